Source: an optimization exercise on an open RTL-to-GDS flow (aim: small area, a short achievable clock period and few clock cycles). Production flows keep margins and buffers that such runs may drop.
At most, simulation tests tie the RTL to the original design; equivalence was not proved.
The runs stand in the order in which they began. Some may have run side by side, so a run need not build on the results above it, and the first need not be the original design.
Not every run is shown, and edits may drop behaviour that the tests do not exercise.
The RTL of runs 2, 5, 6 and 8 was laid out without a check of its function.
Power and IR drop assume default switching activity.

`design/flow/config.mk`:
```
export PLATFORM = sky130hd
export DESIGN_NAME = enigma_core
export DESIGN_NICKNAME = enigma_core
export VERILOG_FILES = /design/flow/design.v
export SDC_FILE = /design/flow/constraint.sdc
export NUM_CORES = 4
export LEC_CHECK = 0
export CAP_MARGIN = 20
export CORE_MARGIN = 2
export CORE_UTILIZATION = 40
export SLEW_MARGIN = 20
```
`design/flow/constraint.sdc`:
```
create_clock -name core_clock -period 30.0 [get_ports {clk}]
set_input_delay 6.0000 -clock core_clock [delete_from_list [all_inputs] [get_ports {clk}]]
set_output_delay 6.0000 -clock core_clock [all_outputs]
set_load 0.01 [all_outputs]
```
`design/flow/design.v`:
```
module enigma_core (
    input  wire       clk,
    input  wire       rst,
    input  wire       cfg_we,
    input  wire [2:0] cfg_sel,
    input  wire [4:0] cfg_idx,
    input  wire [4:0] cfg_data,
    input  wire       in_valid,
    input  wire [7:0] in_data,
    output wire       in_ready,
    output reg        out_valid,
    output reg  [7:0] out_data,
    input  wire       out_ready
);
    reg [4:0] rw0  [0:25];
    reg [4:0] rw1  [0:25];
    reg [4:0] rw2  [0:25];
    reg [4:0] refl [0:25];
    reg [4:0] plg  [0:25];
    reg [4:0] notch [0:2];
    reg [4:0] pos   [0:2];
    function [4:0] add26;
        input [4:0] a;
        input [4:0] b;
        reg [5:0] s;
        begin
            s = a + b;
            add26 = (s >= 6'd26) ? s - 6'd26 : s[4:0];
        end
    endfunction
    function [4:0] sub26;
        input [4:0] a;
        input [4:0] b;
        begin
            sub26 = (a >= b) ? a - b : a + 5'd26 - b;
        end
    endfunction
    wire a0 = (pos[0] == add26(notch[0], 5'd19));
    wire a1 = (pos[1] == add26(notch[1], 5'd19));
    wire a2 = (pos[2] == add26(notch[2], 5'd19));
    wire [4:0] np0 = (a0 | a1) ? add26(pos[0], 5'd1) : pos[0];
    wire [4:0] np1 = (a1 | a2) ? add26(pos[1], 5'd1) : pos[1];
    wire [4:0] np2 = add26(pos[2], 5'd1);
    wire is_upper  = (in_data >= 8'h41) && (in_data <= 8'h5A);
    wire is_lower  = (in_data >= 8'h61) && (in_data <= 8'h7A);
    wire is_letter = is_upper | is_lower;
    wire [7:0] lc  = is_upper ? in_data + 8'h20 : in_data;
    wire [4:0] x   = lc[4:0] - 5'd1;       
    wire [4:0] x1 = plg[x];
    wire [4:0] f2 = rw2[add26(x1, np2)];
    wire [4:0] f1 = rw1[add26(f2, np1)];
    wire [4:0] f0 = rw0[add26(f1, np0)];
    wire [4:0] r  = refl[f0];
    reg  [4:0] j0, j1, j2;
    wire [4:0] i0 = sub26(j0, np0);
    wire [4:0] i1 = sub26(j1, np1);
    wire [4:0] i2 = sub26(j2, np2);
    integer k;
    always @* begin
        j0 = 5'd0;
        for (k = 0; k < 26; k = k + 1)
            if (rw0[k] == r) j0 = k;
        j1 = 5'd0;
        for (k = 0; k < 26; k = k + 1)
            if (rw1[k] == i0) j1 = k;
        j2 = 5'd0;
        for (k = 0; k < 26; k = k + 1)
            if (rw2[k] == i1) j2 = k;
    end
    wire [4:0] o = plg[i2];
    assign in_ready = !out_valid || out_ready;
    wire take = in_valid && in_ready;
    always @(posedge clk) begin
        if (rst) begin
            out_valid <= 1'b0;
            pos[0] <= 5'd0;
            pos[1] <= 5'd0;
            pos[2] <= 5'd0;
        end else begin
            if (out_valid && out_ready)
                out_valid <= 1'b0;
            if (take && is_letter) begin
                pos[0]    <= np0;
                pos[1]    <= np1;
                pos[2]    <= np2;
                out_valid <= 1'b1;
                out_data  <= 8'h61 + {3'd0, o};
            end
            if (cfg_we && cfg_sel == 3'd6 && cfg_idx < 5'd3)
                pos[cfg_idx] <= cfg_data;
        end
    end
    always @(posedge clk) begin
        if (cfg_we && cfg_idx < 5'd26) begin
            case (cfg_sel)
                3'd0: rw0[cfg_idx]  <= cfg_data;
                3'd1: rw1[cfg_idx]  <= cfg_data;
                3'd2: rw2[cfg_idx]  <= cfg_data;
                3'd3: refl[cfg_idx] <= cfg_data;
                3'd4: plg[cfg_idx]  <= cfg_data;
                3'd5: if (cfg_idx < 5'd3) notch[cfg_idx] <= cfg_data;
                default: ;
            endcase
        end
    end
endmodule
```
`design/flow/run.sh`:
```
#!/bin/bash
# synth_recipe.tcl (not shown) runs the flow's synth.tcl, then flattens the netlist and writes it again
# the make line also repeats each setting of config.mk as NAME=value (left out here)
make -C /OpenROAD-flow-scripts/flow DESIGN_CONFIG=/design/flow/config.mk WORK_HOME=/design/flow/orfs CLKGATE_MAP_FILE= SYNTH_SCRIPT=/design/flow/synth_recipe.tcl finish
```
==> results.cfg, run 1 <==
[run_status]
result_of_the_run = no timing/DRC/antenna violations

[logic_synthesis]
synth_seq_area_share = 0.5648
yosys.area.top_type = sky130_fd_sc_hd__edfxtp_1
synth_cell_type_count = 97
yosysTopAreaCellShare = 0.5643
post_synth_main_area_contributors = sky130_fd_sc_hd__edfxtp_1, sky130_fd_sc_hd__mux4_2, sky130_fd_sc_hd__xnor2_1, sky130_fd_sc_hd__xor2_1, sky130_fd_sc_hd__mux2i_1
synth-seq-cells = 779
post_synth_most_frequent_cells = sky130_fd_sc_hd__edfxtp_1, sky130_fd_sc_hd__xnor2_1, sky130_fd_sc_hd__nor2_1
synthesis.yosys.warnings = 1
synth_async_sr_flop_share = 0
synthFlopType = sky130_fd_sc_hd__edfxtp_1
post_synth_instance_area_sq_um = 41400
synth_enable_flop_cells = 778
synthCells = 3020
synthMostInstantiatedCell = sky130_fd_sc_hd__edfxtp_1
avgSynthCellArea_sq_um = 13.71

[grt]
number_of_global_route_vias_before_repair = 27370
grt-ovfl-total = 0
antenna_found_initial = 3
globalRouteTotalUtil = 0.2197
grt_first_pass_wirelength_microns = 176100
largest_net_degree_at_the_start_of_global_routing = 101

[sta]
slew_viol_final = 0
worst_slew_margin_rel = 0.2928
finalSetupTns_ps = 0
timing.final.crit_share = 0.9671
clock.fmax_ghz = 0.03447
finalSetupViolCount = 0
period_minus_slack_ps = 29010
fin_worst_hold_slack_ps = 526.4
final.setup_skew_ps = 33.03
worstMarginPinSlew_ps = 1061
finalHoldViolCount = 0

[cts]
cts_tree = done
cts-hold-fix-buffers = 0
clock_transition_at_the_register_clock_pins_on_the_worst_setup_and_hold_paths_after_cts_ps = 50
cts-root-to-sink-buffers = 3
clk_root_buffer_cell = sky130_fd_sc_hd__clkbuf_16
htreeDepth = 3
clock_latency_ps = 680
cts_made_buffers = 83
clock_sinks = 779

[min_path]
worst_min_delay_path_category = flip-flop to flip-flop

[placed_design]
finalWeightedCongestion = 0.9164
io_buffers = 35
hpwlAfterDp_microns = 83100

[routing]
route.layer.met1.wl_microns = 51210
met2RoutedLength_microns = 55340
routed.top_layer = met5
detailroute.via_count = 27670
routed_wl_microns = 118700
viasPerCell = 5.551
dr.first_iter.drc_count = 2741
first_pass_iters = 5
drt_drc_violations_left = 0
number_of_routed_nets_with_antenna_violations = 0
detailroute.wirelength.met3_microns = 8502
route.detailed.wl_per_inst_microns = 23.81

[floorplanning]
core.rowCount = 118
core_sq_um = 103100
top_level_pins = 36
die_y_microns = 325.7
die_w_microns = 325.7
initial_utilization = 0.4017
die_area_sq_um = 106100

[critical_path]
cp_data_arrival_time_ps = 29420
cpMostUsedCell = sky130_fd_sc_hd__buf_4
path_max_fanout = 10
cp_data_required_time_ps = 30410
kind_of_launch_point_of_the_worst_setup_path = primary input
cp-end-kind = flip-flop
slowest_delay_ps = 560
path_class = primary input to flip-flop
cell_with_the_largest_stage_delay_on_the_worst_path = sky130_fd_sc_hd__or4_1

[layout]
area_delta_synth_final_pct = 21.72
drive_above_1_share = 0.2496
nets = 3644

[flow_run]
max-cap-violations = 0
what timing repair did:
| item | in CTS | in global routing |
|---|---|---|
| setup buffers | 1 | 36 |
| gates resized for setup | 3 | 100 |
| pin swaps | 1 | 54 |
| gates cloned | 0 | 3 |
| setup endpoints to repair | 7 | 8 |
area by class of cell:
type,instances,area (sq um)
repair buffers,484,4187
multi-input cells,2105,17950
clock buffers,100,2162
fillers,9077,52660
flip-flops and latches,779,23380
inverters,84,315.3
well taps,1380,1727
diodes,2,5.005
clock inverters,50,663.1
per-layer routing:
metal / up-vias / global-route usage
met2: 1120 / 0.3515
met5: - / 0
li1: 12440 / -
met1: 13900 / 0.3068
met3: 204 / 0.03483
met4: 4 / 0.07223
flip-flops by register name, summed over array words and instances (netlist names):
| register | flops |
|---|---|
| notch | 15 |
| out_data | 8 |
| out_valid | 1 |
| plg | 130 |
| pos | 15 |
| refl | 130 |
| rw0 | 160 |
| rw1 | 160 |
| rw2 | 160 |
stage by stage:
step	std cells	instance area [sq um]	setup slack, ps	utilization
after floorplan	3109	41990	36.98	-
after global placement	4791	46730	-470.4	0.4534
after detailed placement	4791	46730	-748.9	0.4534
after CTS	4942	49580	10.78	0.4811
after global routing	4982	50390	-65.11	0.4889
final	4984	50390	986.1	0.4890
path summary, 6_finish.rpt:
path                                             start  cells past startpoint                     end  slack [ps]
worst max register to register     pos[2][0]$_DFFE_PP_                    121   out_data[7]$_DFFE_PP_        6290
worst min register to register  out_valid$_SDFFE_PP0P_                      2  out_valid$_SDFFE_PP0P_         530
worst min-delay path            out_valid$_SDFFE_PP0P_                      2  out_valid$_SDFFE_PP0P_         530
worst max-delay path                        in_data[1]                    122   out_data[7]$_DFFE_PP_         990
cells in the final DEF (no fill, tap or decap), types with 23 or more instances in the layout:
master                            Yosys  final
sky130_fd_sc_hd__nor2b_1             23     23
sky130_fd_sc_hd__ha_1                69     62
sky130_fd_sc_hd__nand4_1             49     49
sky130_fd_sc_hd__nand3_1             35     33
sky130_fd_sc_hd__mux2_2              34     32
sky130_fd_sc_hd__nor3_1              23     23
sky130_fd_sc_hd__xnor2_1            252    244
sky130_fd_sc_hd__edfxtp_1           778    778
sky130_fd_sc_hd__conb_1               1     90
sky130_fd_sc_hd__clkdlybuf4s50_1      0     29
sky130_fd_sc_hd__o21ai_0             80     66
sky130_fd_sc_hd__inv_1               84     83
sky130_fd_sc_hd__buf_12               0     25
sky130_fd_sc_hd__mux2i_1            102     92
sky130_fd_sc_hd__clkbuf_16            0     87
sky130_fd_sc_hd__nor2_1             244    244
sky130_fd_sc_hd__a211oi_1            42     36
sky130_fd_sc_hd__mux4_2             175    175
sky130_fd_sc_hd__nand2_1            216    213
sky130_fd_sc_hd__nor4_1              24     23
sky130_fd_sc_hd__a21oi_1             96     81
sky130_fd_sc_hd__buf_4               12    403
sky130_fd_sc_hd__xor2_1             204    199
worst max-delay path: cells and delay by family:
family / cells / cell delay (ps)
compound gates: 43 / 6660
fa+ha+maj: 10 / 2970
buf+inv: 27 / 3920
mux: 12 / 4550
xor+xnor: 10 / 1960
simple gates: 20 / 3330
cell families (layout without fill, tap and decap cells):
logic type,Yosys count,after routing,synth area share
buffers and inverters,225,718,0.02388
XOR/XNOR,459,459,0.09783
adder cells (fa/ha/maj),82,82,0.02690
multiplexers,319,319,0.1320
other,1,92,0.00009058
flip-flops,779,779,0.5648
AO/OA/AOI/OAI,429,429,0.07133
AND/OR/NAND/NOR,726,726,0.08318
Testbench counts, summed over its fixed seeds: cycles 8,218.
Power of run 1 is left out: the tool's default activity adds up to more than one toggle a clock period on the data nets, which glitch-free logic cannot reach.
==> inputs of run 2 (changes only) <==
==> design/flow/design.v (replaced) <==
module enigma_core (
    input  wire       clk,
    input  wire       rst,
    input  wire       cfg_we,
    input  wire [2:0] cfg_sel,
    input  wire [4:0] cfg_idx,
    input  wire [4:0] cfg_data,
    input  wire       in_valid,
    input  wire [7:0] in_data,
    output reg        in_ready,
    output wire       out_valid,
    output wire [7:0] out_data,
    input  wire       out_ready
);
    localparam integer QN = 6;           
    reg [129:0] rw0, rw1, rw2, refl, plg;
    reg [4:0]   nt0, nt1, nt2;
    reg [4:0]   pos0, pos1, pos2;
    function [4:0] mod26;
        input [5:0] s;
        begin
            mod26 = (s >= 6'd26) ? s - 6'd26 : s[4:0];
        end
    endfunction
    function [4:0] sub26;
        input [4:0] a;
        input [4:0] b;
        begin
            sub26 = (a >= b) ? a - b : a + 5'd26 - b;
        end
    endfunction
    function [4:0] mux32;
        input [159:0] a;
        input [4:0]   i;
        reg [79:0] b;
        reg [39:0] c;
        reg [19:0] d;
        reg [9:0]  e;
        integer k;
        begin
            for (k = 0; k < 16; k = k + 1)
                b[5*k +: 5] = i[0] ? a[10*k+5 +: 5] : a[10*k +: 5];
            for (k = 0; k < 8; k = k + 1)
                c[5*k +: 5] = i[1] ? b[10*k+5 +: 5] : b[10*k +: 5];
            for (k = 0; k < 4; k = k + 1)
                d[5*k +: 5] = i[2] ? c[10*k+5 +: 5] : c[10*k +: 5];
            for (k = 0; k < 2; k = k + 1)
                e[5*k +: 5] = i[3] ? d[10*k+5 +: 5] : d[10*k +: 5];
            mux32 = i[4] ? e[9:5] : e[4:0];
        end
    endfunction
    function [4:0] rd;
        input [129:0] t;
        input [4:0]   i;
        begin
            rd = mux32({t[129:120], t[129:120], t[129:120], t}, i);
        end
    endfunction
    function [4:0] rd1;
        input [129:0] t;
        input [4:0]   i;
        begin
            rd1 = mux32({t[129:125], t[129:125], t[124:115], t[129:125], t, t[4:0]}, i);
        end
    endfunction
    function [4:0] inv;
        input [129:0] t;
        input [4:0]   v;
        integer k;
        begin
            inv = 5'd0;
            for (k = 1; k < 26; k = k + 1)
                inv = inv | ({5{t[5*k +: 5] == v}} & k[4:0]);
        end
    endfunction
    reg       v0;
    reg [4:0] d0;
    reg       cw;
    reg [2:0] cs;
    reg [4:0] ci, cd;
    always @(posedge clk) begin
        v0 <= in_valid & in_ready & ~in_data[7] & in_data[6];
        d0 <= in_data[4:0];
        cw <= cfg_we;
        cs <= cfg_sel;
        ci <= cfg_idx;
        cd <= cfg_data;
    end
    wire [4:0] cd_nt = (cd >= 5'd7) ? cd - 5'd7 : cd + 5'd19;
    genvar g;
    generate
        for (g = 0; g < 26; g = g + 1) begin : tbl
            always @(posedge clk) begin
                if (cw && ci == g) begin
                    case (cs)
                        3'd0: rw0[5*g +: 5]  <= cd;
                        3'd1: rw1[5*g +: 5]  <= cd;
                        3'd2: rw2[5*g +: 5]  <= cd;
                        3'd3: refl[5*g +: 5] <= cd;
                        3'd4: plg[5*g +: 5]  <= cd + 5'd1;
                        default: ;
                    endcase
                end
            end
        end
    endgenerate
    always @(posedge clk) begin
        if (cw && cs == 3'd5) begin
            if (ci == 5'd0) nt0 <= cd_nt;
            if (ci == 5'd1) nt1 <= cd_nt;
            if (ci == 5'd2) nt2 <= cd_nt;
        end
    end
    wire let1 = v0 && d0 != 5'd0 && d0 <= 5'd26;
    wire a0 = (pos0 == nt0);
    wire a1 = (pos1 == nt1);
    wire a2 = (pos2 == nt2);
    wire st0 = a0 | a1;
    wire st1 = a1 | a2;
    always @(posedge clk) begin
        if (rst) begin
            pos0 <= 5'd0;
            pos1 <= 5'd0;
            pos2 <= 5'd0;
        end else begin
            if (let1) begin
                if (st0) pos0 <= (pos0 == 5'd25) ? 5'd0 : pos0 + 5'd1;
                if (st1) pos1 <= (pos1 == 5'd25) ? 5'd0 : pos1 + 5'd1;
                pos2 <= (pos2 == 5'd25) ? 5'd0 : pos2 + 5'd1;
            end
            if (cw && cs == 3'd6) begin
                if (ci == 5'd0) pos0 <= cd;
                if (ci == 5'd1) pos1 <= cd;
                if (ci == 5'd2) pos2 <= cd;
            end
        end
    end
    wire [4:0] x1p = rd1(plg, d0);
    wire [4:0] e2  = mod26({1'b0, x1p} + {1'b0, pos2});
    wire [4:0] f2  = rd(rw2, e2);
    wire [4:0] e1  = mod26({1'b0, f2} + {1'b0, pos1} + {5'd0, st1});
    reg       v1;
    reg [4:0] e1r;
    always @(posedge clk) begin
        v1  <= let1 & ~rst;
        e1r <= e1;
    end
    wire [4:0] f1 = rd(rw1, e1r);
    wire [4:0] e0 = mod26({1'b0, f1} + {1'b0, pos0});
    wire [4:0] f0 = rd(rw0, e0);
    wire [4:0] rr = rd(refl, f0);
    reg       v2;
    reg [4:0] r2, p20, p21, p22;
    always @(posedge clk) begin
        v2  <= v1 & ~rst;
        r2  <= rr;
        p20 <= pos0;
        p21 <= pos1;
        p22 <= pos2;
    end
    wire [4:0] i0 = sub26(inv(rw0, r2), p20);
    wire [4:0] i1 = sub26(inv(rw1, i0), p21);
    reg       v3;
    reg [4:0] i1r, p32;
    always @(posedge clk) begin
        v3  <= v2 & ~rst;
        i1r <= i1;
        p32 <= p22;
    end
    wire [4:0] i2 = sub26(inv(rw2, i1r), p32);
    wire [4:0] o1 = rd(plg, i2);         
    reg [QN-1:0] qv;
    reg [4:0]    qd [0:QN-1];
    wire         pop  = qv[0] & out_ready;
    wire         push = v3;
    assign out_data = {3'b011, qd[0]};
    integer k;
    always @(posedge clk) begin
        for (k = 0; k < QN; k = k + 1) begin
            if (pop) begin
                if (k < QN - 1 && qv[(k + 1) % QN])
                    qd[k] <= qd[(k + 1) % QN];
                else if (push && qv[k])
                    qd[k] <= o1;
            end else begin
                if (push && !qv[k] && (k == 0 || qv[(k + QN - 1) % QN]))
                    qd[k] <= o1;
            end
        end
        if (rst) begin
            qv <= {QN{1'b0}};
        end else begin
            for (k = 0; k < QN; k = k + 1) begin
                if (pop)
                    qv[k] <= (k < QN - 1 && qv[(k + 1) % QN]) || (push && qv[k]);
                else
                    qv[k] <= qv[k] || (push && (k == 0 || qv[(k + QN - 1) % QN]));
            end
        end
    end
    assign out_valid = qv[0];
    wire [3:0] qn = qv[0] + qv[1] + qv[2] + qv[3] + qv[4] + qv[5];
    wire [3:0] lr = qn + let1 + v1 + v2 + v3;
    wire take = in_valid & in_ready;
    always @(posedge clk) begin
        if (rst)
            in_ready <= 1'b0;
        else if (take)
            in_ready <= out_ready & qv[0] ? (lr < QN) : (lr < QN - 1);
        else
            in_ready <= out_ready & qv[0] ? (lr < QN + 1) : (lr < QN);
    end
endmodule
==> run 2 against run 1 <==
Via count fell by 8.6%. Synthesized cell count is 2.4% lower. Count of clock-buffer cells in the layout increased by 23. Flip-flop and latch count fell by 4. First-iteration DRC count is 8.5% higher. Non-clock buffer count decreased by 400. Core utilization shrank 3.4 points. Routed wire length shrank 6.4%. Sequential share of layout area is 4.8 points higher. Cell area down 13%. Die area fell by 5.5%. Critical path depth fell by 104.
==> results.cfg, run 2 <==
[run_status]
result_of_the_run = no timing/DRC/antenna violations

[logic_synthesis]
post_synth_instance_area_sq_um = 39090
synth_enable_flop_cells = 695
synth-seq-cells = 775
synthesis.yosys.warnings = 2
avgSynthCellArea_sq_um = 13.26
synthFlopType = sky130_fd_sc_hd__edfxtp_1
synthMostInstantiatedCell = sky130_fd_sc_hd__edfxtp_1
synth_async_sr_flop_share = 0
post_synth_most_frequent_cells = sky130_fd_sc_hd__edfxtp_1, sky130_fd_sc_hd__nor2_1, sky130_fd_sc_hd__xor2_1
yosys.area.top_type = sky130_fd_sc_hd__edfxtp_1
post_synth_main_area_contributors = sky130_fd_sc_hd__edfxtp_1, sky130_fd_sc_hd__mux4_2, sky130_fd_sc_hd__xor2_1, sky130_fd_sc_hd__xnor2_1, sky130_fd_sc_hd__dfxtp_1
synth_cell_type_count = 92
synthCells = 2947
synth_seq_area_share = 0.5749
yosysTopAreaCellShare = 0.5339

[min_path]
sink_of_the_worst_hold_path = p32[0]$_DFF_P_
timing.hold.worst.start = p22[0]$_DFF_P_
worstHoldPathCells = 0
worst_min_delay_path_category = flip-flop to flip-flop

[routing]
first_pass_iters = 6
route.detailed.wl_per_inst_microns = 25.83
viasPerCell = 5.876
routed_wl_microns = 111100
detailroute.via_count = 25280
dr.first_iter.drc_count = 2973
drt_drc_violations_left = 0
number_of_routed_nets_with_antenna_violations = 0

[cts]
cts-hold-fix-buffers = 0
clock_latency_ps = 680
htreeDepth = 3
clk_root_buffer_cell = sky130_fd_sc_hd__clkbuf_16
postCtsSetupBuffers = 0
cts.repair.resized = 0
cts_made_buffers = 87
clock_sinks = 775
clock_transition_at_the_register_clock_pins_on_the_worst_setup_and_hold_paths_after_cts_ps = 60
cts-root-to-sink-buffers = 3
cts_tree = done

[layout]
area_taken_by_multi_input_logic_gates_sq_um = 15710
area_delta_synth_final_pct = 12.49
fillerInstances = 8474
layout_common_cells = sky130_fd_sc_hd__edfxtp_1, sky130_fd_sc_hd__nor2_1, sky130_fd_sc_hd__xor2_1
final_common_cell = sky130_fd_sc_hd__edfxtp_1
regArea_sq_um = 22490
finish.utilization = 0.4546
drive_above_1_share = 0.1398
nets = 3060

[floorplanning]
die_area_sq_um = 100200
core_sq_um = 96710
die_w_microns = 316.6
die_y_microns = 316.6
core.rowCount = 114
initial_utilization = 0.4042
top_level_pins = 36

[sta]
rsz0062_at_grt = false
finalSetupViolCount = 0
worstMarginPinSlew_ps = 1152
worst_slew_margin_rel = 0.2270
finalSetupTns_ps = 0
timing.final.crit_share = 0.2938
finalHoldViolCount = 0
slew_viol_final = 0
post-route-worst-setup-slack_ps = 21190
clock.fmax_ghz = 0.1135
period_minus_slack_ps = 8814
final.setup_skew_ps = 29.11

[grt]
number_of_global_route_vias_before_repair = 25290
grt-ovfl-total = 0
antenna_found_initial = 6
grt_first_pass_wirelength_microns = 164200
globalRouteTotalUtil = 0.2212
largest_net_degree_at_the_start_of_global_routing = 75

[placed_design]
io_buffers = 31
post-place-ws_ps = 21350
finalWeightedCongestion = 0.9281
hpwlAfterDp_microns = 73360

[critical_path]
worstPathCellList = buf_4 -> mux4_2 -> mux4_2 -> mux2_2 -> ha_1 -> fa_2 -> buf_4 -> clkinv_1 -> ha_1 -> a21boi_2 -> nor2_2 -> mux2_2 -> a221oi_1 -> a211oi_2 -> nor2_1 -> nand3_1 -> a21o_1 -> o2111a_1
cp_data_required_time_ps = 30560
path_max_fanout = 36
cp-end-kind = flip-flop
r2r_setup_slack_ps = 21190
slowest_delay_ps = 800
timing.reg2reg.worst_path_depth = 18
cell_with_the_largest_stage_delay_on_the_worst_path = sky130_fd_sc_hd__nor2_1
crit_reg_reg_startpoint = e1r[0]$_DFF_P_
path_class = flip-flop to flip-flop
kind_of_launch_point_of_the_worst_setup_path = flip-flop
cpLargestDelayFamily = simple AND/OR/NAND/NOR gates
cp.buffers_inverters = 3
critical_path.reg2reg.endpoint = r2[2]$_DFF_P_
cp_data_arrival_time_ps = 9370

[flow_run]
max-cap-violations = 0
==> run 2: cell type report <==
type | count | share of cell area
flip-flops and latches | 775 | 0.5116
clock inverters | 36 | 0.01076
diodes | 1 | 0.00005692
well taps | 1276 | 0.03631
multi-input cells | 1911 | 0.3572
clock buffers | 123 | 0.05896
repair buffers | 84 | 0.01690
inverters | 96 | 0.008196
==> run 2: cells by family (layout without fill, tap and decap cells) <==
kind of cell,count (synthesis),after routing,share of synthesized area
xor gates and xnor gates,425,425,0.09578
AOI/OAI and AO/OA,428,428,0.07465
other,2,4,0.0001921
adders and majority gates,79,79,0.02894
muxes,251,251,0.1099
DFF,775,775,0.5749
and+or+nand+nor,725,725,0.08842
buffers and inverters,262,339,0.02724
==> run 2: worst max path at each step <==
stage	from	end	slack, ps	cells past startpoint
global route	e1r[0]$_DFF_P_	r2[2]$_DFF_P_	20800	18
global placement	e1r[0]$_DFF_P_	r2[1]$_DFF_P_	21390	18
detailed placement	e1r[0]$_DFF_P_	r2[2]$_DFF_P_	21350	18
finish	e1r[0]$_DFF_P_	r2[2]$_DFF_P_	21190	18
floorplan	d0[1]$_DFF_P_	e1r[3]$_DFF_P_	22280	28
CTS	e1r[0]$_DFF_P_	r2[2]$_DFF_P_	21270	18
==> run 2: worst reg2reg max path: stages, from the launching register on <==
cell,delay [ps]
sky130_fd_sc_hd__dfxtp_2,320
sky130_fd_sc_hd__buf_4,540
sky130_fd_sc_hd__mux4_2,680
sky130_fd_sc_hd__mux4_2,500
sky130_fd_sc_hd__mux2_2,310
sky130_fd_sc_hd__ha_1,230
sky130_fd_sc_hd__fa_2,530
sky130_fd_sc_hd__buf_4,440
sky130_fd_sc_hd__clkinv_1,660
sky130_fd_sc_hd__ha_1,760
sky130_fd_sc_hd__a21boi_2,360
sky130_fd_sc_hd__nor2_2,790
sky130_fd_sc_hd__mux2_2,430
sky130_fd_sc_hd__a221oi_1,350
sky130_fd_sc_hd__a211oi_2,240
sky130_fd_sc_hd__nor2_1,800
sky130_fd_sc_hd__nand3_1,320
sky130_fd_sc_hd__a21o_1,260
sky130_fd_sc_hd__o2111a_1,150
==> run 2: through the flow <==
stage | area (sq um) | hold slack [ps] | std cells
2_1_floorplan | 39090 | 309.6 | 2948
3_3_place_gp | 40820 | 320.7 | 4140
3_5_place_dp | 40880 | 319.7 | 4142
4_1_cts | 43940 | 336.1 | 4301
5_1_grt | 43960 | 339.2 | 4301
6_report | 43970 | 331.5 | 4302
==> run 2: per-layer routing <==
metal | global-route usage | part of all wire | vias to the layer above
met2 | 0.3512 | 0.46 | 1186
met1 | 0.3022 | 0.41 | 12760
met5 | 0 | 0.00023 | -
li1 | - | - | 11090
met4 | 0.08223 | 0.037 | 4
met3 | 0.04290 | 0.086 | 230
Power of run 2 is left out for the same reason.
==> inputs of run 3 (changes only) <==
--- a/design/flow/design.v
+++ b/design/flow/design.v
@@ -12,7 +12,6 @@
     output wire [7:0] out_data,
     input  wire       out_ready
 );
-    localparam integer QN = 6;           
     reg [129:0] rw0, rw1, rw2, refl, plg;
     reg [4:0]   nt0, nt1, nt2;
     reg [4:0]   pos0, pos1, pos2;
@@ -73,14 +72,20 @@
                 inv = inv | ({5{t[5*k +: 5] == v}} & k[4:0]);
         end
     endfunction
+    reg  stall;
+    wire adv = ~stall;
     reg       v0;
     reg [4:0] d0;
     reg       cw;
     reg [2:0] cs;
     reg [4:0] ci, cd;
     always @(posedge clk) begin
-        v0 <= in_valid & in_ready & ~in_data[7] & in_data[6];
-        d0 <= in_data[4:0];
+        if (rst)
+            v0 <= 1'b0;
+        else if (adv)
+            v0 <= in_valid & in_ready & ~in_data[7] & in_data[6];
+        if (adv)
+            d0 <= in_data[4:0];
         cw <= cfg_we;
         cs <= cfg_sel;
         ci <= cfg_idx;
@@ -115,17 +120,15 @@
     wire a0 = (pos0 == nt0);
     wire a1 = (pos1 == nt1);
     wire a2 = (pos2 == nt2);
-    wire st0 = a0 | a1;
-    wire st1 = a1 | a2;
     always @(posedge clk) begin
         if (rst) begin
             pos0 <= 5'd0;
             pos1 <= 5'd0;
             pos2 <= 5'd0;
         end else begin
-            if (let1) begin
-                if (st0) pos0 <= (pos0 == 5'd25) ? 5'd0 : pos0 + 5'd1;
-                if (st1) pos1 <= (pos1 == 5'd25) ? 5'd0 : pos1 + 5'd1;
+            if (let1 && adv) begin
+                if (a0 | a1) pos0 <= (pos0 == 5'd25) ? 5'd0 : pos0 + 5'd1;
+                if (a1 | a2) pos1 <= (pos1 == 5'd25) ? 5'd0 : pos1 + 5'd1;
                 pos2 <= (pos2 == 5'd25) ? 5'd0 : pos2 + 5'd1;
             end
             if (cw && cs == 3'd6) begin
@@ -138,76 +141,104 @@
     wire [4:0] x1p = rd1(plg, d0);
     wire [4:0] e2  = mod26({1'b0, x1p} + {1'b0, pos2});
     wire [4:0] f2  = rd(rw2, e2);
-    wire [4:0] e1  = mod26({1'b0, f2} + {1'b0, pos1} + {5'd0, st1});
     reg       v1;
-    reg [4:0] e1r;
-    always @(posedge clk) begin
-        v1  <= let1 & ~rst;
-        e1r <= e1;
-    end
-    wire [4:0] f1 = rd(rw1, e1r);
+    reg [4:0] f2r;
+    always @(posedge clk) begin
+        if (rst)
+            v1 <= 1'b0;
+        else if (adv)
+            v1 <= let1;
+        if (adv)
+            f2r <= f2;
+    end
+    wire [4:0] e1 = mod26({1'b0, f2r} + {1'b0, pos1});
+    wire [4:0] f1 = rd(rw1, e1);
     wire [4:0] e0 = mod26({1'b0, f1} + {1'b0, pos0});
-    wire [4:0] f0 = rd(rw0, e0);
-    wire [4:0] rr = rd(refl, f0);
     reg       v2;
-    reg [4:0] r2, p20, p21, p22;
-    always @(posedge clk) begin
-        v2  <= v1 & ~rst;
-        r2  <= rr;
-        p20 <= pos0;
-        p21 <= pos1;
-        p22 <= pos2;
-    end
-    wire [4:0] i0 = sub26(inv(rw0, r2), p20);
-    wire [4:0] i1 = sub26(inv(rw1, i0), p21);
+    reg [4:0] e0r, p20, p21, p22;
+    always @(posedge clk) begin
+        if (rst)
+            v2 <= 1'b0;
+        else if (adv)
+            v2 <= v1;
+        if (adv) begin
+            e0r <= e0;
+            p20 <= pos0;
+            p21 <= pos1;
+            p22 <= pos2;
+        end
+    end
+    wire [4:0] rr = rd(refl, rd(rw0, e0r));
     reg       v3;
-    reg [4:0] i1r, p32;
-    always @(posedge clk) begin
-        v3  <= v2 & ~rst;
-        i1r <= i1;
-        p32 <= p22;
-    end
-    wire [4:0] i2 = sub26(inv(rw2, i1r), p32);
+    reg [4:0] r3, p30, p31, p32;
+    always @(posedge clk) begin
+        if (rst)
+            v3 <= 1'b0;
+        else if (adv)
+            v3 <= v2;
+        if (adv) begin
+            r3  <= rr;
+            p30 <= p20;
+            p31 <= p21;
+            p32 <= p22;
+        end
+    end
+    wire [4:0] i0 = sub26(inv(rw0, r3), p30);
+    reg       v4;
+    reg [4:0] i0r, p41, p42;
+    always @(posedge clk) begin
+        if (rst)
+            v4 <= 1'b0;
+        else if (adv)
+            v4 <= v3;
+        if (adv) begin
+            i0r <= i0;
+            p41 <= p31;
+            p42 <= p32;
+        end
+    end
+    wire [4:0] i1 = sub26(inv(rw1, i0r), p41);
+    reg       v5;
+    reg [4:0] i1r, p52;
+    always @(posedge clk) begin
+        if (rst)
+            v5 <= 1'b0;
+        else if (adv)
+            v5 <= v4;
+        if (adv) begin
+            i1r <= i1;
+            p52 <= p42;
+        end
+    end
+    wire [4:0] i2 = sub26(inv(rw2, i1r), p52);
     wire [4:0] o1 = rd(plg, i2);         
-    reg [QN-1:0] qv;
-    reg [4:0]    qd [0:QN-1];
-    wire         pop  = qv[0] & out_ready;
-    wire         push = v3;
-    assign out_data = {3'b011, qd[0]};
-    integer k;
-    always @(posedge clk) begin
-        for (k = 0; k < QN; k = k + 1) begin
-            if (pop) begin
-                if (k < QN - 1 && qv[(k + 1) % QN])
-                    qd[k] <= qd[(k + 1) % QN];
-                else if (push && qv[k])
-                    qd[k] <= o1;
-            end else begin
-                if (push && !qv[k] && (k == 0 || qv[(k + QN - 1) % QN]))
-                    qd[k] <= o1;
-            end
-        end
+    reg       qv0, qv1;
+    reg [4:0] q0, q1;
+    wire      pop  = qv0 & out_ready;
+    wire      push = v5 & adv;
+    assign out_valid = qv0;
+    assign out_data  = {3'b011, q0};
+    always @(posedge clk) begin
+        if (pop) begin
+            q0 <= qv1 ? q1 : o1;
+        end else if (!qv0) begin
+            q0 <= o1;
+        end
+        if (push && (pop ? qv1 : qv0))
+            q1 <= o1;
+    end
+    wire [1:0] qn = {1'b0, qv0} + {1'b0, qv1} + {1'b0, push} - {1'b0, pop};
+    always @(posedge clk) begin
         if (rst) begin
-            qv <= {QN{1'b0}};
+            qv0      <= 1'b0;
+            qv1      <= 1'b0;
+            stall    <= 1'b0;
+            in_ready <= 1'b0;
         end else begin
-            for (k = 0; k < QN; k = k + 1) begin
-                if (pop)
-                    qv[k] <= (k < QN - 1 && qv[(k + 1) % QN]) || (push && qv[k]);
-                else
-                    qv[k] <= qv[k] || (push && (k == 0 || qv[(k + QN - 1) % QN]));
-            end
-        end
-    end
-    assign out_valid = qv[0];
-    wire [3:0] qn = qv[0] + qv[1] + qv[2] + qv[3] + qv[4] + qv[5];
-    wire [3:0] lr = qn + let1 + v1 + v2 + v3;
-    wire take = in_valid & in_ready;
-    always @(posedge clk) begin
-        if (rst)
-            in_ready <= 1'b0;
-        else if (take)
-            in_ready <= out_ready & qv[0] ? (lr < QN) : (lr < QN - 1);
-        else
-            in_ready <= out_ready & qv[0] ? (lr < QN + 1) : (lr < QN);
+            qv0      <= qn != 2'd0;
+            qv1      <= qn == 2'd2;
+            stall    <= qn == 2'd2;
+            in_ready <= qn != 2'd2;
+        end
     end
 endmodule
==> run 3 against run 2 <==
Still clean on timing, DRC and antenna. Via count decreased by 9.1%. Cell count decreased by 6.1%. Die area down 1.5%. Fmax grew 17%. Register-to-register slack gained 2200 ps. Non-clock buffer count fell by 12. Worst hold slack improved by 87 ps. Core utilization down 0.34 points. Critical path depth shrank 17. Global-route usage is 1.4 points lower. Sequential share of layout area increased by 3.1 points. Critical path type is now flip-flop to primary output.
==> results.cfg, run 3 <==
[run_status]
result_of_the_run = no timing/DRC/antenna violations

[placed_design]
finalWeightedCongestion = 0.8863
io_buffers = 31
hpwlAfterDp_microns = 67060
postPlaceCellArea_sq_um = 40150

[logic_synthesis]
yosysTopAreaCellShare = 0.5848
synth_comb_area_leader = multiplexers
synth_enable_flop_cells = 750
synth_seq_area_share = 0.6045
yosys.area.top_type = sky130_fd_sc_hd__edfxtp_1
post_synth_fa_ha_maj_area_fraction = 0.02495
synthMostInstantiatedCell = sky130_fd_sc_hd__edfxtp_1
synth.mux.area_fraction = 0.1283
post_synth_instance_area_sq_um = 38510
avgSynthCellArea_sq_um = 14.39
synth_cell_type_count = 80
post_synth_most_frequent_cells = sky130_fd_sc_hd__edfxtp_1, sky130_fd_sc_hd__nor2_1, sky130_fd_sc_hd__xnor2_1
synth_simple_gate_area_share = 0.06894
synthCells = 2677
synth-seq-cells = 788
synthFlopType = sky130_fd_sc_hd__edfxtp_1
post_synth_main_area_contributors = sky130_fd_sc_hd__edfxtp_1, sky130_fd_sc_hd__mux4_2, sky130_fd_sc_hd__xnor2_1, sky130_fd_sc_hd__xor2_1, sky130_fd_sc_hd__mux2i_1
synthXorXnorAreaFrac = 0.09737
synth_compound_gate_area_share = 0.05283
synthesis.yosys.warnings = 1
synth_async_sr_flop_share = 0

[floorplanning]
core.rowCount = 113
core_sq_um = 95150
initial_utilization = 0.4047
die_w_microns = 314.3
die_area_sq_um = 98780
die_y_microns = 314.3
top_level_pins = 36

[cts]
clk_root_buffer_cell = sky130_fd_sc_hd__clkbuf_16
cts_made_buffers = 86
htreeDepth = 3
clock_transition_at_the_register_clock_pins_on_the_worst_setup_and_hold_paths_after_cts_ps = 60
postCtsSetupBuffers = 0
cts_tree = done
cts-hold-fix-buffers = 0
cts.repair.resized = 0
cts-root-to-sink-buffers = 3
clock_latency_ps = 660
clock_sinks = 788

[layout]
nets = 2798
finish.utilization = 0.4512
area_delta_synth_final_pct = 11.49
area_taken_by_multi_input_logic_gates_sq_um = 14430
fillerInstances = 8266
final_common_cell = sky130_fd_sc_hd__edfxtp_1
drive_above_1_share = 0.1330
layout_common_cells = sky130_fd_sc_hd__edfxtp_1, sky130_fd_sc_hd__nor2_1, sky130_fd_sc_hd__xnor2_1
finish.instance_area_sq_um = 42940
regArea_sq_um = 23300

[routing]
drt_drc_violations_left = 0
dr.first_iter.drc_count = 2171
detailroute.via_count = 22970
routed_wl_microns = 102200
viasPerCell = 5.684
route.detailed.wl_per_inst_microns = 25.29
number_of_routed_nets_with_antenna_violations = 0
first_pass_iters = 6

[sta]
final.setup_skew_ps = 28.90
rsz0062_at_grt = false
clock.fmax_ghz = 0.1325
period_minus_slack_ps = 7548
worst_slew_margin_rel = 0.2850
slew_viol_final = 0
timing.final.crit_share = 0.2516
worstMarginPinSlew_ps = 1070
finalSetupViolCount = 0
finalHoldViolCount = 0
finalSetupTns_ps = 0

[min_path]
sink_of_the_worst_hold_path = p41[2]$_DFFE_PN_
timing.hold.worst.start = p31[2]$_DFFE_PN_
worst_min_delay_path_category = flip-flop to flip-flop
worstHoldPathCells = 0

[power_and_ir_drop]
power.density_cell_area_nw_per_um2 = 109.2
vdd.ir_drop.worst_uv = 186.6
p_leak_nw = 14.48

[grt]
antenna_found_initial = 3
grt-ovfl-total = 0
largest_net_degree_at_the_start_of_global_routing = 71
number_of_global_route_vias_before_repair = 23650
grt_first_pass_wirelength_microns = 152400
globalRouteTotalUtil = 0.2068

[critical_path]
cp_data_arrival_time_ps = 1550
timing.reg2reg.worst_path_depth = 18
crit_reg_reg_startpoint = i1r[2]$_DFFE_PN_
critical_path.reg2reg.endpoint = q0[4]$_DFFE_PP_
path_max_fanout = 3
cell_with_the_largest_stage_delay_on_the_worst_path = sky130_fd_sc_hd__clkdlybuf4s50_1
cpLargestDelayFamily = buffers and inverters
slowest_delay_ps = 550
cp_data_required_time_ps = 24000
worstPathCellList = clkdlybuf4s50_1
kind_of_launch_point_of_the_worst_setup_path = flip-flop
cp.buffers_inverters = 1
r2r_setup_slack_ps = 23340
path_class = flip-flop to primary output
cp-end-kind = primary output

[flow_run]
max-cap-violations = 0
## run 3: cell type report
class | count | share of cell area
clock buffer | 106 | 0.05210
sequential | 788 | 0.5427
timing repair buffer | 72 | 0.01440
inverter | 64 | 0.005653
tap | 1265 | 0.03686
antenna | 2 | 0.0001166
multi-input combinational | 1691 | 0.3360
clock inverter | 53 | 0.01215
## run 3: metrics by stage
| step | hold WS, ps | worst slack [ps] | total power (W) | cells |
|---|---|---|---|---|
| global route | 422.2 | 22400 | 0.004935 | 4039 |
| detailed placement | 404.5 | 22420 | 0.003678 | 3880 |
| CTS | 418.0 | 22410 | 0.004726 | 4039 |
| floorplan | 400.3 | 22980 | 0.003087 | 2678 |
| global placement | 403.3 | 22440 | 0.003630 | 3880 |
| finish | 418.2 | 22450 | 0.004691 | 4041 |
## run 3: metal layers
layer	GRT usage	wire [microns]	vias to the layer above
li1	-	-	10170
met1	0.2787	43840	11780
met2	0.3418	48740	840
met3	0.03162	6314	183
met4	0.07090	3297	0
met5	0	0	-
## run 3: how the worst max path moves through the flow
stage,cells past startpoint,endpoint,startpoint,slack [ps]
2_1_floorplan,3,stall$_SDFF_PP0_,out_ready,22980
3_3_place_gp,4,stall$_SDFF_PP0_,out_ready,22440
3_5_place_dp,4,stall$_SDFF_PP0_,out_ready,22420
4_1_cts,1,out_valid,qv0$_SDFF_PP0_,22410
5_1_grt,1,out_valid,qv0$_SDFF_PP0_,22400
6_report,1,out_valid,qv0$_SDFF_PP0_,22450
## run 3: cells by family after synthesis
| logic type | after synthesis |
|---|---|
| AOI/OAI and AO/OA | 291 |
| xor gates and xnor gates | 426 |
| adders and majority gates | 69 |
| buffers and inverters | 199 |
| DFF | 788 |
| muxes | 329 |
| other | 2 |
| and+or+nand+nor | 573 |
## run 3: report_power, final
part           internal, W  switching (W)  leakage, nW
clock             0.000596       0.000444         1.34
sequential         0.00129      0.0000236         7.26
combinational     0.000999        0.00134         5.88
total              0.00289        0.00180         14.5
Testbench counts for the RTL of run 3, summed over its fixed seeds: cycles 8,408.
==> inputs of run 4 (changes only) <==
==> design/flow/flow/run.sh (new file) <==
#!/bin/bash
# Layout: the standard flow (standard.sh, unchanged synthesis) with two
# settings changed:
#  - the port buffers are buf_2 cells instead of the delay cells that
#    buffer_ports picks by default (same number of buffers, one per port)
#  - repair_timing aims at SETUP_SLACK_MARGIN ns of setup slack, so the
#    resizer keeps working on paths the 30 ns clock leaves slack on
# The clock period and constraint.sdc are the design's, unchanged.
set -euo pipefail
MARGIN=${MARGIN:-22.8}
bash standard.sh SETUP_SLACK_MARGIN=$MARGIN \
    "BUFFER_PORTS_ARGS=-buffer_cell sky130_fd_sc_hd__buf_2" \
    finish > standard_flow.log 2>&1
==> design/flow/standard.sh (new file) <==
#!/bin/bash
# synth_recipe.tcl (not shown) runs the flow's synth.tcl, then flattens the netlist and writes it again
# the make line also repeats each setting of config.mk as NAME=value (left out here)
make -C /OpenROAD-flow-scripts/flow DESIGN_CONFIG=/design/flow/config.mk WORK_HOME=/design/flow/orfs CLKGATE_MAP_FILE= SYNTH_SCRIPT=/design/flow/synth_recipe.tcl "${@:-finish}"
removed: design/flow/run.sh
==> run 4 against run 3 <==
Still clean on timing, DRC and antenna. Routed wire length increased by 0.82%. Cell area down 0.33%. Non-clock buffer count grew 1. First-iteration DRC count is 4.7% higher. Fmax increased by 5.5%. Combinational power is essentially flat. Synthesized cell count did not move. Core utilization shrank 0.15 points. Critical path type unchanged. Largest cell class unchanged.
==> results.cfg, run 4 <==
[cts]
clk_root_buffer_cell = sky130_fd_sc_hd__clkbuf_16
cts_made_buffers = 86
cts-hold-fix-buffers = 0
cts_tree = done
cts-root-to-sink-buffers = 3
clock_transition_at_the_register_clock_pins_on_the_worst_setup_and_hold_paths_after_cts_ps = 60
cts.repair.resized = 0
clock_sinks = 788
clock_latency_ps = 660
htreeDepth = 3
postCtsSetupBuffers = 0

[floorplanning]
die_w_microns = 314.3
die_y_microns = 314.3
die_area_sq_um = 98780
initial_utilization = 0.4047
top_level_pins = 36
core_sq_um = 95150
core.rowCount = 113

[routing]
drt_drc_violations_left = 0
number_of_routed_nets_with_antenna_violations = 0
dr.first_iter.drc_count = 2272
detailroute.via_count = 23160
viasPerCell = 5.732
route.detailed.wl_per_inst_microns = 25.50
routed_wl_microns = 103000
first_pass_iters = 6

[logic_synthesis]
avgSynthCellArea_sq_um = 14.39
synthFlopType = sky130_fd_sc_hd__edfxtp_1
post_synth_instance_area_sq_um = 38510
synth-seq-cells = 788
post_synth_most_frequent_cells = sky130_fd_sc_hd__edfxtp_1, sky130_fd_sc_hd__nor2_1, sky130_fd_sc_hd__xnor2_1
post_synth_main_area_contributors = sky130_fd_sc_hd__edfxtp_1, sky130_fd_sc_hd__mux4_2, sky130_fd_sc_hd__xnor2_1, sky130_fd_sc_hd__xor2_1, sky130_fd_sc_hd__mux2i_1
synthMostInstantiatedCell = sky130_fd_sc_hd__edfxtp_1
synthCells = 2677
yosys.area.top_type = sky130_fd_sc_hd__edfxtp_1
synthesis.yosys.warnings = 1
synth_cell_type_count = 80
synth_enable_flop_cells = 750
yosysTopAreaCellShare = 0.5848
synth_seq_area_share = 0.6045
synth_async_sr_flop_share = 0

[sta]
slew_viol_final = 0
finalHoldViolCount = 0
worstMarginPinSlew_ps = 1044
clock.fmax_ghz = 0.1398
final.setup_skew_ps = 38.67
finalSetupTns_ps = 0
fin_worst_hold_slack_ps = 410.2
finalSetupViolCount = 0
worst_slew_margin_rel = 0.3023
rsz0062_at_grt = false
timing.final.crit_share = 0.2385
period_minus_slack_ps = 7154

[layout]
layout_common_cells = sky130_fd_sc_hd__edfxtp_1, sky130_fd_sc_hd__nor2_1, sky130_fd_sc_hd__xnor2_1
drive_above_1_share = 0.1420
area_delta_synth_final_pct = 11.12
finish.utilization = 0.4498
fillerInstances = 8295
final_common_cell = sky130_fd_sc_hd__edfxtp_1
fin_cells = 4040
regArea_sq_um = 23300
area_taken_by_multi_input_logic_gates_sq_um = 14430
nets = 2799

[grt]
grt_first_pass_wirelength_microns = 153100
grt-ovfl-total = 0
antenna_found_initial = 3
largest_net_degree_at_the_start_of_global_routing = 71
number_of_global_route_vias_before_repair = 23770
globalRouteTotalUtil = 0.2082

[placed_design]
post-place-cells = 3881
hpwlAfterDp_microns = 67510
io_buffers = 31
finalWeightedCongestion = 0.8490

[flow_run]
max-cap-violations = 0

[critical_path]
path_max_fanout = 1
slowest_delay_ps = 370
worstPathCellList = buf_2
path_class = flip-flop to primary output
cpLargestDelayFamily = flip-flops
kind_of_launch_point_of_the_worst_setup_path = flip-flop
cp.buffers_inverters = 1
cp-end-kind = primary output
cp_data_required_time_ps = 24000
cp_data_arrival_time_ps = 1150
cell_with_the_largest_stage_delay_on_the_worst_path = sky130_fd_sc_hd__edfxtp_1

[run_status]
result_of_the_run = no timing/DRC/antenna violations

[power_and_ir_drop]
power.density_cell_area_nw_per_um2 = 109.3
vdd.ir_drop.worst_uv = 181.4
p_leak_nw = 14.48

[min_path]
worst_min_delay_path_category = flip-flop to flip-flop
==> run 4: metrics by stage <==
stage | instance area [sq um] | total power (W) | setup WS [ps]
after detailed placement | 40010 | 0.003653 | 22760
after global routing | 42790 | 0.004911 | 22820
final | 42800 | 0.004676 | 22850
after global placement | 39980 | 0.003617 | 22800
after CTS | 42770 | 0.004693 | 22820
after floorplan | 38520 | 0.003087 | 22980
==> run 4: cell type report <==
cell class,count,area share
antenna,1,0.00005847
clock buffer,110,0.05409
clock inverter,48,0.01044
inverter,64,0.005643
multi-input combinational,1691,0.3371
sequential,788,0.5445
tap,1265,0.03698
timing repair buffer,73,0.01126
==> run 4: logic make-up (layout without fill, tap and decap cells) <==
group | after synthesis | in the layout | share of synthesized area
AO/OA/AOI/OAI | 291 | 291 | 0.05283
XOR/XNOR | 426 | 426 | 0.09737
adder cells (fa/ha/maj) | 69 | 69 | 0.02495
buffers and inverters | 199 | 295 | 0.02290
flip-flops | 788 | 788 | 0.6045
multiplexers | 329 | 329 | 0.1283
other | 2 | 4 | 0.0001950
AND/OR/NAND/NOR | 573 | 573 | 0.06894
==> run 4: worst paths after layout <==
kind | start | endpoint | slack [ps] | depth (start not counted)
hold reg to reg | p20[2]$_DFFE_PN_ | p30[2]$_DFFE_PN_ | 410 | 0
setup reg to reg | i1r[4]$_DFFE_PN_ | q0[4]$_DFFE_PP_ | 23550 | 18
setup / recovery | q0[4]$_DFFE_PP_ | out_data[4] | 22850 | 1
hold / removal | p20[2]$_DFFE_PN_ | p30[2]$_DFFE_PN_ | 410 | 0
==> run 4: metal layers <==
| layer | routed length, microns | global-route usage | vias up |
|---|---|---|---|
| li1 | - | - | 10180 |
| met1 | 43340 | 0.2841 | 11880 |
| met2 | 49660 | 0.3438 | 896 |
| met3 | 6699 | 0.02872 | 192 |
| met4 | 3288 | 0.06851 | 8 |
| met5 | 50 | 0 | - |
==> run 4: report_power, final <==
part | total, W | internal, W | switching (W)
clock network | 0.00104 | 0.000593 | 0.000442
logic | 0.00232 | 0.000993 | 0.00133
registers | 0.00132 | 0.00129 | 0.0000273
==> inputs of run 5 (changes only) <==
--- a/design/flow/design.v
+++ b/design/flow/design.v
@@ -168,54 +168,40 @@
             p22 <= pos2;
         end
     end
-    wire [4:0] rr = rd(refl, rd(rw0, e0r));
+    wire [4:0] j0 = inv(rw0, rd(refl, rd(rw0, e0r)));
     reg       v3;
-    reg [4:0] r3, p30, p31, p32;
+    reg [4:0] j3, p30, p31, p32;
     always @(posedge clk) begin
         if (rst)
             v3 <= 1'b0;
         else if (adv)
             v3 <= v2;
         if (adv) begin
-            r3  <= rr;
+            j3  <= j0;
             p30 <= p20;
             p31 <= p21;
             p32 <= p22;
         end
     end
-    wire [4:0] i0 = sub26(inv(rw0, r3), p30);
+    wire [4:0] i1 = sub26(inv(rw1, sub26(j3, p30)), p31);
     reg       v4;
-    reg [4:0] i0r, p41, p42;
+    reg [4:0] i1r, p42;
     always @(posedge clk) begin
         if (rst)
             v4 <= 1'b0;
         else if (adv)
             v4 <= v3;
         if (adv) begin
-            i0r <= i0;
-            p41 <= p31;
+            i1r <= i1;
             p42 <= p32;
         end
     end
-    wire [4:0] i1 = sub26(inv(rw1, i0r), p41);
-    reg       v5;
-    reg [4:0] i1r, p52;
-    always @(posedge clk) begin
-        if (rst)
-            v5 <= 1'b0;
-        else if (adv)
-            v5 <= v4;
-        if (adv) begin
-            i1r <= i1;
-            p52 <= p42;
-        end
-    end
-    wire [4:0] i2 = sub26(inv(rw2, i1r), p52);
+    wire [4:0] i2 = sub26(inv(rw2, i1r), p42);
     wire [4:0] o1 = rd(plg, i2);         
     reg       qv0, qv1;
     reg [4:0] q0, q1;
     wire      pop  = qv0 & out_ready;
-    wire      push = v5 & adv;
+    wire      push = v4 & adv;
     assign out_valid = qv0;
     assign out_data  = {3'b011, q0};
     always @(posedge clk) begin
==> design/flow/flow/run.sh (replaced) <==
#!/bin/bash
# Layout: the standard flow (standard.sh, unchanged synthesis) with these
# settings changed:
#  - the port buffers are buf_2 cells instead of the delay cells that
#    buffer_ports picks by default (same number of buffers, one per port)
#  - repair_timing aims at SETUP_SLACK_MARGIN ns of setup slack, so the
#    resizer keeps working on paths the 30 ns clock leaves slack on
#  - larger clock-tree sink clusters (fewer, fuller leaf buffers)
# The clock period and constraint.sdc are the design's, unchanged.
set -euo pipefail
bash standard.sh SETUP_SLACK_MARGIN=22.9 \
    "BUFFER_PORTS_ARGS=-buffer_cell sky130_fd_sc_hd__buf_2" \
    CTS_CLUSTER_SIZE=30 CTS_CLUSTER_DIAMETER=100 \
    finish > standard_flow.log 2>&1
==> run 5 against run 4 <==
Synthesized cell count down 3.2%. Largest cell class unchanged. Core utilization fell by 2.1 points. Sequential share of layout area grew 1.8 points. Still clean.
==> results.cfg, run 5 <==
[run_status]
result_of_the_run = no timing/DRC/antenna violations

[critical_path]
cp.buffers_inverters = 1
cell_with_the_largest_stage_delay_on_the_worst_path = sky130_fd_sc_hd__edfxtp_1
crit_reg_reg_startpoint = i1r[0]$_DFFE_PN_
cp-end-kind = primary output
critical_path.startpoint = q0[0]$_DFFE_PP_
kind_of_launch_point_of_the_worst_setup_path = flip-flop
path_max_fanout = 1
worstPathCellList = buf_2
cp_data_arrival_time_ps = 1190
slowest_delay_ps = 390
cp_data_required_time_ps = 24000
path_class = flip-flop to primary output
cpLargestDelayFamily = flip-flops

[cts]
clk_root_buffer_cell = sky130_fd_sc_hd__clkbuf_16
clock_latency_ps = 670
clock_sinks = 772
cts_tree = done
cts_made_buffers = 31
cts-root-to-sink-buffers = 3
htreeDepth = 1
clock_transition_at_the_register_clock_pins_on_the_worst_setup_and_hold_paths_after_cts_ps = 110
cts-hold-fix-buffers = 0

[grt]
grt_first_pass_wirelength_microns = 145800
number_of_global_route_vias_before_repair = 21850
largest_net_degree_at_the_start_of_global_routing = 79
antenna_found_initial = 0
grt-ovfl-total = 0
globalRouteTotalUtil = 0.1983

[logic_synthesis]
synthCells = 2590
synthMostInstantiatedCell = sky130_fd_sc_hd__edfxtp_1
synth_cell_type_count = 81
synth_async_sr_flop_share = 0
synthesis.yosys.warnings = 1
post_synth_instance_area_sq_um = 38090
yosys.area.top_type = sky130_fd_sc_hd__edfxtp_1
synth-seq-cells = 772
synth_seq_area_share = 0.5989
avgSynthCellArea_sq_um = 14.71
post_synth_most_frequent_cells = sky130_fd_sc_hd__edfxtp_1, sky130_fd_sc_hd__xor2_1, sky130_fd_sc_hd__nor2_1
post_synth_main_area_contributors = sky130_fd_sc_hd__edfxtp_1, sky130_fd_sc_hd__mux4_2, sky130_fd_sc_hd__xor2_1, sky130_fd_sc_hd__xnor2_1, sky130_fd_sc_hd__mux2i_1
synth_enable_flop_cells = 735
synthFlopType = sky130_fd_sc_hd__edfxtp_1
yosysTopAreaCellShare = 0.5794

[sta]
clock.fmax_ghz = 0.1390
fin_worst_hold_slack_ps = 428.5
finalHoldViolCount = 0
rsz0062_at_grt = true
worst_slew_margin_rel = 0.2679
finalSetupViolCount = 0
slew_viol_final = 0
final.setup_skew_ps = 26.35
timing.final.crit_share = 0.2398
worstMarginPinSlew_ps = 1098
finalSetupTns_ps = 0
period_minus_slack_ps = 7194

[layout]
area_delta_synth_final_pct = 6.569
nets = 2663
layout_common_cells = sky130_fd_sc_hd__edfxtp_1, sky130_fd_sc_hd__xor2_1, sky130_fd_sc_hd__nor2_1
drive_above_1_share = 0.1397
final_common_cell = sky130_fd_sc_hd__edfxtp_1
num_antenna_cells = 0
fin_cells = 3857
finish.utilization = 0.4285

[routing]
route.detailed.wl_per_inst_microns = 25.70
drt_drc_violations_left = 0
number_of_routed_nets_with_antenna_violations = 0
viasPerCell = 5.695
detailroute.via_count = 21970
first_pass_iters = 6
routed_wl_microns = 99120
dr.first_iter.drc_count = 2334

[floorplanning]
initial_utilization = 0.4021
die_area_sq_um = 97710
die_y_microns = 312.6
top_level_pins = 36
core.rowCount = 113
core_sq_um = 94730
die_w_microns = 312.6

[min_path]
timing.hold.worst.start = p21[1]$_DFFE_PN_
worst_min_delay_path_category = flip-flop to flip-flop

[placed_design]
io_buffers = 31
hpwlAfterDp_microns = 67130
post-place-cells = 3796
finalWeightedCongestion = 0.8896

[flow_run]
max-cap-violations = 0
==> run 5: cell types whose count changed after synthesis, moves of 16 or more <==
cell,change
sky130_fd_sc_hd__o21ai_0,+18
sky130_fd_sc_hd__nand2_1,+17
sky130_fd_sc_hd__nor2_1,-18
sky130_fd_sc_hd__nand4_1,+24
sky130_fd_sc_hd__nor3_1,-28
sky130_fd_sc_hd__mux2_2,+19
sky130_fd_sc_hd__mux4_2,+20
sky130_fd_sc_hd__nand3_1,-36
sky130_fd_sc_hd__xor2_1,+16
sky130_fd_sc_hd__a22oi_1,-28
sky130_fd_sc_hd__a21oi_1,-16
sky130_fd_sc_hd__mux2i_1,-51
==> run 5: layout make-up <==
type	count	area, sq um
sequential	772	22830
inverter	61	229.0
multi-input combinational	1625	14490
tap	1265	1583
clock buffer	50	857.1
timing repair buffer	76	509.2
fill	8504	54130
clock inverter	8	92.59
==> run 5: kinds of logic (layout without fill, tap and decap cells) <==
logic type      Yosys count  after routing  share of synthesized area
compound gates          266            266                    0.04888
other cells               2              3                  0.0001972
xor+xnor                428            428                    0.09861
fa+ha+maj                70             70                    0.02536
flops                   772            772                     0.5989
buf+inv                 194            195                    0.02470
mux                     315            315                     0.1358
simple gates            543            543                    0.06760
==> run 5: per-stage QoR <==
stage,area [sq um],setup slack [ps]
after detailed placement,39570,22740
final,40590,22810
after CTS,40540,22770
after floorplan,38100,22990
after global placement,39560,22820
after global routing,40590,22760
==> run 5: worst register-to-register path, cell delays in order (launching register included) <==
cell and delay, ps:
sky130_fd_sc_hd__edfxtp_1 350, sky130_fd_sc_hd__buf_4 450, sky130_fd_sc_hd__xnor2_1 190, sky130_fd_sc_hd__nand3_1 90
sky130_fd_sc_hd__nor3_1 540, sky130_fd_sc_hd__a31o_2 250, sky130_fd_sc_hd__nor2_1 90, sky130_fd_sc_hd__o311ai_0 210
sky130_fd_sc_hd__nor4_1 230, sky130_fd_sc_hd__ha_2 370, sky130_fd_sc_hd__buf_4 580, sky130_fd_sc_hd__a31oi_1 180
sky130_fd_sc_hd__nor2_1 120, sky130_fd_sc_hd__o21ai_0 80, sky130_fd_sc_hd__nand2b_1 360, sky130_fd_sc_hd__xor2_4 170
sky130_fd_sc_hd__buf_4 460, sky130_fd_sc_hd__mux4_2 590, sky130_fd_sc_hd__mux2i_1 340, sky130_fd_sc_hd__a211oi_1 140
sky130_fd_sc_hd__a21o_1 240, sky130_fd_sc_hd__mux2_2 270
==> run 5: metal layers <==
layer | share of wire | vias up | track usage
met3 | 0.058 | 108 | 0.01845
met1 | 0.44 | 11380 | 0.2814
li1 | - | 9682 | -
met5 | 0 | - | 0
met2 | 0.48 | 800 | 0.3331
met4 | 0.020 | 0 | 0.04241
==> run 5: timing repair <==
item / 4_1_cts / 5_1_grt
gates resized for setup: 4 / 0
setup buffers: 1 / 1
endpoints found under the setup margin: 7 / 7
==> run 5: final timing paths <==
kind,to,depth (start not counted),slack [ps]
setup / recovery,out_data[0],1,22810
setup reg to reg,q0[4]$_DFFE_PP_,21,23450
hold / removal,p31[1]$_DFFE_PN_,0,430
hold reg to reg,p31[1]$_DFFE_PN_,0,430
Power of run 5 is not shown: the default activity estimate is doubtful for this run.
==> inputs of run 6 (changes only) <==
--- a/design/flow/design.v
+++ b/design/flow/design.v
@@ -141,36 +141,40 @@
     wire [4:0] x1p = rd1(plg, d0);
     wire [4:0] e2  = mod26({1'b0, x1p} + {1'b0, pos2});
     wire [4:0] f2  = rd(rw2, e2);
-    reg       v1;
+    reg       v1, s10, s11;
     reg [4:0] f2r;
     always @(posedge clk) begin
-        if (rst)
-            v1 <= 1'b0;
-        else if (adv)
-            v1 <= let1;
+        if (rst) begin
+            v1  <= 1'b0;
+            s10 <= 1'b0;
+            s11 <= 1'b0;
+        end else if (adv) begin
+            v1  <= let1;
+            s10 <= let1 & (a0 | a1);
+            s11 <= let1 & (a1 | a2);
+        end
         if (adv)
             f2r <= f2;
     end
     wire [4:0] e1 = mod26({1'b0, f2r} + {1'b0, pos1});
     wire [4:0] f1 = rd(rw1, e1);
     wire [4:0] e0 = mod26({1'b0, f1} + {1'b0, pos0});
-    reg       v2;
-    reg [4:0] e0r, p20, p21, p22;
-    always @(posedge clk) begin
-        if (rst)
-            v2 <= 1'b0;
-        else if (adv)
-            v2 <= v1;
-        if (adv) begin
+    reg       v2, s21;
+    reg [4:0] e0r;
+    always @(posedge clk) begin
+        if (rst) begin
+            v2  <= 1'b0;
+            s21 <= 1'b0;
+        end else if (adv) begin
+            v2  <= v1;
+            s21 <= s11;
+        end
+        if (adv)
             e0r <= e0;
-            p20 <= pos0;
-            p21 <= pos1;
-            p22 <= pos2;
-        end
     end
     wire [4:0] j0 = inv(rw0, rd(refl, rd(rw0, e0r)));
     reg       v3;
-    reg [4:0] j3, p30, p31, p32;
+    reg [4:0] j3, p30;
     always @(posedge clk) begin
         if (rst)
             v3 <= 1'b0;
@@ -178,26 +182,24 @@
             v3 <= v2;
         if (adv) begin
             j3  <= j0;
-            p30 <= p20;
-            p31 <= p21;
-            p32 <= p22;
-        end
-    end
-    wire [4:0] i1 = sub26(inv(rw1, sub26(j3, p30)), p31);
+            p30 <= sub26(pos0, {4'd0, s10});
+        end
+    end
+    wire [4:0] p41 = sub26(pos1, {4'd0, s11} + {4'd0, s21});
+    wire [4:0] i1  = sub26(inv(rw1, sub26(j3, p30)), p41);
     reg       v4;
-    reg [4:0] i1r, p42;
+    reg [4:0] i1r;
     always @(posedge clk) begin
         if (rst)
             v4 <= 1'b0;
         else if (adv)
             v4 <= v3;
-        if (adv) begin
+        if (adv)
             i1r <= i1;
-            p42 <= p32;
-        end
-    end
-    wire [4:0] i2 = sub26(inv(rw2, i1r), p42);
-    wire [4:0] o1 = rd(plg, i2);         
+    end
+    wire [4:0] p52 = sub26(pos2, {4'd0, v1} + {4'd0, v2} + {4'd0, v3});
+    wire [4:0] i2  = sub26(inv(rw2, i1r), p52);
+    wire [4:0] o1  = rd(plg, i2);        
     reg       qv0, qv1;
     reg [4:0] q0, q1;
     wire      pop  = qv0 & out_ready;
==> run 6 against run 5 <==
Still clean on timing, DRC and antenna. Cell area up 0.62%. Core utilization up 0.33 points. Non-clock buffer count up 2. Synthesized cell count up 5.0%. Setup slack better by 71 ps. Worst hold slack better by 49 ps. Fmax up 1.0%. Count of clock-buffer cells in the layout down 9. Register-to-register slack worse by 230 ps. Flip-flop and latch count down 27. Routed wire length up 3.6%. Global-route usage up 0.80 points. Largest cell class unchanged.
==> results.cfg, run 6 <==
[logic_synthesis]
synthFlopType = sky130_fd_sc_hd__edfxtp_1
avgSynthCellArea_sq_um = 13.99
yosys.area.top_type = sky130_fd_sc_hd__edfxtp_1
synth-seq-cells = 745
synthCells = 2719
post_synth_most_frequent_cells = sky130_fd_sc_hd__edfxtp_1, sky130_fd_sc_hd__xnor2_1, sky130_fd_sc_hd__nor2_1, sky130_fd_sc_hd__xor2_1, sky130_fd_sc_hd__nand2_1
synth_cell_type_count = 91
post_synth_instance_area_sq_um = 38040
post_synth_main_area_contributors = sky130_fd_sc_hd__edfxtp_1, sky130_fd_sc_hd__mux4_2, sky130_fd_sc_hd__xnor2_1, sky130_fd_sc_hd__xor2_1, sky130_fd_sc_hd__mux2i_1
synth_seq_area_share = 0.5776
synthMostInstantiatedCell = sky130_fd_sc_hd__edfxtp_1
yosysTopAreaCellShare = 0.5566
synthesis.yosys.warnings = 1
synth_enable_flop_cells = 705
synth_async_sr_flop_share = 0

[grt]
number_of_global_route_vias_before_repair = 23200
grt_first_pass_wirelength_microns = 151300
globalRouteTotalUtil = 0.2063
largest_net_degree_at_the_start_of_global_routing = 81
grt-ovfl-total = 0
antenna_found_initial = 3

[routing]
viasPerCell = 5.787
dr.first_iter.drc_count = 2551
first_pass_iters = 5
detailroute.via_count = 23080
number_of_routed_nets_with_antenna_violations = 0
routed_wl_microns = 102700
route.detailed.wl_per_inst_microns = 25.74
drt_drc_violations_left = 0

[sta]
finalHoldViolCount = 0
worst_slew_margin_rel = 0.2272
slew_viol_final = 0
clock.fmax_ghz = 0.1404
worstMarginPinSlew_ps = 1149
final.setup_skew_ps = 46.24
period_minus_slack_ps = 7122
timing.final.crit_share = 0.2374
finalSetupTns_ps = 0
finalSetupViolCount = 0
rsz0062_at_grt = true

[cts]
clk_root_buffer_cell = sky130_fd_sc_hd__clkbuf_16
clock_latency_ps = 610
cts_tree = done
cts_made_buffers = 35
clock_sinks = 745
cts-root-to-sink-buffers = 3
clock_transition_at_the_register_clock_pins_on_the_worst_setup_and_hold_paths_after_cts_ps = 100
htreeDepth = 2

[layout]
area_taken_by_multi_input_logic_gates_sq_um = 15220
layout_common_cells = sky130_fd_sc_hd__edfxtp_1, sky130_fd_sc_hd__xnor2_1, sky130_fd_sc_hd__nor2_1
drive_above_1_share = 0.1386
finish.instance_area_sq_um = 40840
fillerInstances = 8409
finish.utilization = 0.4318
final_common_cell = sky130_fd_sc_hd__edfxtp_1
nets = 2827
area_delta_synth_final_pct = 7.382
regArea_sq_um = 21990

[floorplanning]
core_sq_um = 94590
die_w_microns = 312.4
top_level_pins = 36
initial_utilization = 0.4021
core.rowCount = 113
die_area_sq_um = 97580
die_y_microns = 312.4

[critical_path]
slowest_delay_ps = 380
cp.buffers_inverters = 1
cell_with_the_largest_stage_delay_on_the_worst_path = sky130_fd_sc_hd__edfxtp_1
worstPathCellList = buf_2
path_max_fanout = 1
kind_of_launch_point_of_the_worst_setup_path = flip-flop
path_class = flip-flop to primary output
cp_data_required_time_ps = 24000
cpLargestDelayFamily = flip-flops
cp-end-kind = primary output
cp_data_arrival_time_ps = 1120

[flow_run]
max-cap-violations = 0

[placed_design]
hpwlAfterDp_microns = 68830
io_buffers = 31
postPlaceCellArea_sq_um = 39600
finalWeightedCongestion = 0.8691

[run_status]
result_of_the_run = no timing/DRC/antenna violations

[min_path]
worst_min_delay_path_category = flip-flop to flip-flop
-- run 6: cell types whose count changed after synthesis, moves of 11 or more --
cell	previous run	this run
sky130_fd_sc_hd__inv_1	60	89
sky130_fd_sc_hd__xor2_1	224	209
sky130_fd_sc_hd__ha_1	58	86
sky130_fd_sc_hd__nand2_1	107	146
sky130_fd_sc_hd__a22o_1	11	0
sky130_fd_sc_hd__o211ai_1	14	25
sky130_fd_sc_hd__a31oi_1	7	18
sky130_fd_sc_hd__edfxtp_1	735	705
sky130_fd_sc_hd__o21ai_0	57	72
sky130_fd_sc_hd__nand4_1	28	39
-- run 6: kinds of logic (layout without fill, tap and decap cells) --
logic type      count (synthesis)  count (layout)  synth area share
compound gates                305             305           0.05457
flops                         745             745            0.5776
buf+inv                       227             228           0.02602
xor+xnor                      422             422           0.09717
fa+ha+maj                     103             103           0.03724
mux                           319             319            0.1335
simple gates                  596             596           0.07365
other cells                     2               6         0.0001974
-- run 6: path summary, 6_finish.rpt --
kind / start / endpoint / slack [ps] / depth (start not counted)
min reg2reg: s10$_SDFFE_PP0N_ / s10$_SDFFE_PP0N_ / 480 / 2
max reg2reg: e0r[1]$_DFFE_PN_ / j3[3]$_DFFE_PN_ / 23220 / 15
min: s10$_SDFFE_PP0N_ / s10$_SDFFE_PP0N_ / 480 / 2
max: q0[3]$_DFFE_PP_ / out_data[3] / 22880 / 1
-- run 6: tightest hold or removal path, stage by stage (launching register included) --
cell                      delay, ps
sky130_fd_sc_hd__dfxtp_1        330
sky130_fd_sc_hd__nand2_1         60
sky130_fd_sc_hd__a21oi_1         50
-- run 6: metrics by stage --
stage,hold WS [ps],setup slack (ps),instances
global placement,471.0,22730,3925
global route,511.4,22810,3986
CTS,480.4,22840,3985
finish,477.6,22880,3989
floorplan,449.1,22990,2720
detailed placement,465.9,22690,3925
-- run 6: repair_timing --
item / in CTS / in global routing
hold buffers: 0 / 0
setup buffers: 0 / 1
setup endpoints to repair: 6 / 11
resized for setup: 1 / 4
-- run 6: layout make-up --
type | instances | share of cell area
multi-input cells | 1748 | 0.3727
inverters | 90 | 0.008271
clock inverters | 19 | 0.006556
repair buffers | 78 | 0.01259
clock buffers | 41 | 0.02252
well taps | 1265 | 0.03875
diodes | 3 | 0.0001838
flip-flops and latches | 745 | 0.5384
-- run 6: routing by layer --
metal,vias up,routed length [microns],GRT usage
met5,-,0,0
met4,0,3009,0.06075
met3,147,6529,0.02873
met2,907,48520,0.3353
met1,11880,44600,0.2889
li1,10150,-,-
Power of run 6 is not shown: the default activity estimate is doubtful for this run.
==> inputs of run 7 (changes only) <==
--- a/design/flow/design.v
+++ b/design/flow/design.v
@@ -141,40 +141,36 @@
     wire [4:0] x1p = rd1(plg, d0);
     wire [4:0] e2  = mod26({1'b0, x1p} + {1'b0, pos2});
     wire [4:0] f2  = rd(rw2, e2);
-    reg       v1, s10, s11;
+    reg       v1;
     reg [4:0] f2r;
     always @(posedge clk) begin
-        if (rst) begin
-            v1  <= 1'b0;
-            s10 <= 1'b0;
-            s11 <= 1'b0;
-        end else if (adv) begin
-            v1  <= let1;
-            s10 <= let1 & (a0 | a1);
-            s11 <= let1 & (a1 | a2);
-        end
+        if (rst)
+            v1 <= 1'b0;
+        else if (adv)
+            v1 <= let1;
         if (adv)
             f2r <= f2;
     end
     wire [4:0] e1 = mod26({1'b0, f2r} + {1'b0, pos1});
     wire [4:0] f1 = rd(rw1, e1);
     wire [4:0] e0 = mod26({1'b0, f1} + {1'b0, pos0});
-    reg       v2, s21;
-    reg [4:0] e0r;
-    always @(posedge clk) begin
-        if (rst) begin
-            v2  <= 1'b0;
-            s21 <= 1'b0;
-        end else if (adv) begin
-            v2  <= v1;
-            s21 <= s11;
-        end
-        if (adv)
+    reg       v2;
+    reg [4:0] e0r, p20, p21, p22;
+    always @(posedge clk) begin
+        if (rst)
+            v2 <= 1'b0;
+        else if (adv)
+            v2 <= v1;
+        if (adv) begin
             e0r <= e0;
+            p20 <= pos0;
+            p21 <= pos1;
+            p22 <= pos2;
+        end
     end
     wire [4:0] j0 = inv(rw0, rd(refl, rd(rw0, e0r)));
     reg       v3;
-    reg [4:0] j3, p30;
+    reg [4:0] j3, p30, p31, p32;
     always @(posedge clk) begin
         if (rst)
             v3 <= 1'b0;
@@ -182,40 +178,42 @@
             v3 <= v2;
         if (adv) begin
             j3  <= j0;
-            p30 <= sub26(pos0, {4'd0, s10});
-        end
-    end
-    wire [4:0] p41 = sub26(pos1, {4'd0, s11} + {4'd0, s21});
-    wire [4:0] i1  = sub26(inv(rw1, sub26(j3, p30)), p41);
+            p30 <= p20;
+            p31 <= p21;
+            p32 <= p22;
+        end
+    end
+    wire [4:0] i1 = sub26(inv(rw1, sub26(j3, p30)), p31);
     reg       v4;
-    reg [4:0] i1r;
+    reg [4:0] i1r, p42;
     always @(posedge clk) begin
         if (rst)
             v4 <= 1'b0;
         else if (adv)
             v4 <= v3;
-        if (adv)
+        if (adv) begin
             i1r <= i1;
-    end
-    wire [4:0] p52 = sub26(pos2, {4'd0, v1} + {4'd0, v2} + {4'd0, v3});
-    wire [4:0] i2  = sub26(inv(rw2, i1r), p52);
-    wire [4:0] o1  = rd(plg, i2);        
+            p42 <= p32;
+        end
+    end
+    wire [4:0] i2 = sub26(inv(rw2, i1r), p42);
+    wire [4:0] o1 = rd(plg, i2);         
     reg       qv0, qv1;
     reg [4:0] q0, q1;
-    wire      pop  = qv0 & out_ready;
     wire      push = v4 & adv;
     assign out_valid = qv0;
     assign out_data  = {3'b011, q0};
-    always @(posedge clk) begin
-        if (pop) begin
-            q0 <= qv1 ? q1 : o1;
-        end else if (!qv0) begin
+    wire stall_n = out_ready ? (qv1 & push) : (qv0 & (qv1 ^ push));
+    always @(posedge clk) begin
+        if (qv0) begin
+            if (out_ready)
+                q0 <= qv1 ? q1 : o1;
+        end else begin
             q0 <= o1;
         end
-        if (push && (pop ? qv1 : qv0))
+        if (push && (out_ready ? qv1 : qv0))
             q1 <= o1;
     end
-    wire [1:0] qn = {1'b0, qv0} + {1'b0, qv1} + {1'b0, push} - {1'b0, pop};
     always @(posedge clk) begin
         if (rst) begin
             qv0      <= 1'b0;
@@ -223,10 +221,10 @@
             stall    <= 1'b0;
             in_ready <= 1'b0;
         end else begin
-            qv0      <= qn != 2'd0;
-            qv1      <= qn == 2'd2;
-            stall    <= qn == 2'd2;
-            in_ready <= qn != 2'd2;
+            qv0      <= out_ready ? (qv1 | push) : (qv0 | push);
+            qv1      <= stall_n;
+            stall    <= stall_n;
+            in_ready <= ~stall_n;
         end
     end
 endmodule
==> design/flow/flow/run.sh (replaced) <==
#!/bin/bash
# Layout: the standard flow (standard.sh, unchanged synthesis) with these
# settings changed:
#  - the port buffers are buf_2 cells instead of the delay cells that
#    buffer_ports picks by default (same number of buffers, one per port)
#  - repair_timing aims at SETUP_SLACK_MARGIN ns of setup slack, so the
#    resizer keeps working on paths the 30 ns clock leaves slack on
#  - larger clock-tree sink clusters, no dummy loads
# The clock period and constraint.sdc are the design's, unchanged.
set -euo pipefail
bash standard.sh SETUP_SLACK_MARGIN=22.9 \
    "BUFFER_PORTS_ARGS=-buffer_cell sky130_fd_sc_hd__buf_2" \
    "CTS_ARGS=-sink_clustering_enable -repair_clock_nets -sink_clustering_size 24 -sink_clustering_max_diameter 100 -dont_use_dummy_load" \
    finish > standard_flow.log 2>&1
==> run 7 against run 6 <==
Core utilization down 0.29 points. First-iteration DRC count down 19%. Via count down 4.4%. Die area up 0.30%. Cell count down 2.6%. Worst hold slack worse by 54 ps. Cell area down 0.52%. Synthesized area up 0.31%. Largest cell class unchanged.
==> results.cfg, run 7 <==
[sta]
rsz0062_at_grt = true
final.setup_skew_ps = 32.55
finalSetupViolCount = 0
period_minus_slack_ps = 7120
slew_viol_final = 0
worst_slew_margin_rel = 0.3191
finalHoldViolCount = 0
finalSetupTns_ps = 0
worstMarginPinSlew_ps = 1021
clock.fmax_ghz = 0.1404
timing.final.crit_share = 0.2373

[grt]
grt_first_pass_wirelength_microns = 146400
grt-ovfl-total = 0
largest_net_degree_at_the_start_of_global_routing = 77
antenna_found_initial = 4
globalRouteTotalUtil = 0.1990
number_of_global_route_vias_before_repair = 22480

[layout]
fin_cells = 3885
nets = 2715
layout_common_cells = sky130_fd_sc_hd__edfxtp_1, sky130_fd_sc_hd__xnor2_1, sky130_fd_sc_hd__nor2_1
final_common_cell = sky130_fd_sc_hd__edfxtp_1
drive_above_1_share = 0.1261
area_delta_synth_final_pct = 6.496
finish.instance_area_sq_um = 40630

[cts]
htreeDepth = 2
clock_transition_at_the_register_clock_pins_on_the_worst_setup_and_hold_paths_after_cts_ps = 90
clock_latency_ps = 590
cts_tree = done
cts_made_buffers = 38
clk_root_buffer_cell = sky130_fd_sc_hd__clkbuf_16
cts-hold-fix-buffers = 0
cts-root-to-sink-buffers = 3
clock_sinks = 772

[placed_design]
postPlaceCellArea_sq_um = 39640
hpwlAfterDp_microns = 65810
finalWeightedCongestion = 0.8534
post-place-cells = 3843
io_buffers = 31

[critical_path]
slowest_delay_ps = 380
critical_path.startpoint = q0[4]$_DFFE_PP_
cell_with_the_largest_stage_delay_on_the_worst_path = sky130_fd_sc_hd__edfxtp_1
cp.buffers_inverters = 1
path_max_fanout = 1
cpLargestDelayFamily = flip-flops
crit_reg_reg_startpoint = p30[0]$_DFFE_PN_
worstPathCellList = buf_2
path_class = flip-flop to primary output
cp_data_arrival_time_ps = 1120
cp-end-kind = primary output
cp_data_required_time_ps = 24000
kind_of_launch_point_of_the_worst_setup_path = flip-flop

[routing]
first_pass_iters = 5
drt_drc_violations_left = 0
detailroute.via_count = 22070
number_of_routed_nets_with_antenna_violations = 0
routed_wl_microns = 98510
route.detailed.wl_per_inst_microns = 25.36
viasPerCell = 5.680
dr.first_iter.drc_count = 2078

[logic_synthesis]
synth-seq-cells = 772
post_synth_main_area_contributors = sky130_fd_sc_hd__edfxtp_1, sky130_fd_sc_hd__mux4_2, sky130_fd_sc_hd__xnor2_1, sky130_fd_sc_hd__xor2_1, sky130_fd_sc_hd__mux2i_1
synth_enable_flop_cells = 735
post_synth_most_frequent_cells = sky130_fd_sc_hd__edfxtp_1, sky130_fd_sc_hd__xnor2_1, sky130_fd_sc_hd__nor2_1
post_synth_instance_area_sq_um = 38150
synthMostInstantiatedCell = sky130_fd_sc_hd__edfxtp_1
synth_cell_type_count = 82
synthesis.yosys.warnings = 1
avgSynthCellArea_sq_um = 14.43
synthFlopType = sky130_fd_sc_hd__edfxtp_1
yosys.area.top_type = sky130_fd_sc_hd__edfxtp_1
yosysTopAreaCellShare = 0.5785
synth_seq_area_share = 0.5979
synth_async_sr_flop_share = 0
synthCells = 2644

[flow_run]
max-cap-violations = 0

[run_status]
result_of_the_run = no timing/DRC/antenna violations

[floorplanning]
die_w_microns = 312.8
core.rowCount = 113
die_area_sq_um = 97870
top_level_pins = 36
core_sq_um = 94730
initial_utilization = 0.4028
die_y_microns = 312.8

[min_path]
worst_min_delay_path_category = flip-flop to flip-flop
timing.hold.worst.start = p20[1]$_DFFE_PN_
## run 7: cell types whose count changed after synthesis, moves of 14 or more
cell / previous run / this run
sky130_fd_sc_hd__mux2i_1: 111 / 151
sky130_fd_sc_hd__nand2_1: 146 / 111
sky130_fd_sc_hd__edfxtp_1: 705 / 735
sky130_fd_sc_hd__ha_1: 86 / 58
sky130_fd_sc_hd__inv_1: 89 / 67
sky130_fd_sc_hd__xnor2_1: 213 / 230
sky130_fd_sc_hd__mux2_2: 58 / 44
sky130_fd_sc_hd__nand4_1: 39 / 25
## run 7: logic make-up after synthesis
logic type                 synth area share
AOI/OAI and AO/OA                   0.04870
xor gates and xnor gates            0.09825
adders and majority gates           0.02479
buffers and inverters               0.02545
DFF                                  0.5979
muxes                                0.1352
other                             0.0001968
and+or+nand+nor                     0.06949
## run 7: final timing paths
path / cells past startpoint / end / slack (ps)
setup reg to reg: 26 / i1r[4]$_DFFE_PN_ / 23450
hold reg to reg: 0 / p30[1]$_DFFE_PN_ / 420
hold / removal: 0 / p30[1]$_DFFE_PN_ / 420
setup / recovery: 1 / out_data[4] / 22880
## run 7: area by class of cell
| cell class | count | area, sq um |
|---|---|---|
| Antenna cell | 2 | 5.005 |
| Inverter | 68 | 255.2 |
| Fill cell | 8503 | 54100 |
| Sequential cell | 772 | 22830 |
| Multi-Input combinational cell | 1667 | 14530 |
| Clock buffer | 38 | 950.9 |
| Tap cell | 1265 | 1583 |
| Timing Repair Buffer | 73 | 478.0 |
## run 7: timing repair
item | CTS | global route
endpoints found under the setup margin | 6 | 7
pin swaps | 0 | 0
setup buffers | 0 | 1
gates cloned | 0 | 0
endpoints found under the hold margin | 0 | 0
resized for setup | 1 | 1
## run 7: metrics by stage
stage                     worst slack, ps  utilization  hold slack (ps)
final                               22880       0.4289            423.7
after floorplan                     23100            -            400.3
after global routing                22840       0.4289            433.8
after CTS                           22840       0.4285            426.3
after detailed placement            22730       0.4185            404.5
after global placement              22840       0.4183            403.2
## run 7: per-layer routing
metal | part of all wire | GRT usage | vias up | wire length (microns)
li1 | - | - | 9845 | -
met1 | 0.42 | 0.2669 | 11290 | 41320
met2 | 0.48 | 0.3317 | 774 | 47370
met3 | 0.063 | 0.02733 | 158 | 6202
met4 | 0.037 | 0.07188 | 2 | 3604
met5 | 0.00011 | 0 | - | 11
Testbench counts for the RTL of run 7, summed over its fixed seeds: cycles 8,376.
Power of run 7 is not shown: the default activity estimate is doubtful for this run.
==> inputs of run 8 (changes only) <==
--- a/design/flow/design.v
+++ b/design/flow/design.v
@@ -76,9 +76,10 @@
     wire adv = ~stall;
     reg       v0;
     reg [4:0] d0;
-    reg       cw;
-    reg [2:0] cs;
-    reg [4:0] ci, cd;
+    wire       cw = cfg_we;
+    wire [2:0] cs = cfg_sel;
+    wire [4:0] ci = cfg_idx;
+    wire [4:0] cd = cfg_data;
     always @(posedge clk) begin
         if (rst)
             v0 <= 1'b0;
@@ -86,10 +87,6 @@
             v0 <= in_valid & in_ready & ~in_data[7] & in_data[6];
         if (adv)
             d0 <= in_data[4:0];
-        cw <= cfg_we;
-        cs <= cfg_sel;
-        ci <= cfg_idx;
-        cd <= cfg_data;
     end
     wire [4:0] cd_nt = (cd >= 5'd7) ? cd - 5'd7 : cd + 5'd19;
     genvar g;
==> run 8 against run 7 <==
Still clean. Synthesized area shrank 0.61%. Via count rose by 3.6%. Synthesized cell count is 0.83% higher. Flip-flop and latch count fell by 14. Worst hold slack better by 1.4 ps. Register-to-register slack got worse by 130 ps. Cell area rose by 3.7%. Clock skew rose by 11 ps. Fmax shrank 0.11%. Cell count up 0.98%. Routed wire length grew 6.2%. Die area decreased by 0.61%. Critical path type unchanged.
==> results.cfg, run 8 <==
[run_status]
result_of_the_run = no timing/DRC/antenna violations

[floorplanning]
die_y_microns = 311.9
core.rowCount = 112
die_w_microns = 311.9
core_sq_um = 93610
top_level_pins = 36
initial_utilization = 0.4051
die_area_sq_um = 97280

[grt]
antenna_found_initial = 6
globalRouteTotalUtil = 0.2113
largest_net_degree_at_the_start_of_global_routing = 81
number_of_global_route_vias_before_repair = 22850
grt-ovfl-total = 0
grt_first_pass_wirelength_microns = 154100

[sta]
final.setup_skew_ps = 43.78
clock.fmax_ghz = 0.1403
timing.final.crit_share = 0.2376
finalHoldViolCount = 0
worst_slew_margin_rel = 0.3112
rsz0062_at_grt = true
post-route-worst-setup-slack_ps = 22870
finalSetupTns_ps = 0
slew_viol_final = 0
worstMarginPinSlew_ps = 1033
period_minus_slack_ps = 7128
fin_worst_hold_slack_ps = 425.2
finalSetupViolCount = 0

[logic_synthesis]
yosys.area.top_type = sky130_fd_sc_hd__edfxtp_1
yosysTopAreaCellShare = 0.5820
avgSynthCellArea_sq_um = 14.22
post_synth_most_frequent_cells = sky130_fd_sc_hd__edfxtp_1, sky130_fd_sc_hd__xnor2_1, sky130_fd_sc_hd__xor2_1
post_synth_main_area_contributors = sky130_fd_sc_hd__edfxtp_1, sky130_fd_sc_hd__mux4_2, sky130_fd_sc_hd__xnor2_1, sky130_fd_sc_hd__xor2_1, sky130_fd_sc_hd__mux2i_1
post_synth_instance_area_sq_um = 37920
synth-seq-cells = 758
synth_seq_area_share = 0.5942
synthMostInstantiatedCell = sky130_fd_sc_hd__edfxtp_1
synth_enable_flop_cells = 735
synthesis.yosys.warnings = 1
synthCells = 2666
synthFlopType = sky130_fd_sc_hd__edfxtp_1
synth_cell_type_count = 89
synth_async_sr_flop_share = 0

[cts]
clock_latency_ps = 610
htreeDepth = 2
clock_transition_at_the_register_clock_pins_on_the_worst_setup_and_hold_paths_after_cts_ps = 100
clock_sinks = 758
cts-root-to-sink-buffers = 3
cts-hold-fix-buffers = 0
cts_tree = done
clk_root_buffer_cell = sky130_fd_sc_hd__clkbuf_16
cts_made_buffers = 38

[critical_path]
path_class = flip-flop to primary output
timing.reg2reg.worst_path_depth = 14
cp_data_arrival_time_ps = 1130
kind_of_launch_point_of_the_worst_setup_path = flip-flop
timing.critical_path.depth = 1
critical_path.reg2reg.endpoint = j3[2]$_DFFE_PN_
r2r_setup_slack_ps = 23320
critical_path.startpoint = q0[2]$_DFFE_PP_
cp_data_required_time_ps = 24000
cpLargestDelayFamily = flip-flops
cp-end-kind = primary output
path_max_fanout = 1
slowest_delay_ps = 390
worstPathCellList = buf_2
cell_with_the_largest_stage_delay_on_the_worst_path = sky130_fd_sc_hd__edfxtp_1
cp.buffers_inverters = 1
crit_reg_reg_startpoint = e0r[1]$_DFFE_PN_

[flow_run]
max-cap-violations = 0

[min_path]
timing.hold.worst.start = p20[2]$_DFFE_PN_
worst_min_delay_path_category = flip-flop to flip-flop
sink_of_the_worst_hold_path = p30[2]$_DFFE_PN_
worstHoldPathCells = 0

[placed_design]
postPlaceCellArea_sq_um = 40480
io_buffers = 31
post-place-ws_ps = 21120
finalWeightedCongestion = 0.8327
hpwlAfterDp_microns = 68590

[routing]
number_of_routed_nets_with_antenna_violations = 0
viasPerCell = 5.826
detailroute.via_count = 22860
routed_wl_microns = 104600
route.detailed.wl_per_inst_microns = 26.66
drt_drc_violations_left = 0
dr.first_iter.drc_count = 2356
first_pass_iters = 5

[layout]
area_delta_synth_final_pct = 11.08
area_taken_by_multi_input_logic_gates_sq_um = 15920
fillerInstances = 8227
num_antenna_cells = 0
nets = 2766
layout_common_cells = sky130_fd_sc_hd__edfxtp_1, sky130_fd_sc_hd__xnor2_1, sky130_fd_sc_hd__xor2_1
regArea_sq_um = 22530
drive_above_1_share = 0.2121
final_common_cell = sky130_fd_sc_hd__edfxtp_1
finish.instance_area_sq_um = 42120
run 8: changes by cell type in the layout (fill, tap and decap cells not counted), moves of 23 or more:
cell	before	now
sky130_fd_sc_hd__nand3_1	53	88
sky130_fd_sc_hd__mux2i_1	148	83
sky130_fd_sc_hd__nor2_1	200	61
sky130_fd_sc_hd__nor2_4	1	112
sky130_fd_sc_hd__nor2_2	0	23
sky130_fd_sc_hd__buf_4	41	64
run 8: worst reg2reg max path, cell delays in order (launching register included):
cell,delay [ps]
sky130_fd_sc_hd__edfxtp_1,340
sky130_fd_sc_hd__buf_4,520
sky130_fd_sc_hd__mux4_2,660
sky130_fd_sc_hd__a32o_1,330
sky130_fd_sc_hd__or3_1,580
sky130_fd_sc_hd__nand2_1,440
sky130_fd_sc_hd__buf_4,300
sky130_fd_sc_hd__mux2_2,380
sky130_fd_sc_hd__o2111ai_1,260
sky130_fd_sc_hd__nand3_2,840
sky130_fd_sc_hd__xor2_1,410
sky130_fd_sc_hd__and4_1,310
sky130_fd_sc_hd__a31o_1,280
sky130_fd_sc_hd__or4_1,500
sky130_fd_sc_hd__nand4b_1,240
run 8: per-stage QoR:
stage | utilization | instances
finish | 0.4500 | 3923
detailed placement | 0.4324 | 3855
CTS | 0.4473 | 3908
global placement | 0.4321 | 3854
floorplan | - | 2667
global route | 0.4500 | 3923
run 8: area by class of cell:
cell class	instances	share of cell area
Sequential cell	758	0.5349
Tap cell	1254	0.03725
Clock buffer	38	0.02257
Timing Repair inverter	1	0.0001188
Inverter	63	0.005703
Timing Repair Buffer	106	0.02151
Multi-Input combinational cell	1703	0.3779
run 8: repair_timing:
action,in CTS,in global routing
setup buffers,12,14
resized for setup,63,18
pin swaps,6,7
gates cloned,3,1
endpoints found under the setup margin,756,258
run 8: cells by family after synthesis:
logic type               count (synthesis)  synth area share
AND/OR/NAND/NOR                        622           0.07899
AO/OA/AOI/OAI                          295           0.05147
buffers and inverters                  209           0.02498
adder cells (fa/ha/maj)                 69           0.02494
XOR/XNOR                               420           0.09721
other                                    2         0.0001980
multiplexers                           291            0.1280
flip-flops                             758            0.5942
run 8: worst max path at each step:
stage / end / slack, ps
detailed placement: rw1[71]$_DFFE_PP_ / 21120
floorplan: plg[60]$_DFFE_PP_ / 22710
global route: i1r[4]$_DFFE_PN_ / 22740
finish: out_data[2] / 22870
CTS: plg[108]$_DFFE_PP_ / 22770
global placement: rw1[70]$_DFFE_PP_ / 21260
run 8: layer usage:
metal	GRT usage	wire, microns
met1	0.2871	43850
met2	0.3514	50870
met3	0.03141	6530
met4	0.06337	3282
met5	0	35
Power of run 8 is not shown: the default activity estimate is doubtful for this run.
==> inputs of run 9 (changes only) <==
--- a/design/flow/design.v
+++ b/design/flow/design.v
@@ -76,10 +76,9 @@
     wire adv = ~stall;
     reg       v0;
     reg [4:0] d0;
-    wire       cw = cfg_we;
-    wire [2:0] cs = cfg_sel;
-    wire [4:0] ci = cfg_idx;
-    wire [4:0] cd = cfg_data;
+    reg       cw;
+    reg [2:0] cs;
+    reg [4:0] ci, cd;
     always @(posedge clk) begin
         if (rst)
             v0 <= 1'b0;
@@ -87,6 +86,10 @@
             v0 <= in_valid & in_ready & ~in_data[7] & in_data[6];
         if (adv)
             d0 <= in_data[4:0];
+        cw <= cfg_we;
+        cs <= cfg_sel;
+        ci <= cfg_idx;
+        cd <= cfg_data;
     end
     wire [4:0] cd_nt = (cd >= 5'd7) ? cd - 5'd7 : cd + 5'd19;
     genvar g;
@@ -152,7 +155,7 @@
     wire [4:0] f1 = rd(rw1, e1);
     wire [4:0] e0 = mod26({1'b0, f1} + {1'b0, pos0});
     reg       v2;
-    reg [4:0] e0r, p20, p21, p22;
+    reg [4:0] e0r, p20, p21;
     always @(posedge clk) begin
         if (rst)
             v2 <= 1'b0;
@@ -162,12 +165,11 @@
             e0r <= e0;
             p20 <= pos0;
             p21 <= pos1;
-            p22 <= pos2;
         end
     end
     wire [4:0] j0 = inv(rw0, rd(refl, rd(rw0, e0r)));
     reg       v3;
-    reg [4:0] j3, p30, p31, p32;
+    reg [4:0] j3, p30, p31;
     always @(posedge clk) begin
         if (rst)
             v3 <= 1'b0;
@@ -177,12 +179,11 @@
             j3  <= j0;
             p30 <= p20;
             p31 <= p21;
-            p32 <= p22;
         end
     end
     wire [4:0] i1 = sub26(inv(rw1, sub26(j3, p30)), p31);
     reg       v4;
-    reg [4:0] i1r, p42;
+    reg [4:0] i1r;
     always @(posedge clk) begin
         if (rst)
             v4 <= 1'b0;
@@ -190,8 +191,16 @@
             v4 <= v3;
         if (adv) begin
             i1r <= i1;
-            p42 <= p32;
-        end
+        end
+    end
+    reg [4:0] p42;
+    always @(posedge clk) begin
+        if (rst)
+            p42 <= 5'd0;
+        else if (cw && cs == 3'd6 && ci == 5'd2)
+            p42 <= cd;
+        else if (adv && v3)
+            p42 <= (p42 == 5'd25) ? 5'd0 : p42 + 5'd1;
     end
     wire [4:0] i2 = sub26(inv(rw2, i1r), p42);
     wire [4:0] o1 = rd(plg, i2);         
==> design/flow/flow/run.sh (replaced) <==
#!/bin/bash
# Layout: the standard flow (standard.sh, unchanged synthesis) with these
# settings changed:
#  - the port buffers are buf_2 cells instead of the delay cells that
#    buffer_ports picks by default (same number of buffers, one per port)
#  - repair_timing aims at SETUP_SLACK_MARGIN ns of setup slack, so the
#    resizer keeps working on paths the 30 ns clock leaves slack on
#  - clock tree: larger sink clusters, no dummy loads
# The clock period and constraint.sdc are the design's, unchanged.
set -euo pipefail
bash standard.sh SETUP_SLACK_MARGIN=22.9 \
    "BUFFER_PORTS_ARGS=-buffer_cell sky130_fd_sc_hd__buf_2" \
    "CTS_ARGS=-sink_clustering_enable -repair_clock_nets -sink_clustering_size 24 -sink_clustering_max_diameter 100 -dont_use_dummy_load"  \
    finish > standard_flow.log 2>&1
==> run 9 against run 8 <==
Count of clock-buffer cells in the layout is the same. Core utilization decreased by 1.8 points. Flip-flop and latch count grew 4. Synthesized cell count increased by 0.26%. Critical path depth did not move. Worst hold slack better by 1.9 ps. Routed wire length is 4.1% lower. Critical endpoint unchanged. Global-route usage shrank 0.90 points. Sequential share of layout area is 2.2 points higher. Cell area shrank 4.1%. Highest routed layer is now met4.
==> results.cfg, run 9 <==
[run_status]
result_of_the_run = no timing/DRC/antenna violations

[critical_path]
cell_with_the_largest_stage_delay_on_the_worst_path = sky130_fd_sc_hd__edfxtp_1
cp.buffers_inverters = 1
crit_reg_reg_startpoint = d0[1]$_DFFE_PN_
path_max_fanout = 1
path_class = flip-flop to primary output
cpLargestDelayFamily = flip-flops
r2r_setup_slack_ps = 23450
cp_data_required_time_ps = 24000
slowest_delay_ps = 380
cp-end-kind = primary output
timing.reg2reg.worst_path_depth = 16
kind_of_launch_point_of_the_worst_setup_path = flip-flop
cp_data_arrival_time_ps = 1130
critical_path.reg2reg.endpoint = f2r[0]$_DFFE_PN_
worstPathCellList = buf_2

[cts]
cts-hold-fix-buffers = 0
clock_transition_at_the_register_clock_pins_on_the_worst_setup_and_hold_paths_after_cts_ps = 90
cts-root-to-sink-buffers = 3
cts_tree = done
clk_root_buffer_cell = sky130_fd_sc_hd__clkbuf_16
clock_latency_ps = 600
htreeDepth = 2
clock_sinks = 762
cts_made_buffers = 38

[logic_synthesis]
synth-seq-cells = 762
synth_seq_area_share = 0.5938
synth_async_sr_flop_share = 0
synthMostInstantiatedCell = sky130_fd_sc_hd__edfxtp_1
yosys.area.top_type = sky130_fd_sc_hd__edfxtp_1
synthesis.yosys.warnings = 1
synth_cell_type_count = 76
synth_enable_flop_cells = 720
yosysTopAreaCellShare = 0.5716
post_synth_main_area_contributors = sky130_fd_sc_hd__edfxtp_1, sky130_fd_sc_hd__mux4_2, sky130_fd_sc_hd__xnor2_1, sky130_fd_sc_hd__xor2_1, sky130_fd_sc_hd__mux2i_1
avgSynthCellArea_sq_um = 14.15
post_synth_most_frequent_cells = sky130_fd_sc_hd__edfxtp_1, sky130_fd_sc_hd__xnor2_1, sky130_fd_sc_hd__nor2_1
post_synth_instance_area_sq_um = 37820
synthCells = 2673
synthFlopType = sky130_fd_sc_hd__edfxtp_1

[min_path]
worst_min_delay_path_category = flip-flop to flip-flop
timing.hold.worst.start = p20[0]$_DFFE_PN_
worstHoldPathCells = 0
sink_of_the_worst_hold_path = p30[0]$_DFFE_PN_

[floorplanning]
core.rowCount = 112
top_level_pins = 36
die_y_microns = 311.5
die_area_sq_um = 97040
core_sq_um = 93470
initial_utilization = 0.4047
die_w_microns = 311.5

[sta]
finalHoldViolCount = 0
worstMarginPinSlew_ps = 1096
finalSetupViolCount = 0
period_minus_slack_ps = 7132
finalSetupTns_ps = 0
final.setup_skew_ps = 72.14
slew_viol_final = 0
worst_slew_margin_rel = 0.2691
rsz0062_at_grt = true
clock.fmax_ghz = 0.1402
timing.final.crit_share = 0.2377

[layout]
nets = 2754
final_common_cell = sky130_fd_sc_hd__edfxtp_1
area_delta_synth_final_pct = 6.748
drive_above_1_share = 0.1284
fillerInstances = 8358
layout_common_cells = sky130_fd_sc_hd__edfxtp_1, sky130_fd_sc_hd__xnor2_1, sky130_fd_sc_hd__nor2_1

[placed_design]
hpwlAfterDp_microns = 67310
finalWeightedCongestion = 0.8516
io_buffers = 31

[routing]
viasPerCell = 5.777
routed_wl_microns = 100300
first_pass_iters = 5
dr.first_iter.drc_count = 2466
route.detailed.wl_per_inst_microns = 25.64
number_of_routed_nets_with_antenna_violations = 0
detailroute.via_count = 22590
drt_drc_violations_left = 0

[grt]
globalRouteTotalUtil = 0.2024
number_of_global_route_vias_before_repair = 22800
largest_net_degree_at_the_start_of_global_routing = 84
grt_first_pass_wirelength_microns = 148300
grt-ovfl-total = 0
antenna_found_initial = 0

[flow_run]
max-cap-violations = 0
-- run 9: cell types whose count changed after synthesis, sizes merged, moves of 15 or more --
cell,previous run,this run
inv,62,82
mux2i,86,104
nand2,130,148
a32oi,1,16
edfxtp,735,720
dfxtp,23,42
nand3,99,57
nand4,27,47
o21ai,88,66
-- run 9: through the flow --
stage               utilization  setup slack, ps  cells  hold WS [ps]  instance area (sq um)
floorplan                     -            23100   2674         400.3                  37830
global placement         0.4214            22860   3869         400.2                  39390
detailed placement       0.4214            22780   3869         404.5                  39390
CTS                      0.4317            22810   3908         428.4                  40350
global route             0.4319            22820   3909         436.4                  40370
finish                   0.4320            22870   3910         427.0                  40380
-- run 9: cell type report --
type,count,area (sq um),area share
antenna,1,2.502,0.00006198
timing repair buffer,84,553.0,0.01370
tap,1254,1569,0.03886
sequential,762,22480,0.5568
inverter,82,307.8,0.007623
multi-input combinational,1689,14510,0.3594
clock buffer,38,950.9,0.02355
-- run 9: routing by layer --
metal	vias up	GRT usage	routed length, microns
met5	-	0	0
met2	810	0.3310	47670
met4	0	0.06225	3054
li1	9955	-	-
met1	11670	0.2789	43120
met3	158	0.03035	6412
-- run 9: how the worst max path moves through the flow --
stage                         start         endpoint  depth (start not counted)
global route        q0[4]$_DFFE_PP_      out_data[4]                          1
finish              q0[2]$_DFFE_PP_      out_data[2]                          1
CTS                 q0[2]$_DFFE_PP_      out_data[2]                          1
detailed placement        out_ready  q1[1]$_DFFE_PP_                          3
floorplan                 out_ready  q1[0]$_DFFE_PP_                          2
global placement          out_ready  q1[0]$_DFFE_PP_                          3
-- run 9: repair_timing --
action                     4_1_cts  5_1_grt
setup endpoints to repair        6        7
gates resized for setup          1        1
setup buffers                    1        1
hold endpoints to repair         0        0
gates cloned                     0        0
-- run 9: logic make-up (layout without fill, tap and decap cells) --
group	Yosys count	in the layout	synth area share
muxes	296	296	0.1298
other	2	4	0.0001986
adders and majority gates	71	71	0.02567
buffers and inverters	223	204	0.02607
and+or+nand+nor	616	616	0.07721
xor gates and xnor gates	423	423	0.09815
DFF	762	762	0.5938
AOI/OAI and AO/OA	280	280	0.04909
Testbench counts for the RTL of run 9, summed over its fixed seeds: cycles 8,376.
Power of run 9 is not shown: the default activity estimate is doubtful for this run.
==> inputs of run 10 (changes only) <==
--- a/design/flow/flow/run.sh
+++ b/design/flow/flow/run.sh
@@ -10,5 +10,5 @@
 set -euo pipefail
 bash standard.sh SETUP_SLACK_MARGIN=22.9 \
     "BUFFER_PORTS_ARGS=-buffer_cell sky130_fd_sc_hd__buf_2" \
-    "CTS_ARGS=-sink_clustering_enable -repair_clock_nets -sink_clustering_size 24 -sink_clustering_max_diameter 100 -dont_use_dummy_load"  \
+    "CTS_ARGS=-sink_clustering_enable -repair_clock_nets -sink_clustering_size 32 -sink_clustering_max_diameter 70 -dont_use_dummy_load"  \
     finish > standard_flow.log 2>&1
==> run 10 against run 9 <==
Clock skew increased by 32 ps. Global-route usage is 0.067 points higher. Sequential share of layout area shrank 0.24 points. Fmax is 0.26% lower. Non-clock buffer count decreased by 2. Synthesized cell count stayed put. Cell area is 0.43% higher. Routed wire length is essentially flat. Critical path depth is the same. Flip-flop and latch count did not move. Register-to-register slack about the same.
==> results.cfg, run 10 <==
[run_status]
result_of_the_run = no timing/DRC/antenna violations

[critical_path]
cp_data_arrival_time_ps = 1150
timing.reg2reg.worst_path_depth = 16
cell_with_the_largest_stage_delay_on_the_worst_path = sky130_fd_sc_hd__edfxtp_1
path_max_fanout = 1
cp-end-kind = primary output
kind_of_launch_point_of_the_worst_setup_path = flip-flop
cp_data_required_time_ps = 24000
cpLargestDelayFamily = flip-flops
worstPathCellList = buf_2
path_class = flip-flop to primary output
timing.critical_path.depth = 1
slowest_delay_ps = 380
cp.buffers_inverters = 1

[layout]
regArea_sq_um = 22480
finish.utilization = 0.4338
drive_above_1_share = 0.1301
area_taken_by_multi_input_logic_gates_sq_um = 14510
layout_common_cells = sky130_fd_sc_hd__edfxtp_1, sky130_fd_sc_hd__xnor2_1, sky130_fd_sc_hd__nor2_1
fin_cells = 3915
final_common_cell = sky130_fd_sc_hd__edfxtp_1
area_delta_synth_final_pct = 7.205
fillerInstances = 8344
nets = 2759

[cts]
clk_root_buffer_cell = sky130_fd_sc_hd__clkbuf_16
cts-hold-fix-buffers = 0
htreeDepth = 2
cts-root-to-sink-buffers = 3
cts_made_buffers = 45
clock_transition_at_the_register_clock_pins_on_the_worst_setup_and_hold_paths_after_cts_ps = 80
cts_tree = done
clock_latency_ps = 630
clock_sinks = 762

[sta]
finalHoldViolCount = 0
timing.final.crit_share = 0.2383
clock.fmax_ghz = 0.1399
finalSetupViolCount = 0
final.setup_skew_ps = 103.7
finalSetupTns_ps = 0
slew_viol_final = 0
worst_slew_margin_rel = 0.2809
rsz0062_at_grt = true
worstMarginPinSlew_ps = 1079
period_minus_slack_ps = 7150
fin_worst_hold_slack_ps = 420.7

[min_path]
worst_min_delay_path_category = flip-flop to flip-flop
worstHoldPathCells = 0

[logic_synthesis]
synth-seq-cells = 762
synth_enable_flop_cells = 720
post_synth_most_frequent_cells = sky130_fd_sc_hd__edfxtp_1, sky130_fd_sc_hd__xnor2_1, sky130_fd_sc_hd__nor2_1
synth_seq_area_share = 0.5938
synthMostInstantiatedCell = sky130_fd_sc_hd__edfxtp_1
yosys.area.top_type = sky130_fd_sc_hd__edfxtp_1
synthCells = 2673
post_synth_main_area_contributors = sky130_fd_sc_hd__edfxtp_1, sky130_fd_sc_hd__mux4_2, sky130_fd_sc_hd__xnor2_1, sky130_fd_sc_hd__xor2_1, sky130_fd_sc_hd__mux2i_1
synthesis.yosys.warnings = 1
synth_async_sr_flop_share = 0
avgSynthCellArea_sq_um = 14.15
yosysTopAreaCellShare = 0.5716
post_synth_instance_area_sq_um = 37820
synth_cell_type_count = 76
synthFlopType = sky130_fd_sc_hd__edfxtp_1

[flow_run]
max-cap-violations = 0

[placed_design]
post-place-cells = 3869
finalWeightedCongestion = 0.8516
hpwlAfterDp_microns = 67310
io_buffers = 31

[floorplanning]
core.rowCount = 112
die_w_microns = 311.5
core_sq_um = 93470
die_area_sq_um = 97040
top_level_pins = 36
die_y_microns = 311.5
initial_utilization = 0.4047

[grt]
grt-ovfl-total = 0
antenna_found_initial = 0
grt_first_pass_wirelength_microns = 148600
largest_net_degree_at_the_start_of_global_routing = 84
number_of_global_route_vias_before_repair = 22860
globalRouteTotalUtil = 0.2030

[routing]
drt_drc_violations_left = 0
first_pass_iters = 5
viasPerCell = 5.805
number_of_routed_nets_with_antenna_violations = 0
dr.first_iter.drc_count = 2483
route.detailed.wl_per_inst_microns = 25.62
routed_wl_microns = 100300
detailroute.via_count = 22730
-- run 10: changes by cell type in the layout (fill, tap and decap cells not counted) --
cell / delta
sky130_fd_sc_hd__buf_2: -2
sky130_fd_sc_hd__buf_6: +2
sky130_fd_sc_hd__buf_4: -2
sky130_fd_sc_hd__clkbuf_16: +7
-- run 10: path summary, 6_finish.rpt --
path	from	slack [ps]	to
setup reg to reg	d0[1]$_DFFE_PN_	23450	f2r[0]$_DFFE_PN_
hold reg to reg	p21[2]$_DFFE_PN_	420	p31[2]$_DFFE_PN_
hold / removal	p21[2]$_DFFE_PN_	420	p31[2]$_DFFE_PN_
setup / recovery	q0[2]$_DFFE_PP_	22850	out_data[2]
-- run 10: area by class of cell --
| type | instances | area share |
|---|---|---|
| antenna | 1 | 0.00006171 |
| tap | 1254 | 0.03869 |
| clock buffer | 45 | 0.02777 |
| inverter | 82 | 0.007591 |
| multi-input combinational | 1689 | 0.3578 |
| timing repair buffer | 82 | 0.01358 |
| sequential | 762 | 0.5545 |
-- run 10: cells by family (layout without fill, tap and decap cells) --
| logic type | after synthesis | count (layout) | share of synthesized area |
|---|---|---|---|
| mux | 296 | 296 | 0.1298 |
| simple gates | 616 | 616 | 0.07721 |
| xor+xnor | 423 | 423 | 0.09815 |
| compound gates | 280 | 280 | 0.04909 |
| fa+ha+maj | 71 | 71 | 0.02567 |
| buf+inv | 223 | 209 | 0.02607 |
| flops | 762 | 762 | 0.5938 |
| other cells | 2 | 4 | 0.0001986 |
-- run 10: repair_timing --
item	4_1_cts	5_1_grt
setup buffers	0	0
pin swaps	0	0
endpoints found under the setup margin	7	6
resized for setup	3	1
-- run 10: per-stage QoR --
stage	cell area, sq um	setup WS [ps]
finish	40550	22850
global route	40550	22810
CTS	40520	22800
detailed placement	39390	22780
global placement	39390	22860
floorplan	37830	23100
-- run 10: layer usage --
layer,up-vias,global-route usage,routed length [microns]
met2,840,0.3320,47810
met4,0,0.06313,3015
met3,155,0.02842,6591
li1,9970,-,-
met1,11760,0.2810,42880
met5,-,0,0
Power of run 10 is not shown: the default activity estimate is doubtful for this run.
==> inputs of run 11 (changes only) <==
--- a/design/flow/flow/run.sh
+++ b/design/flow/flow/run.sh
@@ -6,9 +6,10 @@
 #  - repair_timing aims at SETUP_SLACK_MARGIN ns of setup slack, so the
 #    resizer keeps working on paths the 30 ns clock leaves slack on
 #  - clock tree: larger sink clusters, no dummy loads
+#  - 60% core utilization (a smaller die, shorter wires)
 # The clock period and constraint.sdc are the design's, unchanged.
 set -euo pipefail
 bash standard.sh SETUP_SLACK_MARGIN=22.9 \
     "BUFFER_PORTS_ARGS=-buffer_cell sky130_fd_sc_hd__buf_2" \
-    "CTS_ARGS=-sink_clustering_enable -repair_clock_nets -sink_clustering_size 32 -sink_clustering_max_diameter 70 -dont_use_dummy_load"  \
+    "CTS_ARGS=-sink_clustering_enable -repair_clock_nets -sink_clustering_size 24 -sink_clustering_max_diameter 100 -dont_use_dummy_load" CORE_UTILIZATION=60 \
     finish > standard_flow.log 2>&1
==> run 11 against run 10 <==
Flip-flop and latch count is the same. Via count shrank 0.85%. Critical path type unchanged. Register-to-register slack barely moved. Critical path depth is the same. First-iteration DRC count rose by 0.40%. Synthesized area stayed put. Synthesized cell count did not move.
==> results.cfg, run 11 <==
[run_status]
result_of_the_run = no timing/DRC/antenna violations

[layout]
nets = 2747
finish.instance_area_sq_um = 39860
final_common_cell = sky130_fd_sc_hd__edfxtp_1
area_delta_synth_final_pct = 5.372
drive_above_1_share = 0.1258
layout_common_cells = sky130_fd_sc_hd__edfxtp_1, sky130_fd_sc_hd__xnor2_1, sky130_fd_sc_hd__nor2_1
area_taken_by_multi_input_logic_gates_sq_um = 14540
fin_cells = 3498
regArea_sq_um = 22480
fillerInstances = 4706

[sta]
final.setup_skew_ps = 50.60
worstMarginPinSlew_ps = 1148
timing.final.crit_share = 0.2375
period_minus_slack_ps = 7125
finalHoldViolCount = 0
finalSetupViolCount = 0
finalSetupTns_ps = 0
clock.fmax_ghz = 0.1403
slew_viol_final = 0
rsz0062_at_grt = true
worst_slew_margin_rel = 0.2326

[critical_path]
cp-end-kind = primary output
path_max_fanout = 1
worstPathCellList = buf_2
cp_data_arrival_time_ps = 1130
r2r_setup_slack_ps = 23450
timing.reg2reg.worst_path_depth = 16
cell_with_the_largest_stage_delay_on_the_worst_path = sky130_fd_sc_hd__edfxtp_1
slowest_delay_ps = 390
timing.critical_path.depth = 1
cpLargestDelayFamily = flip-flops
cp_data_required_time_ps = 24000
path_class = flip-flop to primary output
kind_of_launch_point_of_the_worst_setup_path = flip-flop
cp.buffers_inverters = 1

[cts]
clock_latency_ps = 610
clk_root_buffer_cell = sky130_fd_sc_hd__clkbuf_16
htreeDepth = 2
cts_tree = done
cts.repair.resized = 1
postCtsSetupBuffers = 0
cts-hold-fix-buffers = 0
clock_sinks = 762
cts_made_buffers = 38
clock_transition_at_the_register_clock_pins_on_the_worst_setup_and_hold_paths_after_cts_ps = 100
cts-root-to-sink-buffers = 3

[logic_synthesis]
post_synth_instance_area_sq_um = 37820
yosys.area.top_type = sky130_fd_sc_hd__edfxtp_1
synthesis.yosys.warnings = 1
synth_compound_gate_area_share = 0.04909
synthCells = 2673
synthFlopType = sky130_fd_sc_hd__edfxtp_1
yosysTopAreaCellShare = 0.5716
synth_simple_gate_area_share = 0.07721
post_synth_most_frequent_cells = sky130_fd_sc_hd__edfxtp_1, sky130_fd_sc_hd__xnor2_1, sky130_fd_sc_hd__nor2_1
synth_enable_flop_cells = 720
post_synth_fa_ha_maj_area_fraction = 0.02567
synth_comb_area_leader = multiplexers
avgSynthCellArea_sq_um = 14.15
synth_cell_type_count = 76
post_synth_main_area_contributors = sky130_fd_sc_hd__edfxtp_1, sky130_fd_sc_hd__mux4_2, sky130_fd_sc_hd__xnor2_1, sky130_fd_sc_hd__xor2_1, sky130_fd_sc_hd__mux2i_1
synth_seq_area_share = 0.5938
synth.mux.area_fraction = 0.1298
synth_async_sr_flop_share = 0
synthXorXnorAreaFrac = 0.09815
synth-seq-cells = 762
synthMostInstantiatedCell = sky130_fd_sc_hd__edfxtp_1

[grt]
number_of_global_route_vias_before_repair = 21800
grt-ovfl-total = 0
globalRouteTotalUtil = 0.2994
antenna_found_initial = 3
grt_first_pass_wirelength_microns = 141700
largest_net_degree_at_the_start_of_global_routing = 79

[routing]
drt_drc_violations_left = 0
routed_wl_microns = 96480
detailroute.via_count = 22530
dr.first_iter.drc_count = 2493
number_of_routed_nets_with_antenna_violations = 0
viasPerCell = 6.441
route.detailed.wl_per_inst_microns = 27.58
first_pass_iters = 6

[floorplanning]
initial_utilization = 0.6029
core_sq_um = 62740
die_y_microns = 255.1
core.rowCount = 92
die_w_microns = 255.1
die_area_sq_um = 65060
top_level_pins = 36

[min_path]
worstHoldPathCells = 0
worst_min_delay_path_category = flip-flop to flip-flop

[placed_design]
hpwlAfterDp_microns = 63300
postPlaceCellArea_sq_um = 38850
post-place-cells = 3456
finalWeightedCongestion = 0.8646
io_buffers = 31

[flow_run]
max-cap-violations = 0
run 11: final timing paths:
kind,to,from
max reg2reg,f2r[3]$_DFFE_PN_,d0[1]$_DFFE_PN_
min,p31[3]$_DFFE_PN_,p21[3]$_DFFE_PN_
min reg2reg,p31[3]$_DFFE_PN_,p21[3]$_DFFE_PN_
max,out_data[2],q0[2]$_DFFE_PP_
run 11: cell families after synthesis:
| family | Yosys count |
|---|---|
| xor+xnor | 423 |
| other cells | 2 |
| flops | 762 |
| fa+ha+maj | 71 |
| simple gates | 616 |
| mux | 296 |
| compound gates | 280 |
| buf+inv | 223 |
run 11: area by class of cell:
cell class | count | share of cell area
Sequential cell | 762 | 0.5641
Multi-Input combinational cell | 1689 | 0.3648
Tap cell | 846 | 0.02656
Clock buffer | 38 | 0.02386
Timing Repair Buffer | 77 | 0.01271
Inverter | 82 | 0.007723
Antenna cell | 4 | 0.0002511
run 11: stage by stage:
stage | hold WS (ps) | setup WS (ps) | util
final | 409.7 | 22870 | 0.6353
after global routing | 418.3 | 22840 | 0.6351
after CTS | 404.1 | 22860 | 0.6345
after detailed placement | 405.6 | 22820 | 0.6193
after global placement | 401.4 | 22850 | 0.6193
after floorplan | 400.3 | 23100 | -
run 11: per-layer routing:
metal,up-vias,GRT usage,share of wire
met5,-,0,0.00024
met4,4,0.07352,0.024
met3,117,0.04922,0.086
met2,904,0.4701,0.46
met1,11550,0.4420,0.43
li1,9955,-,-
Power of run 11 is not shown: the default activity estimate is doubtful for this run.
==> inputs of run 12 (changes only) <==
--- a/design/flow/flow/run.sh
+++ b/design/flow/flow/run.sh
@@ -11,5 +11,5 @@
 set -euo pipefail
 bash standard.sh SETUP_SLACK_MARGIN=22.9 \
     "BUFFER_PORTS_ARGS=-buffer_cell sky130_fd_sc_hd__buf_2" \
-    "CTS_ARGS=-sink_clustering_enable -repair_clock_nets -sink_clustering_size 24 -sink_clustering_max_diameter 100 -dont_use_dummy_load" CORE_UTILIZATION=60 \
+    "CTS_ARGS=-sink_clustering_enable -repair_clock_nets -sink_clustering_size 50 -sink_clustering_max_diameter 60 -dont_use_dummy_load" CORE_UTILIZATION=60 \
     finish > standard_flow.log 2>&1
==> run 12 against run 11 <==
Still clean on timing, DRC and antenna. Routed wire length barely moved. Core utilization rose by 0.36 points. Synthesized area did not move. Cell area rose by 0.57%. Register-to-register slack got worse by 40 ps. Global-route usage rose by 0.069 points. Flip-flop and latch count did not move. Fmax rose by 0.19%. Cell count rose by 0.20%. Critical path type unchanged.
==> results.cfg, run 12 <==
[logic_synthesis]
synth_enable_flop_cells = 720
synth-seq-cells = 762
synth_cell_type_count = 76
post_synth_main_area_contributors = sky130_fd_sc_hd__edfxtp_1, sky130_fd_sc_hd__mux4_2, sky130_fd_sc_hd__xnor2_1, sky130_fd_sc_hd__xor2_1, sky130_fd_sc_hd__mux2i_1
post_synth_most_frequent_cells = sky130_fd_sc_hd__edfxtp_1, sky130_fd_sc_hd__xnor2_1, sky130_fd_sc_hd__nor2_1
synthMostInstantiatedCell = sky130_fd_sc_hd__edfxtp_1
yosysTopAreaCellShare = 0.5716
yosys.area.top_type = sky130_fd_sc_hd__edfxtp_1
post_synth_instance_area_sq_um = 37820
avgSynthCellArea_sq_um = 14.15
synthesis.yosys.warnings = 1
synth_seq_area_share = 0.5938
synth_async_sr_flop_share = 0
synthFlopType = sky130_fd_sc_hd__edfxtp_1
synthCells = 2673

[critical_path]
cp_data_arrival_time_ps = 1110
cp.buffers_inverters = 1
slowest_delay_ps = 370
cp-end-kind = primary output
kind_of_launch_point_of_the_worst_setup_path = flip-flop
cell_with_the_largest_stage_delay_on_the_worst_path = sky130_fd_sc_hd__edfxtp_1
cp_data_required_time_ps = 24000
r2r_setup_slack_ps = 23410
worstPathCellList = buf_2
path_class = flip-flop to primary output
path_max_fanout = 1
cpLargestDelayFamily = flip-flops

[sta]
clock.fmax_ghz = 0.1406
final.setup_skew_ps = 36.30
finalSetupTns_ps = 0
finalHoldViolCount = 0
worst_slew_margin_rel = 0.2545
worstMarginPinSlew_ps = 1115
finalSetupViolCount = 0
rsz0062_at_grt = true
slew_viol_final = 0
period_minus_slack_ps = 7112
timing.final.crit_share = 0.2371

[cts]
cts_made_buffers = 47
cts_tree = done
htreeDepth = 2
clk_root_buffer_cell = sky130_fd_sc_hd__clkbuf_16
postCtsSetupBuffers = 0
clock_latency_ps = 630
clock_transition_at_the_register_clock_pins_on_the_worst_setup_and_hold_paths_after_cts_ps = 80
clock_sinks = 762
cts-root-to-sink-buffers = 3

[grt]
largest_net_degree_at_the_start_of_global_routing = 79
globalRouteTotalUtil = 0.3001
number_of_global_route_vias_before_repair = 21870
grt-ovfl-total = 0
grt_first_pass_wirelength_microns = 141900
globalRoute.busiestLayer = met2
gr-usage-met3 = 0.05146
globalRouteMet2Util = 0.4717
grt_util_met1 = 0.4416
antenna_found_initial = 3

[layout]
fin_cells = 3505
finish.utilization = 0.6389
drive_above_1_share = 0.1291
fillerInstances = 4686
layout_common_cells = sky130_fd_sc_hd__edfxtp_1, sky130_fd_sc_hd__xnor2_1, sky130_fd_sc_hd__nor2_1
final_common_cell = sky130_fd_sc_hd__edfxtp_1
nets = 2756
area_delta_synth_final_pct = 5.974

[floorplanning]
die_w_microns = 255.1
initial_utilization = 0.6029
die_area_sq_um = 65060
core_sq_um = 62740
core.rowCount = 92
top_level_pins = 36
die_y_microns = 255.1

[routing]
routed_wl_microns = 96420
detailroute.via_count = 22510
viasPerCell = 6.421
route.detailed.wl_per_inst_microns = 27.51
first_pass_iters = 6
number_of_routed_nets_with_antenna_violations = 0
dr.first_iter.drc_count = 2528
drt_drc_violations_left = 0

[flow_run]
max-cap-violations = 0

[run_status]
result_of_the_run = no timing/DRC/antenna violations

[placed_design]
finalWeightedCongestion = 0.8646
hpwlAfterDp_microns = 63300
post-place-cells = 3456
io_buffers = 31

[min_path]
worst_min_delay_path_category = flip-flop to flip-flop
[run 12: cell counts after synthesis]
No cell type changed its count.
[run 12: cells by family after synthesis]
family,after synthesis,share of synthesized area
multiplexers,296,0.1298
flip-flops,762,0.5938
other,2,0.0001986
buffers and inverters,223,0.02607
AO/OA/AOI/OAI,280,0.04909
adder cells (fa/ha/maj),71,0.02567
XOR/XNOR,423,0.09815
AND/OR/NAND/NOR,616,0.07721
[run 12: layout make-up]
class | instances | area [sq um] | area share
multi-input cells | 1689 | 14540 | 0.3627
inverters | 82 | 307.8 | 0.007679
clock buffers | 47 | 1176 | 0.02934
flip-flops and latches | 762 | 22480 | 0.5609
diodes | 2 | 5.005 | 0.0001249
repair buffers | 77 | 513.0 | 0.01280
well taps | 846 | 1059 | 0.02641
[run 12: what timing repair did]
| item | in CTS | in global routing |
|---|---|---|
| resized for setup | 2 | 3 |
| pin swaps | 0 | 0 |
| hold buffers | 0 | 0 |
| endpoints found under the setup margin | 7 | 8 |
[run 12: final timing paths]
path,start,to,depth (start not counted)
setup / recovery,q0[2]$_DFFE_PP_,out_data[2],1
hold / removal,p21[4]$_DFFE_PN_,p31[4]$_DFFE_PN_,0
setup reg to reg,d0[1]$_DFFE_PN_,f2r[3]$_DFFE_PN_,16
hold reg to reg,p21[4]$_DFFE_PN_,p31[4]$_DFFE_PN_,0
[run 12: routing by layer]
metal  up-vias  wire length (microns)
li1       9970                      -
met1     11480                  41390
met2       926                  44730
met3       123                   7914
met4         4                   2348
met5         -                     28
[run 12: per-stage QoR]
stage                     cell area (sq um)  hold WS (ps)  worst slack (ps)
final                                 40080         417.0             22890
after global routing                  40080         430.7             22840
after global placement                38850         401.4             22850
after CTS                             40030         418.7             22860
after detailed placement              38850         405.6             22820
after floorplan                       37830         400.3             23100
Power of run 12 is not shown: the default activity estimate is doubtful for this run.
==> inputs of run 13 (changes only) <==
--- a/design/flow/design.v
+++ b/design/flow/design.v
@@ -25,7 +25,7 @@
         input [4:0] a;
         input [4:0] b;
         begin
-            sub26 = (a >= b) ? a - b : a + 5'd26 - b;
+            sub26 = (a >= b) ? a - b : a - b - 5'd6;
         end
     endfunction
     function [4:0] mux32;
--- a/design/flow/flow/run.sh
+++ b/design/flow/flow/run.sh
@@ -11,5 +11,5 @@
 set -euo pipefail
 bash standard.sh SETUP_SLACK_MARGIN=22.9 \
     "BUFFER_PORTS_ARGS=-buffer_cell sky130_fd_sc_hd__buf_2" \
-    "CTS_ARGS=-sink_clustering_enable -repair_clock_nets -sink_clustering_size 50 -sink_clustering_max_diameter 60 -dont_use_dummy_load" CORE_UTILIZATION=60 \
+    "CTS_ARGS=-sink_clustering_enable -repair_clock_nets -sink_clustering_size 24 -sink_clustering_max_diameter 100 -dont_use_dummy_load" CORE_UTILIZATION=60 \
     finish > standard_flow.log 2>&1
==> run 13 against run 12 <==
Still clean. Cell count fell by 1.8%. Clock skew fell by 4.9 ps. Synthesized area fell by 1.1%. Core utilization fell by 0.086 points. Count of clock-buffer cells in the layout fell by 10. Non-clock buffer count fell by 1. Fmax fell by 0.11%. Die area fell by 1.1%. Critical endpoint is now out_data[3]. Highest routed layer is now met4.
==> results.cfg, run 13 <==
[run_status]
result_of_the_run = no timing/DRC/antenna violations

[floorplanning]
core_sq_um = 61710
die_y_microns = 253.7
core.rowCount = 91
top_level_pins = 36
die_w_microns = 253.7
initial_utilization = 0.6064
die_area_sq_um = 64380

[grt]
grt-ovfl-total = 0
grt_first_pass_wirelength_microns = 142000
globalRouteTotalUtil = 0.3027
largest_net_degree_at_the_start_of_global_routing = 79
antenna_found_initial = 2
number_of_global_route_vias_before_repair = 21790

[cts]
cts-root-to-sink-buffers = 3
clock_sinks = 762
clk_root_buffer_cell = sky130_fd_sc_hd__clkbuf_16
cts_made_buffers = 37
clock_latency_ps = 600
htreeDepth = 2
cts_tree = done
clock_transition_at_the_register_clock_pins_on_the_worst_setup_and_hold_paths_after_cts_ps = 90

[layout]
layout_common_cells = sky130_fd_sc_hd__edfxtp_1, sky130_fd_sc_hd__xnor2_1, sky130_fd_sc_hd__xor2_1
area_delta_synth_final_pct = 5.230
final_common_cell = sky130_fd_sc_hd__edfxtp_1
nets = 2685
finish.utilization = 0.6381
num_antenna_cells = 0
drive_above_1_share = 0.1279
finish.instance_area_sq_um = 39380
fillerInstances = 4570

[critical_path]
cell_with_the_largest_stage_delay_on_the_worst_path = sky130_fd_sc_hd__edfxtp_1
cp-end-kind = primary output
cp_data_arrival_time_ps = 1120
path_class = flip-flop to primary output
cp.buffers_inverters = 1
cpLargestDelayFamily = flip-flops
slowest_delay_ps = 380
crit_reg_reg_startpoint = d0[1]$_DFFE_PN_
path_max_fanout = 1
cp_data_required_time_ps = 24000
critical_path.startpoint = q0[3]$_DFFE_PP_
kind_of_launch_point_of_the_worst_setup_path = flip-flop
worstPathCellList = buf_2

[logic_synthesis]
synth_seq_area_share = 0.6003
synth_enable_flop_cells = 720
synthFlopType = sky130_fd_sc_hd__edfxtp_1
synth_cell_type_count = 87
post_synth_instance_area_sq_um = 37420
synthesis.yosys.warnings = 1
post_synth_main_area_contributors = sky130_fd_sc_hd__edfxtp_1, sky130_fd_sc_hd__mux4_2, sky130_fd_sc_hd__xnor2_1, sky130_fd_sc_hd__xor2_1, sky130_fd_sc_hd__mux2i_1
synthMostInstantiatedCell = sky130_fd_sc_hd__edfxtp_1
synth_async_sr_flop_share = 0
post_synth_most_frequent_cells = sky130_fd_sc_hd__edfxtp_1, sky130_fd_sc_hd__xnor2_1, sky130_fd_sc_hd__xor2_1
yosysTopAreaCellShare = 0.5778
synth-seq-cells = 762
avgSynthCellArea_sq_um = 14.24
synthCells = 2627
yosys.area.top_type = sky130_fd_sc_hd__edfxtp_1

[flow_run]
max-cap-violations = 0

[routing]
route.detailed.wl_per_inst_microns = 27.96
dr.first_iter.drc_count = 2299
drt_drc_violations_left = 0
first_pass_iters = 5
detailroute.via_count = 22140
viasPerCell = 6.435
number_of_routed_nets_with_antenna_violations = 0
routed_wl_microns = 96200

[sta]
rsz0062_at_grt = true
worstMarginPinSlew_ps = 1135
finalSetupTns_ps = 0
clock.fmax_ghz = 0.1405
finalHoldViolCount = 0
timing.final.crit_share = 0.2373
slew_viol_final = 0
final.setup_skew_ps = 31.38
worst_slew_margin_rel = 0.2434
period_minus_slack_ps = 7119
fin_worst_hold_slack_ps = 431.2
finalSetupViolCount = 0

[placed_design]
postPlaceCellArea_sq_um = 38410
hpwlAfterDp_microns = 63450
finalWeightedCongestion = 0.8990
io_buffers = 31

[min_path]
worst_min_delay_path_category = flip-flop to flip-flop
timing.hold.worst.start = p20[4]$_DFFE_PN_
## run 13: cells by family after synthesis
logic type                 after synthesis  share of synthesized area
AOI/OAI and AO/OA                      274                    0.05016
other                                    2                  0.0002007
adders and majority gates               53                    0.01893
DFF                                    762                     0.6003
buffers and inverters                  193                    0.02384
muxes                                  303                     0.1300
xor gates and xnor gates               426                    0.09991
and+or+nand+nor                        614                    0.07674
## run 13: layout make-up
type	count	area, sq um	area share
repair buffers	76	505.5	0.01284
well taps	837	1047	0.02660
clock buffers	37	925.9	0.02351
multi-input cells	1673	14200	0.3607
flip-flops and latches	762	22480	0.5710
inverters	56	210.2	0.005338
## run 13: path summary, 6_finish.rpt
check | to | slack (ps) | cells after the start
worst min-delay path | p30[4]$_DFFE_PN_ | 430 | 0
worst max register to register | f2r[2]$_DFFE_PN_ | 23510 | 16
worst min register to register | p30[4]$_DFFE_PN_ | 430 | 0
worst max-delay path | out_data[3] | 22880 | 1
## run 13: metrics by stage
| stage | instances | setup WS (ps) |
|---|---|---|
| after global placement | 3404 | 22810 |
| after detailed placement | 3404 | 22750 |
| after global routing | 3441 | 22830 |
| after floorplan | 2628 | 23100 |
| final | 3441 | 22880 |
| after CTS | 3441 | 22860 |
## run 13: metal layers
layer / GRT usage / vias to the layer above / routed length [microns]
li1: - / 9803 / -
met5: 0 / - / 0
met3: 0.04978 / 120 / 6881
met1: 0.4272 / 11380 / 40690
met2: 0.4893 / 842 / 45740
met4: 0.09059 / 0 / 2893
## run 13: what timing repair did
action	CTS	global route
resized for setup	2	2
hold buffers	0	0
setup buffers	0	0
endpoints found under the setup margin	7	7
Testbench counts for the RTL of run 13, summed over its fixed seeds: cycles 8,376.
Power of run 13 is not shown: the default activity estimate is doubtful for this run.
==> inputs of run 14 (changes only) <==
==> design/flow/flow/run.sh (replaced) <==
#!/bin/bash
# Layout: the standard flow (standard.sh, unchanged synthesis) with these
# settings changed:
#  - the port buffers are buf_2 cells instead of the delay cells that
#    buffer_ports picks by default (same number of buffers, one per port)
#  - repair_timing aims at SETUP_SLACK_MARGIN ns of setup slack, so the
#    resizer keeps working on paths the 30 ns clock leaves slack on
#  - clock tree: clkbuf_8 sink buffers, no dummy loads
#  - 60% core utilization (a smaller die, shorter wires)
# The clock period and constraint.sdc are the design's, unchanged.
set -euo pipefail
bash standard.sh SETUP_SLACK_MARGIN=22.9 \
    "BUFFER_PORTS_ARGS=-buffer_cell sky130_fd_sc_hd__buf_2" \
    "CTS_ARGS=-sink_clustering_enable -repair_clock_nets -sink_clustering_size 16 -sink_clustering_max_diameter 60 -sink_clustering_buffer sky130_fd_sc_hd__clkbuf_8 -dont_use_dummy_load" CORE_UTILIZATION=60 \
    finish > standard_flow.log 2>&1
==> run 14 against run 13 <==
Sequential share of layout area grew 0.14 points. Synthesized cell count is the same. Clock skew grew 27 ps. Routed wire length increased by 0.12%. Worst hold slack worse by 6.7 ps. Flip-flop and latch count unchanged. Core utilization shrank 0.16 points. Cell count rose by 0.58%. Critical endpoint unchanged.
==> results.cfg, run 14 <==
[floorplanning]
die_area_sq_um = 64380
core.rowCount = 91
initial_utilization = 0.6064
die_y_microns = 253.7
die_w_microns = 253.7
top_level_pins = 36
core_sq_um = 61710

[grt]
gr-usage-met3 = 0.05685
grt_first_pass_wirelength_microns = 142300
number_of_global_route_vias_before_repair = 21900
largest_net_degree_at_the_start_of_global_routing = 79
antenna_found_initial = 2
grt_util_met1 = 0.4249
globalRoute.busiestLayer = met2
grt-ovfl-total = 0
globalRouteMet2Util = 0.4820
globalRouteTotalUtil = 0.3035

[sta]
worstMarginPinSlew_ps = 1121
finalHoldViolCount = 0
finalSetupViolCount = 0
timing.final.crit_share = 0.2377
finalSetupTns_ps = 0
worst_slew_margin_rel = 0.2526
period_minus_slack_ps = 7131
slew_viol_final = 0
final.setup_skew_ps = 58.37
clock.fmax_ghz = 0.1402
rsz0062_at_grt = true

[critical_path]
worstPathCellList = buf_2
path_class = flip-flop to primary output
slowest_delay_ps = 390
cell_with_the_largest_stage_delay_on_the_worst_path = sky130_fd_sc_hd__edfxtp_1
kind_of_launch_point_of_the_worst_setup_path = flip-flop
cp.buffers_inverters = 1
cp_data_required_time_ps = 24000
cpLargestDelayFamily = flip-flops
cp_data_arrival_time_ps = 1130
path_max_fanout = 1
cp-end-kind = primary output

[placed_design]
postPlaceCellArea_sq_um = 38410
post-place-cells = 3404
hpwlAfterDp_microns = 63450
io_buffers = 31
finalWeightedCongestion = 0.8990

[logic_synthesis]
synthMostInstantiatedCell = sky130_fd_sc_hd__edfxtp_1
synth_cell_type_count = 87
synth_enable_flop_cells = 720
synth-seq-cells = 762
synthFlopType = sky130_fd_sc_hd__edfxtp_1
synth_async_sr_flop_share = 0
post_synth_main_area_contributors = sky130_fd_sc_hd__edfxtp_1, sky130_fd_sc_hd__mux4_2, sky130_fd_sc_hd__xnor2_1, sky130_fd_sc_hd__xor2_1, sky130_fd_sc_hd__mux2i_1
post_synth_instance_area_sq_um = 37420
synthCells = 2627
avgSynthCellArea_sq_um = 14.24
synth_seq_area_share = 0.6003
post_synth_most_frequent_cells = sky130_fd_sc_hd__edfxtp_1, sky130_fd_sc_hd__xnor2_1, sky130_fd_sc_hd__xor2_1
yosysTopAreaCellShare = 0.5778
synthesis.yosys.warnings = 1
yosys.area.top_type = sky130_fd_sc_hd__edfxtp_1

[layout]
layout_common_cells = sky130_fd_sc_hd__edfxtp_1, sky130_fd_sc_hd__xnor2_1, sky130_fd_sc_hd__xor2_1
finish.instance_area_sq_um = 39280
regArea_sq_um = 22480
nets = 2705
fillerInstances = 4610
final_common_cell = sky130_fd_sc_hd__edfxtp_1
area_taken_by_multi_input_logic_gates_sq_um = 14200
drive_above_1_share = 0.1341
fin_cells = 3461
num_antenna_cells = 0
area_delta_synth_final_pct = 4.965

[routing]
viasPerCell = 6.387
routed_wl_microns = 96310
drt_drc_violations_left = 0
first_pass_iters = 6
route.detailed.wl_per_inst_microns = 27.83
dr.first_iter.drc_count = 2200
detailroute.via_count = 22110
number_of_routed_nets_with_antenna_violations = 0

[min_path]
worst_min_delay_path_category = flip-flop to flip-flop

[run_status]
result_of_the_run = no timing/DRC/antenna violations

[cts]
cts_tree = done
clock_transition_at_the_register_clock_pins_on_the_worst_setup_and_hold_paths_after_cts_ps = 100
clock_sinks = 762
postCtsSetupBuffers = 0
cts_made_buffers = 57
clk_root_buffer_cell = sky130_fd_sc_hd__clkbuf_16
cts-root-to-sink-buffers = 3
clock_latency_ps = 620
htreeDepth = 2

[flow_run]
max-cap-violations = 0
run 14: repair_timing:
item                                    CTS  global route
endpoints found under the setup margin    6             5
hold buffers                              0             0
resized for setup                         1             0
gates cloned                              0             0
run 14: cells by family (layout without fill, tap and decap cells):
| group | Yosys count | in the layout | share of synthesized area |
|---|---|---|---|
| other | 2 | 3 | 0.0002007 |
| and+or+nand+nor | 614 | 614 | 0.07674 |
| adders and majority gates | 53 | 53 | 0.01893 |
| xor gates and xnor gates | 426 | 426 | 0.09991 |
| AOI/OAI and AO/OA | 274 | 274 | 0.05016 |
| DFF | 762 | 762 | 0.6003 |
| buffers and inverters | 193 | 189 | 0.02384 |
| muxes | 303 | 303 | 0.1300 |
run 14: area by class of cell:
class / instances / share of cell area
inverters: 56 / 0.005352
clock buffers: 57 / 0.02141
repair buffers: 76 / 0.01255
multi-input cells: 1673 / 0.3617
well taps: 837 / 0.02666
flip-flops and latches: 762 / 0.5724
run 14: metrics by stage:
| step | util | setup WS (ps) | hold slack, ps |
|---|---|---|---|
| 2_1_floorplan | - | 23100 | 400.3 |
| 3_3_place_gp | 0.6224 | 22810 | 403.7 |
| 3_5_place_dp | 0.6224 | 22750 | 405.7 |
| 4_1_cts | 0.6361 | 22850 | 427.6 |
| 5_1_grt | 0.6365 | 22830 | 431.1 |
| 6_report | 0.6365 | 22870 | 424.5 |
run 14: path summary, 6_finish.rpt:
| path | start | endpoint | slack (ps) | cells after the start |
|---|---|---|---|---|
| worst max register to register | e0r[3]$_DFFE_PN_ | j3[2]$_DFFE_PN_ | 23510 | 13 |
| worst min-delay path | p20[2]$_DFFE_PN_ | p30[2]$_DFFE_PN_ | 420 | 0 |
| worst min register to register | p20[2]$_DFFE_PN_ | p30[2]$_DFFE_PN_ | 420 | 0 |
| worst max-delay path | q0[3]$_DFFE_PP_ | out_data[3] | 22870 | 1 |
run 14: layer usage:
metal  share of wire  vias to the layer above  routed length (microns)
met4           0.036                        2                     3503
met3           0.078                      161                     7466
li1                -                     9850                        -
met5         0.00024                        -                       23
met2            0.47                      875                    45050
met1            0.42                    11220                    40270
Power of run 14 is not shown: the default activity estimate is doubtful for this run.

==> re-timing with driven ports <==
No port has a modelled driver above. Below, the same layouts with a new extraction and two added sets of constraints.
Step 1: set_driving_cell puts a clkbuf_16 on clk and a buf_2 on each other input, an assumption about the parent block.
Step 2 times the ports against the registers' clock, not the clock port: input delays grow and output delays shrink by t, the midpoint of the rising clock arrivals with the driver on.
a / b / c = ideal / step 1 / step 2; a / b = the first two.
run | t, ns | slack for setup (ns) | worst setup path after step 2
run 1 | 0.735 | 0.986 / 1.031 / 0.296 | input to register
run 2 | 0.728 | 21.186 / 21.186 / 21.186 | register to register
run 3 | 0.708 | 22.452 / 22.387 / 22.414 | input to register
run 4 | 0.710 | 22.845 / 22.774 / 22.738 | input to register
run 5 | 0.722 | 22.806 / 22.736 / 22.731 | input to register
run 6 | 0.657 | 22.878 / 22.815 / 22.720 | input to register
run 7 | 0.645 | 22.880 / 22.815 / 22.768 | input to register
run 8 | 0.660 | 22.872 / 22.802 / 22.171 | input to register
run 9 | 0.631 | 22.868 / 22.807 / 22.810 | input to register
run 10 | 0.658 | 22.850 / 22.778 / 22.804 | input to register
run 11 | 0.647 | 22.875 / 22.811 / 22.858 | input to register
run 12 | 0.677 | 22.888 / 22.819 / 22.824 | input to register
run 13 | 0.643 | 22.881 / 22.817 / 22.724 | input to register
run 14 | 0.657 | 22.868 / 22.805 / 22.698 | input to register
After both steps setup and hold are still met in every run listed. For run 8, which loses most, drivers alone change the setup slack by -0.070 ns; drivers and shift together by -0.701 ns.
